This is an optimization exercise on Yosys and OpenROAD, whose aim is small area, a short achievable clock period and few clock cycles, not a production implementation. In this exercise RTL edits were held to simulation tests only and were not proved equivalent to the original. The runs stand in the order in which they began. Some may have run side by side, so a run need not build on the results above it, and the first need not be the original design. Not every run is shown, and edits may drop behaviour that the tests do not exercise. No activity file was given, so power comes from the tool's default toggle rates.

**flow/run.sh**
```bash
#!/bin/bash
# synth_recipe.tcl (not shown) runs the flow's synth.tcl, then flattens the netlist and writes it again
# the make line also repeats each setting of config.mk as NAME=value (left out here)
make -C /OpenROAD-flow-scripts/flow DESIGN_CONFIG=/design/flow/config.mk WORK_HOME=/design/flow/orfs CLKGATE_MAP_FILE= SYNTH_SCRIPT=/design/flow/synth_recipe.tcl finish
```
**flow/config.mk**
```make
export PLATFORM = sky130hd
export DESIGN_NAME = live_timer
export DESIGN_NICKNAME = live_timer
export VERILOG_FILES = /design/flow/design.v
export SDC_FILE = /design/flow/constraint.sdc
export NUM_CORES = 4
export LEC_CHECK = 0
export CAP_MARGIN = 20
export CORE_MARGIN = 2
export CORE_UTILIZATION = 40
export SLEW_MARGIN = 20
```
**flow/constraint.sdc**
```tcl
create_clock -name core_clock -period 10.0 [get_ports {clk}]
set_input_delay 2.0000 -clock core_clock [delete_from_list [all_inputs] [get_ports {clk}]]
set_output_delay 2.0000 -clock core_clock [all_outputs]
set_load 0.01 [all_outputs]
```
**flow/design.v**
```verilog
module live_timer #(
    parameter integer NT = 16
) (
    input  wire        clk,
    input  wire        rst,             
    input  wire        cmd_valid,
    input  wire [1:0]  cmd_op,          
    input  wire [3:0]  cmd_slot,
    input  wire [6:0]  cmd_node,
    input  wire [7:0]  cmd_fidx,
    input  wire [31:0] cmd_tmo,
    output wire        cmd_ready,
    output wire        idle,
    output reg         alert_valid,
    output reg  [3:0]  alert_slot,
    output reg  [6:0]  alert_node,
    output reg  [7:0]  alert_fidx,
    output reg         rd_valid,
    output reg  [31:0] rd_rem
);
    localparam [1:0] OP_CONFIG = 2'd0,
                     OP_KICK   = 2'd1,
                     OP_TICK   = 2'd2,
                     OP_READ   = 2'd3;
    localparam signed [31:0] TICK_MS        = 32'sd5;
    localparam signed [31:0] BACKOFF_MIN_MS = 32'sd1000;
    reg  [NT-1:0]     slot_act;
    reg  [NT-1:0]     slot_big;
    reg  [6:0]        slot_node [0:NT-1];
    reg  [7:0]        slot_fidx [0:NT-1];
    reg  [30:0]       slot_tmo  [0:NT-1];
    reg  [31:0]       slot_rem  [0:NT-1];
    reg  [NT-1:0]     pend;           
    reg               ready_q;
    reg               idle_q;
    assign cmd_ready = ready_q;
    assign idle      = idle_q;
    wire accept   = cmd_valid & ready_q;
    wire do_cfg   = accept & (cmd_op == OP_CONFIG);
    wire do_kick  = accept & (cmd_op == OP_KICK);
    wire do_tick  = accept & (cmd_op == OP_TICK);
    wire do_read  = accept & (cmd_op == OP_READ);
    wire cfg_act  = ~cmd_tmo[31] & (|cmd_tmo[30:0]);
    wire cfg_big  = ~cmd_tmo[31] & (cmd_tmo[30:0] > 31'd1000);
    wire [NT-1:0] neg;
    genvar g;
    generate
        for (g = 0; g < NT; g = g + 1) begin : g_neg
            assign neg[g] = slot_act[g] & slot_rem[g][31];
        end
    endgenerate
    wire [NT-1:0] pend_low = pend & (~pend + 1'b1);
    wire [NT-1:0] neg_low  = neg  & (~neg  + 1'b1);
    wire          pend_any = |pend;
    reg  [3:0]  p_slot, n_slot;
    reg  [6:0]  p_node, n_node;
    reg  [7:0]  p_fidx, n_fidx;
    integer i;
    always @* begin
        p_slot = 4'd0; p_node = 7'd0; p_fidx = 8'd0;
        n_slot = 4'd0; n_node = 7'd0; n_fidx = 8'd0;
        for (i = 0; i < NT; i = i + 1) begin
            if (pend_low[i]) begin
                p_slot = p_slot | i[3:0];
                p_node = p_node | slot_node[i];
                p_fidx = p_fidx | slot_fidx[i];
            end
            if (neg_low[i]) begin
                n_slot = n_slot | i[3:0];
                n_node = n_node | slot_node[i];
                n_fidx = n_fidx | slot_fidx[i];
            end
        end
    end
    wire [NT-1:0] pend_rest = pend & ~pend_low;
    wire [NT-1:0] pend_next = pend_any ? (pend_rest | (do_tick ? neg : {NT{1'b0}}))
                                       : (do_tick ? (neg & ~neg_low) : {NT{1'b0}});
    wire pend_le1 = ~|(pend_next & (pend_next - 1'b1));
    always @(posedge clk) begin
        if (rst) begin
            pend        <= {NT{1'b0}};
            ready_q     <= 1'b1;
            idle_q      <= 1'b1;
            alert_valid <= 1'b0;
            rd_valid    <= 1'b0;
        end else begin
            pend        <= pend_next;
            ready_q     <= pend_le1;
            idle_q      <= ~|pend_next;
            alert_valid <= pend_any | (do_tick & (|neg));
            if (pend_any) begin
                alert_slot <= p_slot;
                alert_node <= p_node;
                alert_fidx <= p_fidx;
            end else begin
                alert_slot <= n_slot;
                alert_node <= n_node;
                alert_fidx <= n_fidx;
            end
            rd_valid <= do_read;
            rd_rem   <= slot_rem[cmd_slot];
        end
    end
    generate
        for (g = 0; g < NT; g = g + 1) begin : g_slot
            wire        cfg   = do_cfg & (cmd_slot == g);
            wire        kick  = do_kick & slot_act[g] &
                                (slot_node[g] == cmd_node) &
                                (slot_fidx[g] == cmd_fidx);
            wire        tick  = do_tick & slot_act[g];
            wire [30:0] tmo_d = cfg ? cmd_tmo[30:0] : slot_tmo[g];
            wire [31:0] dec   = slot_rem[g] - TICK_MS;
            always @(posedge clk) begin
                if (rst) begin
                    slot_act[g] <= 1'b0;
                end else if (cfg) begin
                    slot_act[g] <= cfg_act;
                    slot_big[g] <= cfg_big;
                    slot_node[g] <= cmd_node;
                    slot_fidx[g] <= cmd_fidx;
                end
                slot_tmo[g] <= tmo_d;
                if (cfg)
                    slot_rem[g] <= {cmd_tmo[31], tmo_d};
                else if (kick || (tick && slot_rem[g][31] && slot_big[g]))
                    slot_rem[g] <= {1'b0, tmo_d};
                else if (tick && slot_rem[g][31])
                    slot_rem[g] <= BACKOFF_MIN_MS;
                else if (tick)
                    slot_rem[g] <= dec;
            end
        end
    endgenerate
endmodule
```
==> flow_metrics.env, run 1 <==
export IMPL_ir_drop_mv=0.180
export IMPL_tightest_slew_ns=1.24
export IMPL_setup_ws_ns=4.63
export IMPL_p_leak_nw=29.0
export IMPL_wl_met2_mm=135
export IMPL_holdWs_ns=0.441
export IMPL_yosysSeqAreaShare_pct=51.9
export IMPL_drt_total_wl_mm=316
export IMPL_hold_path_class="flip-flop to flip-flop"
export IMPL_boundaryPins=111
export IMPL_synth_async_reset_ratio_pct=0
export IMPL_synth_area_leaders="edfxtp_1 36%, dfxtp_1 16%, nand2_1 10%"
export IMPL_design_core_area_sq_um=169000
export IMPL_synth_cell_type_count=68
export IMPL_grt_max_degree=67
export IMPL_multi_input_area_sq_um=30900
export IMPL_power_density_nw_per_um2=170
export IMPL_cp_required_ns=10.55
export IMPL_slew_headroom_pct=17.3
export IMPL_worst_clock_skew_ns=0.0343
export IMPL_dp_cells=9361
export IMPL_wirelength_met1_mm=115
export IMPL_netlist_area_sq_um=67900
export IMPL_dp_hpwl_mm=215
export IMPL_cts_tree="done"
export IMPL_synth_main_ff_cell="edfxtp_1"
export IMPL_max_freq_mhz=186
export IMPL_end_kind="flip-flop"
export IMPL_synthesis_nets=7403
export IMPL_hold_violations=0
export IMPL_die_x_um=416
export IMPL_fin_tns_setup_ns=0
export IMPL_synth_edff_count=819
export IMPL_maxSlewViolCount=0
export IMPL_gp_congestion=1.09
export IMPL_htree_num_levels=4
export IMPL_drv_cap=0
export IMPL_outcome="complete, no violations"
export IMPL_cts_hold_buf=0
export IMPL_critPathMaxFanout=32
export IMPL_yosysTopAreaCellShare_pct=36.2
export IMPL_fillCellCount=16100
export IMPL_dpl_worst_slack_ns=3.93
export IMPL_cp_arrival_ns=5.93
export IMPL_grt_remaining_overflow=0
export IMPL_clk_path_buf_depth=3
export IMPL_ys_seq_elements=1351
export IMPL_layout_drive_gt1_share_pct=7.74
export IMPL_met3_length_mm=36.3
export IMPL_cts_made_buffers=157
export IMPL_die_h_um=416
export IMPL_cts_sinks=1351
export IMPL_cts_setup_buffers=0
export IMPL_wl_per_cell_um=32.6
export IMPL_grt_pass1_wl_mm=434
export IMPL_port_buffers=110
export IMPL_yosysWarnings=5
export IMPL_setup_viol=0
export IMPL_ant_nets=0
export IMPL_crit_type="input port to flip-flop"
export IMPL_yosysMostFrequentCell="nand2_1"
export IMPL_finalCritPeriodShare_pct=53.7
export IMPL_seqCellArea_sq_um=35200
export IMPL_highest_layer="met5"
export IMPL_cts_root_buf="clkbuf_16"
export IMPL_drc=0
export IMPL_cts_resized=0
export IMPL_syn_area_per_cell_sq_um=9.26
export IMPL_finalNonFillerCells=9675
export IMPL_avgViaCountPerCell=6.42
export IMPL_synth_common_cells="1,847 x nand2_1, 819 x edfxtp_1, 532 x dfxtp_1"
export IMPL_drt_pass1_iter_count=9
export IMPL_die_area_sq_um=173000
export IMPL_fp_row_count=151
export IMPL_synthCells=7331
export IMPL_syn_to_final_growth_pct=13.1
export IMPL_rsz0062_at_grt="no"
export IMPL_min_period_ns=5.37
export IMPL_start_util_pct=40.2
export IMPL_antenna_found_initial=27
export IMPL_drt_iter0_markers=9733
export IMPL_grt_pass1_vias=55500
export IMPL_synth_top_area_cell="edfxtp_1"
export IMPL_start_kind="input port"
export IMPL_vias=62200
export IMPL_grtUsageTotal_pct=35.3
export IMPL_nNetsFinal=7378
export IMPL_clkTransAtPathRegs_ns=0.06
export IMPL_clk_latency_ns=0.84
## final timing paths
kind	cells after the start	from	end	slack, ns
max	9	cmd_node[0]	slot_rem[11][10]$_DFFE_PP_	4.63
min	2	slot_tmo[4][17]$_DFF_P_	slot_tmo[4][17]$_DFF_P_	0.44
max reg2reg	10	pend[7]$_SDFF_PP0_	ready_q$_SDFF_PP1_	4.84
min reg2reg	2	slot_tmo[4][17]$_DFF_P_	slot_tmo[4][17]$_DFF_P_	0.44
## sequential cells by signal, summed over array words and instances, names as in the netlist
signal       count
alert_node       7
slot_tmo       496
pend            16
idle_q           1
slot_fidx      128
ready_q          1
alert_fidx       8
slot_act        16
slot_rem       512
slot_node      112
slot_big        16
alert_slot       4
rd_rem          32
rd_valid         1
alert_valid      1
## logic make-up (layout without fill, tap and decap cells)
group | Yosys count | count (layout) | share of synthesized area, %
and+or+nand+nor | 3127 | 3127 | 20.0
AOI/OAI and AO/OA | 1610 | 1610 | 16.0
DFF | 1351 | 1351 | 51.9
xor gates and xnor gates | 672 | 672 | 8.67
buffers and inverters | 553 | 664 | 3.06
adders and majority gates | 17 | 17 | 0.310
muxes | 1 | 1 | 0.0147
other | 0 | 15 | 0
## power by group
part	switching [W]	leakage, nW	internal, W
sequential	0.000168	11.8	0.00617
clock	0.00252	2.56	0.00344
combinational	0.000538	14.7	0.000229
total	0.00322	29.0	0.00984
## metal layers
| layer | up-vias | track usage, % |
|---|---|---|
| met3 | 1029 | 9.12 |
| li1 | 26500 | - |
| met4 | 16 | 27.3 |
| met5 | - | 0 |
| met1 | 30300 | 44.0 |
| met2 | 4303 | 52.1 |
## area by class of cell
type                    instances  area share [%]
inverters                      70           0.344
repair buffers                299            3.01
well taps                    2218            3.61
clock inverters                68           0.996
flip-flops and latches       1351            45.9
clock buffers                 227            5.84
multi-input cells            5427            40.2
diodes                         15          0.0489
## metrics by stage
stage               total power [W]  cell area [sq um]  util, %
finish                       0.0131              76800     45.5
global route                 0.0134              76700     45.4
CTS                          0.0131              76700     45.4
detailed placement          0.00718              71400     42.3
global placement            0.00715              71400     42.3
floorplan                   0.00679              67900        -
## layout by cell type (no fill, tap or decap), drive strengths merged, types with 89 or more instances in the layout
cell    instances
a21oi         179
a221oi        168
a22oi         506
buf           233
clkbuf        228
dfxtp         532
edfxtp        819
nand2        1847
nand3         101
nand4          89
nor2          509
nor3          154
nor4          129
o21ai         456
xnor2         200
xor2          472
## worst max-delay path, stage by stage
cell and delay [ns]:
buf_2 0.08, buf_4 0.42, xor2_1 0.14, nor4_1 0.89, nand4_1 0.94, o21ai_1 1.03
a21oi_1 0.11, a21oi_1 0.16, o21ai_0 0.08
Testbench counts, summed over its fixed seeds: cycles 24,036.
==> run 2: changes to the inputs <==
--- a/flow/config.mk
+++ b/flow/config.mk
@@ -6,6 +6,8 @@
 export NUM_CORES = 4
 export LEC_CHECK = 0
+export ABC_CLOCK_PERIOD_IN_PS = 3000
 export CAP_MARGIN = 20
 export CORE_MARGIN = 2
 export CORE_UTILIZATION = 40
+export SETUP_SLACK_MARGIN = 5
 export SLEW_MARGIN = 20
==> flow_metrics.env, run 2 <==
export IMPL_outcome="complete, no violations"
export IMPL_fin_tns_setup_ns=0
export IMPL_hold_path_startpoint="slot_tmo[6][28]$_DFF_P_"
export IMPL_rsz0062_at_grt="no"
export IMPL_synthCells=7331
export IMPL_grt_max_degree=67
export IMPL_setup_viol=0
export IMPL_end_kind="flip-flop"
export IMPL_synth_area_leaders="edfxtp_1 36%, dfxtp_1 16%, nand2_1 10%"
export IMPL_max_freq_mhz=192
export IMPL_synth_cell_type_count=68
export IMPL_cp_arrival_ns=5.75
export IMPL_grt_remaining_overflow=0
export IMPL_regMostFlops="slot_rem"
export IMPL_drt_total_wl_mm=316
export IMPL_yosysTopAreaCellShare_pct=36.2
export IMPL_largest_reg_flops=512
export IMPL_grtUsageTotal_pct=35.3
export IMPL_most_common_layout_cells="1,842 x nand2_1, 819 x edfxtp_1, 532 x dfxtp_1"
export IMPL_hold_path_class="flip-flop to flip-flop"
export IMPL_hold_violations=0
export IMPL_start_util_pct=40.2
export IMPL_cts_sinks=1351
export IMPL_synth_main_ff_cell="edfxtp_1"
export IMPL_finalCritPeriodShare_pct=52.0
export IMPL_drt_iter0_markers=10000
export IMPL_cts_root_buf="clkbuf_16"
export IMPL_p_leak_nw=29.1
export IMPL_startpoint="cmd_slot[3]"
export IMPL_wl_per_cell_um=32.6
export IMPL_ant_nets=0
export IMPL_final_common_cell="nand2_1"
export IMPL_drc=0
export IMPL_reg_top3="slot_rem x512, slot_tmo x496, slot_fidx x128"
export IMPL_drt_pass1_iter_count=10
export IMPL_port_buffers=110
export IMPL_maxSlewViolCount=0
export IMPL_yosysMostFrequentCell="nand2_1"
export IMPL_synth_edff_count=819
export IMPL_gp_congestion=1.09
export IMPL_start_kind="input port"
export IMPL_yosysWarnings=5
export IMPL_fp_row_count=151
export IMPL_slew_headroom_pct=10.4
export IMPL_netlist_area_sq_um=67900
export IMPL_cp_required_ns=10.56
export IMPL_die_x_um=416
export IMPL_dp_hpwl_mm=215
export IMPL_yosysSeqAreaShare_pct=51.9
export IMPL_die_area_sq_um=173000
export IMPL_synth_top_area_cell="edfxtp_1"
export IMPL_drv_cap=0
export IMPL_cts_hold_buf=0
export IMPL_clkTransAtPathRegs_ns=0.06
export IMPL_design_core_area_sq_um=169000
export IMPL_layout_drive_gt1_share_pct=7.95
export IMPL_htree_num_levels=4
export IMPL_worst_clock_skew_ns=0.0357
export IMPL_grt_pass1_vias=55600
export IMPL_grt_pass1_wl_mm=434
export IMPL_clk_path_buf_depth=3
export IMPL_antenna_found_initial=26
export IMPL_vias=62000
export IMPL_ir_drop_mv=0.179
export IMPL_die_h_um=416
export IMPL_cts_made_buffers=157
export IMPL_min_period_ns=5.20
export IMPL_dpl_worst_slack_ns=3.93
export IMPL_setup_ws_ns=4.80
export IMPL_syn_area_per_cell_sq_um=9.26
export IMPL_cts_tree="done"
export IMPL_timing_rr_start="pend[7]$_SDFF_PP0_"
export IMPL_synth_common_cells="1,847 x nand2_1, 819 x edfxtp_1, 532 x dfxtp_1"
export IMPL_clk_latency_ns=0.84
export IMPL_holdWs_ns=0.443
export IMPL_critPathMaxFanout=32
export IMPL_avgViaCountPerCell=6.40
export IMPL_nNetsFinal=7387
export IMPL_power_density_nw_per_um2=170
export IMPL_synthesis_nets=7403
export IMPL_tightest_slew_ns=1.34
export IMPL_ys_seq_elements=1351
export IMPL_synth_async_reset_ratio_pct=0
export IMPL_syn_to_final_growth_pct=13.3
export IMPL_crit_type="input port to flip-flop"
export IMPL_boundaryPins=111
[run 2: cell counts after synthesis]
No cell type changed its count.
[run 2: metal layers]
layer	up-vias	global-route usage, %	routed length, um
li1	26500	-	-
met3	1057	9.16	36300
met5	-	0	154
met1	30200	44.0	115000
met4	20	27.4	30100
met2	4249	52.1	134000
[run 2: per-stage QoR]
stage	power, W	cell area, sq um	cells	util (%)
final	0.0131	76900	9680	45.5
after global routing	0.0134	76800	9669	45.5
after CTS	0.0131	76700	9659	45.4
after detailed placement	0.00718	71400	9361	42.3
after global placement	0.00715	71400	9360	42.3
after floorplan	0.00679	67900	7331	-
[run 2: final cells by class]
| cell class | count | area (sq um) |
|---|---|---|
| fillers | 16100 | 92000 |
| flip-flops and latches | 1351 | 35200 |
| multi-input cells | 5427 | 30900 |
| clock buffers | 227 | 4490 |
| well taps | 2218 | 2780 |
| repair buffers | 308 | 2390 |
| clock inverters | 68 | 764 |
| inverters | 70 | 264 |
| diodes | 11 | 27.5 |
[run 2: critical path, stage by stage]
cell             delay [ns]
clkdlybuf4s50_1        0.67
nand2b_1               0.48
nor3_2                 0.11
buf_4                  0.34
a22o_1                 0.30
a221oi_1               1.03
nand3_1                0.43
o22a_1                 0.37
[run 2: cells by family after synthesis]
logic type | synth area share [%]
and+or+nand+nor | 20.0
AOI/OAI and AO/OA | 16.0
xor gates and xnor gates | 8.67
buffers and inverters | 3.06
DFF | 51.9
adders and majority gates | 0.310
muxes | 0.0147
[run 2: final timing paths]
| path | to | slack, ns | cells past startpoint |
|---|---|---|---|
| max | rd_rem[26]$_DFFE_PN_ | 4.80 | 8 |
| min | slot_tmo[6][28]$_DFF_P_ | 0.44 | 2 |
| max reg2reg | ready_q$_SDFF_PP1_ | 5.68 | 11 |
| min reg2reg | slot_tmo[6][28]$_DFF_P_ | 0.44 | 2 |
[run 2: timing repair]
action                                 4_1_cts  5_1_grt
gates cloned                                 0        0
endpoints found under the hold margin        0        0
setup endpoints to repair                   31       89
setup buffers                                3        6
pin swaps                                    1        4
resized for setup                            6        5
[run 2: power breakdown]
| group | switching [W] | internal, W |
|---|---|---|
| Sequential | 0.000167 | 0.00617 |
| Clock | 0.00252 | 0.00344 |
| Combinational | 0.000537 | 0.000230 |
| Total | 0.00322 | 0.00985 |
==> run 3: changes to the inputs <==
--- a/flow/design.v
+++ b/flow/design.v
@@ -50,30 +50,23 @@
         end
     endgenerate
-    wire [NT-1:0] pend_low = pend & (~pend + 1'b1);
-    wire [NT-1:0] neg_low  = neg  & (~neg  + 1'b1);
     wire          pend_any = |pend;
-    reg  [3:0]  p_slot, n_slot;
-    reg  [6:0]  p_node, n_node;
-    reg  [7:0]  p_fidx, n_fidx;
+    wire [NT-1:0] src      = pend_any ? pend : neg;
+    wire [NT-1:0] src_low  = src & (~src + 1'b1);
+    reg  [3:0]  a_slot;
+    reg  [6:0]  a_node;
+    reg  [7:0]  a_fidx;
     integer i;
     always @* begin
-        p_slot = 4'd0; p_node = 7'd0; p_fidx = 8'd0;
-        n_slot = 4'd0; n_node = 7'd0; n_fidx = 8'd0;
-        for (i = 0; i < NT; i = i + 1) begin
-            if (pend_low[i]) begin
-                p_slot = p_slot | i[3:0];
-                p_node = p_node | slot_node[i];
-                p_fidx = p_fidx | slot_fidx[i];
+        a_slot = 4'd0; a_node = 7'd0; a_fidx = 8'd0;
+        for (i = 0; i < NT; i = i + 1)
+            if (src_low[i]) begin
+                a_slot = a_slot | i[3:0];
+                a_node = a_node | slot_node[i];
+                a_fidx = a_fidx | slot_fidx[i];
             end
-            if (neg_low[i]) begin
-                n_slot = n_slot | i[3:0];
-                n_node = n_node | slot_node[i];
-                n_fidx = n_fidx | slot_fidx[i];
-            end
-        end
     end
-    wire [NT-1:0] pend_rest = pend & ~pend_low;
-    wire [NT-1:0] pend_next = pend_any ? (pend_rest | (do_tick ? neg : {NT{1'b0}}))
-                                       : (do_tick ? (neg & ~neg_low) : {NT{1'b0}});
+    wire [NT-1:0] src_rest  = src & ~src_low;
+    wire [NT-1:0] pend_next = pend_any ? (src_rest | (do_tick ? neg : {NT{1'b0}}))
+                                       : (do_tick ? src_rest : {NT{1'b0}});
     wire pend_le1 = ~|(pend_next & (pend_next - 1'b1));
     always @(posedge clk) begin
@@ -89,13 +82,7 @@
             idle_q      <= ~|pend_next;
             alert_valid <= pend_any | (do_tick & (|neg));
-            if (pend_any) begin
-                alert_slot <= p_slot;
-                alert_node <= p_node;
-                alert_fidx <= p_fidx;
-            end else begin
-                alert_slot <= n_slot;
-                alert_node <= n_node;
-                alert_fidx <= n_fidx;
-            end
+            alert_slot  <= a_slot;
+            alert_node  <= a_node;
+            alert_fidx  <= a_fidx;
             rd_valid <= do_read;
             rd_rem   <= slot_rem[cmd_slot];
@@ -110,5 +97,19 @@
             wire        tick  = do_tick & slot_act[g];
             wire [30:0] tmo_d = cfg ? cmd_tmo[30:0] : slot_tmo[g];
-            wire [31:0] dec   = slot_rem[g] - TICK_MS;
+            wire        neg_g = slot_rem[g][31];
+            wire        ld    = cfg | kick | (tick & neg_g & slot_big[g]);
+            wire        s1k   = tick & neg_g & ~slot_big[g];
+            wire [32:0] bor;
+            assign bor[0] = 1'b0;
+            genvar j;
+            for (j = 0; j < 32; j = j + 1) begin : g_b
+                if (j == 0 || j == 2)
+                    assign bor[j+1] = ~slot_rem[g][j] | bor[j];
+                else
+                    assign bor[j+1] = ~slot_rem[g][j] & bor[j];
+            end
+            wire [31:0] dflip = {bor[31:1], 1'b0} ^ 32'd5;   
+            wire [31:0] x     = slot_rem[g] ^ (dflip & {32{tick}});
+            wire [31:0] rem_nx = ld ? {cfg & cmd_tmo[31], tmo_d} : s1k ? 32'd1000 : x;
             always @(posedge clk) begin
                 if (rst) begin
@@ -121,12 +122,5 @@
                 end
                 slot_tmo[g] <= tmo_d;
-                if (cfg)
-                    slot_rem[g] <= {cmd_tmo[31], tmo_d};
-                else if (kick || (tick && slot_rem[g][31] && slot_big[g]))
-                    slot_rem[g] <= {1'b0, tmo_d};
-                else if (tick && slot_rem[g][31])
-                    slot_rem[g] <= BACKOFF_MIN_MS;
-                else if (tick)
-                    slot_rem[g] <= dec;
+                slot_rem[g] <= rem_nx;
             end
         end
==> flow/flow/run.sh (new file) <==
#!/bin/bash
set -euo pipefail
bash standard.sh SETUP_SLACK_MARGIN=6.8 finish > standard_flow.log 2>&1
==> flow/standard.sh (new file) <==
#!/bin/bash
# synth_recipe.tcl (not shown) runs the flow's synth.tcl, then flattens the netlist and writes it again
# the make line also repeats each setting of config.mk as NAME=value (left out here)
make -C /OpenROAD-flow-scripts/flow DESIGN_CONFIG=/design/flow/config.mk WORK_HOME=/design/flow/orfs CLKGATE_MAP_FILE= SYNTH_SCRIPT=/design/flow/synth_recipe.tcl "${@:-finish}"
--- a/flow/config.mk
+++ b/flow/config.mk
@@ -6,8 +6,6 @@
 export NUM_CORES = 4
 export LEC_CHECK = 0
-export ABC_CLOCK_PERIOD_IN_PS = 3000
 export CAP_MARGIN = 20
 export CORE_MARGIN = 2
 export CORE_UTILIZATION = 40
-export SETUP_SLACK_MARGIN = 5
 export SLEW_MARGIN = 20
removed: flow/run.sh
==> flow_metrics.env, run 3 <==
export IMPL_outcome="complete, no violations"
export IMPL_syn_area_per_cell_sq_um=10.4
export IMPL_maxSlewViolCount=0
export IMPL_synth_async_reset_ratio_pct=0
export IMPL_antenna_found_initial=12
export IMPL_yosysSeqAreaShare_pct=51.3
export IMPL_cts_root_buf="clkbuf_16"
export IMPL_grt_max_degree=36
export IMPL_p_sw_w=0.00393
export IMPL_synth_common_cells="1,044 x dfxtp_1, 387 x inv_1, 336 x mux2i_1, 336 x xor2_1, 330 x o22ai_1"
export IMPL_start_util_pct=40.3
export IMPL_synth_edff_count=307
export IMPL_fp_row_count=140
export IMPL_highest_layer="met5"
export IMPL_nNetsFinal=6516
export IMPL_final_cell_area_sq_um=82900
export IMPL_cts_sinks=1351
export IMPL_regMostFlops="slot_rem"
export IMPL_multi_input_area_sq_um=32500
export IMPL_drc=0
export IMPL_most_common_layout_cells="1,027 x dfxtp_1, 386 x inv_1, 356 x buf_4"
export IMPL_dp_hpwl_mm=155
export IMPL_finalCritPeriodShare_pct=46.6
export IMPL_synth_main_ff_cell="dfxtp_1"
export IMPL_hold_violations=0
export IMPL_combPwrFrac_pct=11.5
export IMPL_synth_cell_type_count=80
export IMPL_met3_length_mm=28.2
export IMPL_ys_seq_elements=1351
export IMPL_power_density_nw_per_um2=171
export IMPL_reg2reg_depth=9
export IMPL_p_int_w=0.0102
export IMPL_grt_pass1_wl_mm=358
export IMPL_min_period_ns=4.66
export IMPL_final_common_cell="dfxtp_1"
export IMPL_ant_nets=0
export IMPL_design_core_area_sq_um=146000
export IMPL_netlist_area_sq_um=58700
export IMPL_largest_reg_flops=512
export IMPL_die_x_um=387
export IMPL_tightest_slew_ns=1.02
export IMPL_layout_drive_gt1_share_pct=33.6
export IMPL_clk_latency_ns=0.82
export IMPL_drt_total_wl_mm=265
export IMPL_cp_required_ns=10.68
export IMPL_grt_remaining_overflow=0
export IMPL_cp_arrival_ns=5.34
export IMPL_reg_top3="slot_rem x512, slot_tmo x496, slot_fidx x128"
export IMPL_swShare_pct=27.8
export IMPL_port_buffers=110
export IMPL_cts_tree="done"
export IMPL_rsz0062_at_grt="yes"
export IMPL_crit_type="input port to flip-flop"
export IMPL_worst_clock_skew_ns=0.0676
export IMPL_critPathMaxFanout=3
export IMPL_grt_pass1_vias=48500
export IMPL_fin_tns_setup_ns=0
export IMPL_wirelength_met1_mm=101
export IMPL_clk_path_buf_depth=3
export IMPL_vias=52900
export IMPL_post_dp_cell_area_sq_um=64200
export IMPL_drv_cap=0
export IMPL_yosysMostFrequentCell="dfxtp_1"
export IMPL_clkTransAtPathRegs_ns=0.06
export IMPL_seqCellArea_sq_um=30200
export IMPL_drt_iter0_markers=6799
export IMPL_die_h_um=387
export IMPL_hold_path_class="flip-flop to flip-flop"
export IMPL_avgViaCountPerCell=6.24
export IMPL_p_leak_nw=35.4
export IMPL_max_freq_mhz=215
export IMPL_wl_met2_mm=113
export IMPL_setup_viol=0
export IMPL_holdWs_ns=0.454
export IMPL_ir_drop_mv=0.137
export IMPL_htree_num_levels=4
export IMPL_start_kind="input port"
export IMPL_cts_hold_buf=0
export IMPL_synthCells=5662
export IMPL_synth_top_area_cell="dfxtp_1"
export IMPL_yosysTopAreaCellShare_pct=35.6
export IMPL_grtUsageTotal_pct=33.0
export IMPL_p_seq_share_pct=47.6
export IMPL_slew_headroom_pct=32.1
export IMPL_yosysWarnings=5
export IMPL_wl_per_cell_um=31.3
export IMPL_boundaryPins=111
export IMPL_synthesis_nets=5734
export IMPL_gp_congestion=0.959
export IMPL_end_kind="flip-flop"
export IMPL_cts_made_buffers=146
export IMPL_synth_area_leaders="dfxtp_1 36%, edfxtp_1 16%, mux2i_1 5.7%"
export IMPL_drt_pass1_iter_count=7
export IMPL_fillCellCount=11900
export IMPL_syn_to_final_growth_pct=41.2
export IMPL_power_frac_clock_pct=40.9
export IMPL_min_path_cells=2
export IMPL_die_area_sq_um=150000
-- run 3: changes by cell type in the layout (fill, tap and decap cells not counted), moves of 218 or more --
cell      delta
a22oi_1    -336
buf_6      +252
dfxtp_1    +495
edfxtp_1   -512
inv_1      +317
mux2i_1    +334
nand2_1   -1633
nor2_1     -362
o21ai_0    -370
o22ai_1    +218
-- run 3: final timing paths --
kind	to	slack [ns]	from
max	slot_rem[11][6]$_DFF_P_	5.34	cmd_op[0]
min	slot_tmo[9][4]$_DFF_P_	0.45	slot_tmo[9][4]$_DFF_P_
max reg2reg	slot_rem[6][29]$_DFF_P_	6.27	slot_rem[6][8]$_DFF_P_
min reg2reg	slot_tmo[9][4]$_DFF_P_	0.45	slot_tmo[9][4]$_DFF_P_
-- run 3: final cells by class --
class                      instances  area share (%)
timing repair buffer             941            13.6
tap                             1917            2.89
clock inverter                    45           0.877
timing repair inverter             1         0.00604
multi-input combinational       3616            39.2
inverter                         387            1.76
antenna                            3         0.00906
sequential                      1351            36.4
clock buffer                     220            5.25
-- run 3: logic make-up after synthesis --
kind of cell	synth area share [%]
flip-flops	51.3
AND/OR/NAND/NOR	11.3
AO/OA/AOI/OAI	14.5
buffers and inverters	4.78
XOR/XNOR	9.01
multiplexers	8.70
adder cells (fa/ha/maj)	0.375
-- run 3: power by group through the flow --
stage                     logic (W)  clock network (W)  registers (W)
after floorplan            0.000982                  0        0.00651
after global placement      0.00128                  0        0.00674
after detailed placement    0.00131                  0        0.00676
after CTS                   0.00148            0.00578        0.00666
after global routing        0.00173            0.00602        0.00674
final                       0.00163            0.00577        0.00673
-- run 3: what timing repair did --
| item | CTS | global route |
|---|---|---|
| endpoints found under the setup margin | 1417 | 767 |
| gates resized for setup | 1229 | 487 |
| pin swaps | 308 | 393 |
| setup buffers | 480 | 194 |
| gates cloned | 74 | 26 |
-- run 3: metal layers --
metal | GRT usage [%] | vias up
li1 | - | 22300
met1 | 42.1 | 26300
met2 | 49.5 | 3408
met3 | 7.29 | 902
met4 | 23.6 | 14
met5 | 0 | -
-- run 3: worst max-delay path, cell delays in order --
cell and delay (ns):
buf_8 0.09, and4b_4 0.38, buf_12 0.14, nand4_1 0.17
buf_4 0.21, buf_6 0.11, buf_6 0.10, buf_6 0.10
buf_6 0.10, buf_6 0.10, buf_6 0.10, buf_6 0.10
buf_6 0.10, buf_6 0.10, buf_6 0.10, buf_6 0.11
buf_6 0.10, buf_6 0.10, buf_6 0.10, buf_6 0.10
buf_6 0.10, buf_6 0.11, buf_6 0.12, o21a_1 0.17
o32a_1 0.29
-- run 3: stage by stage --
step	setup WS, ns	utilization (%)	cells	total power (W)
2_1_floorplan	5.09	-	5662	0.00749
3_3_place_gp	3.56	44.0	7439	0.00803
3_5_place_dp	3.54	44.0	7439	0.00806
4_1_cts	5.47	53.9	8258	0.0139
5_1_grt	5.33	56.9	8478	0.0145
6_report	5.34	56.9	8481	0.0141
Testbench counts for the RTL of run 3, summed over its fixed seeds: cycles 24,036.
==> run 4: changes to the inputs <==
--- a/flow/design.v
+++ b/flow/design.v
@@ -23,6 +23,4 @@
                      OP_TICK   = 2'd2,
                      OP_READ   = 2'd3;
-    localparam signed [31:0] TICK_MS        = 32'sd5;
-    localparam signed [31:0] BACKOFF_MIN_MS = 32'sd1000;
     reg  [NT-1:0]     slot_act;
     reg  [NT-1:0]     slot_big;
@@ -36,18 +34,30 @@
     assign cmd_ready = ready_q;
     assign idle      = idle_q;
+    reg         c_v;
+    reg  [1:0]  c_op;
+    reg  [3:0]  c_slot;
+    reg  [6:0]  c_node;
+    reg  [7:0]  c_fidx;
+    reg  [31:0] c_tmo;
+    reg         c_act, c_big;
     wire accept   = cmd_valid & ready_q;
-    wire do_cfg   = accept & (cmd_op == OP_CONFIG);
-    wire do_kick  = accept & (cmd_op == OP_KICK);
-    wire do_tick  = accept & (cmd_op == OP_TICK);
-    wire do_read  = accept & (cmd_op == OP_READ);
-    wire cfg_act  = ~cmd_tmo[31] & (|cmd_tmo[30:0]);
-    wire cfg_big  = ~cmd_tmo[31] & (cmd_tmo[30:0] > 31'd1000);
+    wire in_tick  = accept & (cmd_op == OP_TICK);
+    always @(posedge clk) begin
+        if (rst) c_v <= 1'b0;
+        else     c_v <= accept;
+        c_op   <= cmd_op;
+        c_slot <= cmd_slot;
+        c_node <= cmd_node;
+        c_fidx <= cmd_fidx;
+        c_tmo  <= cmd_tmo;
+        c_act  <= ~cmd_tmo[31] & (|cmd_tmo[30:0]);
+        c_big  <= ~cmd_tmo[31] & (cmd_tmo[30:0] > 31'd1000);
+    end
+    wire do_cfg   = c_v & (c_op == OP_CONFIG);
+    wire do_kick  = c_v & (c_op == OP_KICK);
+    wire do_tick  = c_v & (c_op == OP_TICK);
+    wire do_read  = c_v & (c_op == OP_READ);
     wire [NT-1:0] neg;
-    genvar g;
-    generate
-        for (g = 0; g < NT; g = g + 1) begin : g_neg
-            assign neg[g] = slot_act[g] & slot_rem[g][31];
-        end
-    endgenerate
+    wire [NT-1:0] neg_next;
     wire          pend_any = |pend;
     wire [NT-1:0] src      = pend_any ? pend : neg;
@@ -69,5 +79,14 @@
     wire [NT-1:0] pend_next = pend_any ? (src_rest | (do_tick ? neg : {NT{1'b0}}))
                                        : (do_tick ? src_rest : {NT{1'b0}});
-    wire pend_le1 = ~|(pend_next & (pend_next - 1'b1));
+    wire [NT-1:0] pend_left = pend_next & (pend_next - 1'b1);
+    wire left_any  = |pend_left;
+    wire left_2    = |(pend_left & (pend_left - 1'b1));
+    wire nn_any    = |neg_next;
+    wire [NT-1:0] nn_r1 = neg_next & (neg_next - 1'b1);
+    wire nn_2      = |nn_r1;
+    wire nn_3      = |(nn_r1 & (nn_r1 - 1'b1));
+    wire pn_any    = |pend_next;
+    wire ready_nx  = ~in_tick ? ~left_2 :
+                     pn_any   ? ~(left_2 | nn_2 | (left_any & nn_any)) : ~nn_3;
     always @(posedge clk) begin
         if (rst) begin
@@ -79,25 +98,28 @@
         end else begin
             pend        <= pend_next;
-            ready_q     <= pend_le1;
-            idle_q      <= ~|pend_next;
+            ready_q     <= ready_nx;
+            idle_q      <= ~|pend_next & ~accept;
             alert_valid <= pend_any | (do_tick & (|neg));
             alert_slot  <= a_slot;
             alert_node  <= a_node;
             alert_fidx  <= a_fidx;
-            rd_valid <= do_read;
-            rd_rem   <= slot_rem[cmd_slot];
+            rd_valid    <= do_read;
+            rd_rem      <= slot_rem[c_slot];
         end
     end
+    genvar g;
     generate
         for (g = 0; g < NT; g = g + 1) begin : g_slot
-            wire        cfg   = do_cfg & (cmd_slot == g);
+            wire        cfg   = do_cfg & (c_slot == g);
             wire        kick  = do_kick & slot_act[g] &
-                                (slot_node[g] == cmd_node) &
-                                (slot_fidx[g] == cmd_fidx);
+                                (slot_node[g] == c_node) &
+                                (slot_fidx[g] == c_fidx);
             wire        tick  = do_tick & slot_act[g];
-            wire [30:0] tmo_d = cfg ? cmd_tmo[30:0] : slot_tmo[g];
+            wire [30:0] tmo_d = cfg ? c_tmo[30:0] : slot_tmo[g];
             wire        neg_g = slot_rem[g][31];
             wire        ld    = cfg | kick | (tick & neg_g & slot_big[g]);
             wire        s1k   = tick & neg_g & ~slot_big[g];
+            wire        low   = ~|slot_rem[g][31:3] &
+                                ~(slot_rem[g][2] & (slot_rem[g][1] | slot_rem[g][0]));
             wire [32:0] bor;
             assign bor[0] = 1'b0;
@@ -111,13 +133,16 @@
             wire [31:0] dflip = {bor[31:1], 1'b0} ^ 32'd5;   
             wire [31:0] x     = slot_rem[g] ^ (dflip & {32{tick}});
-            wire [31:0] rem_nx = ld ? {cfg & cmd_tmo[31], tmo_d} : s1k ? 32'd1000 : x;
+            wire [31:0] rem_nx = ld ? {cfg & c_tmo[31], tmo_d} : s1k ? 32'd1000 : x;
+            assign neg[g]      = slot_act[g] & neg_g;
+            assign neg_next[g] = ~cfg & ~kick & slot_act[g] &
+                                 (do_tick ? (~neg_g & low) : neg_g);
             always @(posedge clk) begin
                 if (rst) begin
                     slot_act[g] <= 1'b0;
                 end else if (cfg) begin
-                    slot_act[g] <= cfg_act;
-                    slot_big[g] <= cfg_big;
-                    slot_node[g] <= cmd_node;
-                    slot_fidx[g] <= cmd_fidx;
+                    slot_act[g] <= c_act;
+                    slot_big[g] <= c_big;
+                    slot_node[g] <= c_node;
+                    slot_fidx[g] <= c_fidx;
                 end
                 slot_tmo[g] <= tmo_d;
--- a/flow/config.mk
+++ b/flow/config.mk
@@ -10,2 +10,3 @@
 export CORE_UTILIZATION = 40
 export SLEW_MARGIN = 20
+export TNS_END_PERCENT = 10
==> flow_metrics.env, run 4 <==
export IMPL_outcome="complete, no violations"
export IMPL_drc=0
export IMPL_drt_iter0_markers=6718
export IMPL_fp_row_count=143
export IMPL_maxSlewViolCount=0
export IMPL_crit_type="flip-flop to flip-flop"
export IMPL_wl_per_cell_um=30.9
export IMPL_synthesis_nets=5849
export IMPL_min_period_ns=3.70
export IMPL_cp_required_ns=10.72
export IMPL_cts_made_buffers=152
export IMPL_boundaryPins=111
export IMPL_hold_path_class="flip-flop to flip-flop"
export IMPL_grt_remaining_overflow=0
export IMPL_finalNonFillerCells=8211
export IMPL_netlist_area_sq_um=60800
export IMPL_grt_max_degree=43
export IMPL_power_density_nw_per_um2=184
export IMPL_synth_top_area_cell="dfxtp_1"
export IMPL_power_total_w=0.0136
export IMPL_yosysMostFrequentCell="dfxtp_1"
export IMPL_grt_pass1_vias=46900
export IMPL_cts_hold_buf=0
export IMPL_start_kind="flip-flop"
export IMPL_synth_cell_type_count=93
export IMPL_die_area_sq_um=155000
export IMPL_drt_total_wl_mm=254
export IMPL_reg2reg_depth=15
export IMPL_design_core_area_sq_um=152000
export IMPL_ant_nets=0
export IMPL_drv_cap=0
export IMPL_clk_path_buf_depth=3
export IMPL_ir_drop_mv=0.140
export IMPL_syn_to_final_growth_pct=21.7
export IMPL_die_x_um=394
export IMPL_dp_hpwl_mm=176
export IMPL_final_cell_area_sq_um=74100
export IMPL_p_sw_w=0.00359
export IMPL_fin_tns_setup_ns=0
export IMPL_hold_violations=0
export IMPL_clkTransAtPathRegs_ns=0.06
export IMPL_layout_drive_gt1_share_pct=21.7
export IMPL_cts_tree="done"
export IMPL_p_leak_nw=30.2
export IMPL_grtUsageTotal_pct=31.2
export IMPL_drt_pass1_iter_count=10
export IMPL_yosysWarnings=5
export IMPL_synth_edff_count=307
export IMPL_syn_area_per_cell_sq_um=10.5
export IMPL_swShare_pct=26.4
export IMPL_die_h_um=394
export IMPL_largest_reg_flops=512
export IMPL_finalCritPeriodShare_pct=37.0
export IMPL_synthCells=5777
export IMPL_cts_sinks=1407
export IMPL_reg_top3="slot_rem x512, slot_tmo x496, slot_fidx x128"
export IMPL_combPwrFrac_pct=8.8
export IMPL_antenna_found_initial=25
export IMPL_vias=50900
export IMPL_most_common_layout_cells="1,036 x dfxtp_1, 339 x xor2_1, 307 x edfxtp_1"
export IMPL_nNetsFinal=6134
export IMPL_yosysTopAreaCellShare_pct=36.2
export IMPL_synth_async_reset_ratio_pct=0
export IMPL_cts_root_buf="clkbuf_16"
export IMPL_rsz0062_at_grt="yes"
export IMPL_synth_area_leaders="dfxtp_1 36%, edfxtp_1 15%, mux2_2 5.5%"
export IMPL_synth_main_ff_cell="dfxtp_1"
export IMPL_setup_viol=0
export IMPL_cp_arrival_ns=4.42
export IMPL_min_path_cells=2
export IMPL_end_kind="flip-flop"
export IMPL_synth_common_cells="1,100 x dfxtp_1, 341 x xor2_1, 307 x edfxtp_1"
export IMPL_slew_headroom_pct=21.8
export IMPL_avgViaCountPerCell=6.20
export IMPL_wirelength_met1_mm=106
export IMPL_dp_cells=7698
export IMPL_clk_latency_ns=0.82
export IMPL_max_freq_mhz=270
export IMPL_start_util_pct=40.2
export IMPL_gp_congestion=1.03
export IMPL_port_buffers=110
export IMPL_regMostFlops="slot_rem"
export IMPL_met3_length_mm=31.4
export IMPL_power_frac_clock_pct=42.7
export IMPL_num_antenna_cells=0
export IMPL_post_dp_cell_area_sq_um=64500
export IMPL_worst_clock_skew_ns=0.0475
export IMPL_ys_seq_elements=1407
export IMPL_final_common_cell="dfxtp_1"
export IMPL_p_int_w=0.0100
export IMPL_final_core_util_pct=48.9
export IMPL_p_seq_share_pct=48.6
export IMPL_yosysSeqAreaShare_pct=51.3
export IMPL_highest_layer="met5"
export IMPL_tightest_slew_ns=1.17
export IMPL_grt_pass1_wl_mm=350
export IMPL_wl_met2_mm=105
export IMPL_htree_num_levels=4
export IMPL_critPathMaxFanout=8
run 4: what timing repair did:
item,in CTS,in global routing
gates resized for setup,385,191
setup buffers,112,112
setup endpoints to repair,689,341
cloned,10,5
pin swaps,61,79
run 4: logic make-up (layout without fill, tap and decap cells):
group	after synthesis	in the layout	synth area share, %
adder cells (fa/ha/maj)	21	21	0.413
buffers and inverters	585	984	3.73
AND/OR/NAND/NOR	1327	1332	11.2
multiplexers	502	502	8.87
XOR/XNOR	593	593	8.54
flip-flops	1407	1407	51.3
AO/OA/AOI/OAI	1342	1342	15.9
run 4: path summary, 6_finish.rpt:
| check | slack (ns) | startpoint | end |
|---|---|---|---|
| worst min register to register | 0.45 | slot_tmo[15][6]$_DFF_P_ | slot_tmo[15][6]$_DFF_P_ |
| worst min-delay path | 0.45 | slot_tmo[15][6]$_DFF_P_ | slot_tmo[15][6]$_DFF_P_ |
| worst max-delay path | 6.30 | c_node[4]$_DFF_P_ | ready_q$_SDFF_PP1_ |
| worst max register to register | 6.30 | c_node[4]$_DFF_P_ | ready_q$_SDFF_PP1_ |
run 4: critical path, stage by stage (launching register included):
cell      delay (ns)
dfxtp_4         0.38
buf_12          0.15
buf_4           0.13
buf_4           0.12
xor2_1          0.14
nor3_2          0.40
nand3_1         0.22
o21ai_4         0.25
nor3b_4         0.11
nor4_4          0.16
buf_6           0.17
a31oi_4         0.08
maj3_2          0.31
o32a_1          0.31
or4_4           0.49
o221ai_2        0.17
run 4: through the flow:
step,setup slack (ns),hold WS [ns]
after CTS,6.35,0.451
after detailed placement,4.62,0.437
after global placement,4.73,0.432
after global routing,6.23,0.467
final,6.30,0.454
after floorplan,6.53,0.419
run 4: layout make-up:
cell class              instances  area (sq um)
fillers                     14000         77500
flip-flops and latches       1407         31400
multi-input cells            3790         29700
clock buffers                 215          4470
repair buffers                467          4350
well taps                    2030          2540
inverters                     244           920
clock inverters                58           656
run 4: metal layers:
layer / up-vias / GRT usage [%]
met4: 16 / 12.5
met1: 25300 / 43.4
met5: - / 0.739
li1: 21900 / -
met2: 3028 / 44.9
met3: 612 / 9.39
run 4: power groups by stage:
stage          registers (W)  clock network [W]  logic (W)
2_1_floorplan        0.00646                  0   0.000679
3_3_place_gp         0.00669                  0    0.00102
3_5_place_dp         0.00670                  0    0.00103
4_1_cts              0.00657            0.00586    0.00111
5_1_grt              0.00662            0.00609    0.00126
6_report             0.00661            0.00581    0.00119
Testbench counts for the RTL of run 4, summed over its fixed seeds: cycles 24,044.
==> run 5: changes to the inputs <==
==> flow/design.v (replaced) <==
module live_timer #(
    parameter integer NT = 16
) (
    input  wire        clk,
    input  wire        rst,             
    input  wire        cmd_valid,
    input  wire [1:0]  cmd_op,          
    input  wire [3:0]  cmd_slot,
    input  wire [6:0]  cmd_node,
    input  wire [7:0]  cmd_fidx,
    input  wire [31:0] cmd_tmo,
    output wire        cmd_ready,
    output wire        idle,
    output reg         alert_valid,
    output reg  [3:0]  alert_slot,
    output reg  [6:0]  alert_node,
    output reg  [7:0]  alert_fidx,
    output reg         rd_valid,
    output reg  [31:0] rd_rem
);
    localparam [1:0] OP_CONFIG = 2'd0,
                     OP_KICK   = 2'd1,
                     OP_TICK   = 2'd2,
                     OP_READ   = 2'd3;
    reg  [NT-1:0]     slot_act;
    reg  [NT-1:0]     slot_big;
    reg  [6:0]        slot_node [0:NT-1];
    reg  [7:0]        slot_fidx [0:NT-1];
    reg  [30:0]       slot_tmo  [0:NT-1];
    reg  [31:0]       slot_rem  [0:NT-1];
    reg  [NT-1:0]     slot_low;
    reg  [NT-1:0]     slot_tlow;
    reg  [NT-1:0]     pend;           
    reg               ready_q;
    reg               idle_q;
    assign cmd_ready = ready_q;
    assign idle      = idle_q;
    integer i;
    reg  [NT-1:0] c_sel;              
    reg         c_cfg, c_tick, c_read;
    reg  [NT-1:0] c_tk, c_kk;
    reg  [6:0]  c_node;
    reg  [7:0]  c_fidx;
    reg  [31:0] c_tmo;
    reg         c_act, c_big, c_low;
    wire accept   = cmd_valid & ready_q;
    wire in_tick  = accept & (cmd_op == OP_TICK);
    wire in_kick  = accept & (cmd_op == OP_KICK);
    wire [NT-1:0] act_after;
    wire [NT-1:0] kmatch;
    wire          kmatch_c = c_act & (cmd_node == c_node) & (cmd_fidx == c_fidx);
    always @(posedge clk) begin
        if (rst) begin
            c_cfg  <= 1'b0;
            c_tk   <= {NT{1'b0}};
            c_kk   <= {NT{1'b0}};
            c_tick <= 1'b0;
            c_read <= 1'b0;
        end else begin
            c_cfg  <= accept & (cmd_op == OP_CONFIG);
            c_tk   <= {NT{in_tick}} & act_after;
            c_kk   <= {NT{in_kick}} & kmatch;
            c_tick <= in_tick;
            c_read <= accept & (cmd_op == OP_READ);
        end
        for (i = 0; i < NT; i = i + 1)
            c_sel[i] <= (cmd_slot == i);
        c_node <= cmd_node;
        c_fidx <= cmd_fidx;
        c_tmo  <= cmd_tmo;
        c_act  <= ~cmd_tmo[31] & (|cmd_tmo[30:0]);
        c_big  <= ~cmd_tmo[31] & (cmd_tmo[30:0] > 31'd1000);
        c_low  <= ~|cmd_tmo[31:3] & ~(cmd_tmo[2] & (cmd_tmo[1] | cmd_tmo[0]));
    end
    wire do_tick  = c_tick;
    wire do_read  = c_read;
    wire [NT-1:0] neg;
    wire [NT-1:0] neg_next;
    reg           pend_any;           
    wire [NT-1:0] src      = pend_any ? pend : neg;
    wire [NT-1:0] src_low  = src & (~src + 1'b1);
    reg  [3:0]  a_slot;
    reg  [6:0]  a_node;
    reg  [7:0]  a_fidx;
    always @* begin
        a_slot = 4'd0; a_node = 7'd0; a_fidx = 8'd0;
        for (i = 0; i < NT; i = i + 1)
            if (src_low[i]) begin
                a_slot = a_slot | i[3:0];
                a_node = a_node | slot_node[i];
                a_fidx = a_fidx | slot_fidx[i];
            end
    end
    wire [NT-1:0] src_rest  = src & ~src_low;
    wire [NT-1:0] pend_next = pend_any ? (src_rest | (do_tick ? neg : {NT{1'b0}}))
                                       : (do_tick ? src_rest : {NT{1'b0}});
    wire [3:0] ge [0:2];
    genvar q, h;
    generate
        for (q = 0; q < 3; q = q + 1) begin : g_cnt
            wire [NT-1:0] v = (q == 0) ? pend : (q == 1) ? neg : neg_next;
            wire [3:0] gg [0:3];
            for (h = 0; h < 4; h = h + 1) begin : g_grp
                wire a = v[4*h], b = v[4*h+1], c = v[4*h+2], d = v[4*h+3];
                assign gg[h] = {a & b & c & d,
                                (a & b & (c | d)) | (c & d & (a | b)),
                                (a & (b | c | d)) | (b & (c | d)) | (c & d),
                                a | b | c | d};
            end
            wire [3:0] x = gg[0], y = gg[1], u = gg[2], w = gg[3];
            wire [3:0] m0 = {x[3] | y[3] | (x[2] & y[0]) | (x[1] & y[1]) | (x[0] & y[2]),
                             x[2] | y[2] | (x[1] & y[0]) | (x[0] & y[1]),
                             x[1] | y[1] | (x[0] & y[0]),
                             x[0] | y[0]};
            wire [3:0] m1 = {u[3] | w[3] | (u[2] & w[0]) | (u[1] & w[1]) | (u[0] & w[2]),
                             u[2] | w[2] | (u[1] & w[0]) | (u[0] & w[1]),
                             u[1] | w[1] | (u[0] & w[0]),
                             u[0] | w[0]};
            assign ge[q] = {m0[3] | m1[3] | (m0[2] & m1[0]) | (m0[1] & m1[1]) | (m0[0] & m1[2]),
                            m0[2] | m1[2] | (m0[1] & m1[0]) | (m0[0] & m1[1]),
                            m0[1] | m1[1] | (m0[0] & m1[0]),
                            m0[0] | m1[0]};
        end
    endgenerate
    wire [3:0] gp = ge[0], gn = ge[1], gnn = ge[2];
    wire s_ge2 = do_tick ? (gn[1] | (gp[0] & gn[0]) | gp[1]) : gp[1];
    wire s_ge3 = do_tick ? (gn[2] | (gp[0] & gn[1]) | gp[2]) : gp[2];
    wire s_ge4 = do_tick ? (gn[3] | (gp[0] & gn[2]) | gp[3]) : gp[3];
    wire ready_nx = ~s_ge4 & ~(in_tick & (gnn[2] | (s_ge2 & gnn[1]) | (s_ge3 & gnn[0])));
    always @(posedge clk) begin
        if (rst) begin
            pend        <= {NT{1'b0}};
            pend_any    <= 1'b0;
            ready_q     <= 1'b1;
            idle_q      <= 1'b1;
            alert_valid <= 1'b0;
            rd_valid    <= 1'b0;
        end else begin
            pend        <= pend_next;
            pend_any    <= |pend_next;
            ready_q     <= ready_nx;
            idle_q      <= ~|pend_next & ~accept;
            alert_valid <= pend_any | (do_tick & (|neg));
            rd_valid    <= do_read;
        end
        alert_slot <= a_slot;
        alert_node <= a_node;
        alert_fidx <= a_fidx;
        rd_rem     <= rd_mux;
    end
    reg [31:0] rd_mux;
    always @* begin
        rd_mux = 32'd0;
        for (i = 0; i < NT; i = i + 1)
            if (c_sel[i]) rd_mux = rd_mux | slot_rem[i];
    end
    genvar g;
    generate
        for (g = 0; g < NT; g = g + 1) begin : g_slot
            wire        cfg   = c_cfg & c_sel[g];
            wire        kick  = c_kk[g];
            wire        tick  = c_tk[g];
            assign act_after[g] = cfg ? c_act : slot_act[g];
            assign kmatch[g]    = cfg ? kmatch_c
                                      : slot_act[g] & (slot_node[g] == cmd_node) &
                                        (slot_fidx[g] == cmd_fidx);
            wire [30:0] tmo_d = cfg ? c_tmo[30:0] : slot_tmo[g];
            wire        neg_g = slot_rem[g][31];
            wire        ld    = cfg | kick | (tick & neg_g & slot_big[g]);
            wire        s1k   = tick & neg_g & ~slot_big[g];
            wire        in59  = ~|slot_rem[g][31:4] &
                                (slot_rem[g][3] ? ~(slot_rem[g][2] | slot_rem[g][1])
                                                : (slot_rem[g][2] & (slot_rem[g][1] | slot_rem[g][0])));
            wire        low   = slot_low[g];
            wire [32:0] bor;
            assign bor[0] = 1'b0;
            genvar j;
            for (j = 0; j < 32; j = j + 1) begin : g_b
                if (j == 0 || j == 2)
                    assign bor[j+1] = ~slot_rem[g][j] | bor[j];
                else
                    assign bor[j+1] = ~slot_rem[g][j] & bor[j];
            end
            wire [31:0] dflip = {bor[31:1], 1'b0} ^ 32'd5;   
            wire [31:0] x     = slot_rem[g] ^ (dflip & {32{tick}});
            wire [31:0] rem_nx = ld ? {cfg & c_tmo[31], tmo_d} : s1k ? 32'd1000 : x;
            assign neg[g]      = slot_act[g] & neg_g;
            assign neg_next[g] = slot_act[g] & (do_tick ? (~neg_g & low) : neg_g);
            always @(posedge clk) begin
                if (rst)
                    slot_act[g] <= 1'b0;
                else if (cfg)
                    slot_act[g] <= c_act;
                if (cfg) begin
                    slot_big[g] <= c_big;
                    slot_node[g] <= c_node;
                    slot_fidx[g] <= c_fidx;
                    slot_tlow[g] <= c_low;
                end
                if (cfg)
                    slot_low[g] <= c_low;
                else if (kick)
                    slot_low[g] <= slot_tlow[g];
                else if (tick)
                    slot_low[g] <= ~neg_g & in59;
                slot_tmo[g] <= tmo_d;
                slot_rem[g] <= rem_nx;
            end
        end
    endgenerate
endmodule
==> flow/flow/run.sh (replaced) <==
#!/bin/bash
# Standard layout (standard.sh: the standard synthesis and ORFS
# flow). The SDC, clock period and I/O constraints are the design's own;
# only how hard the resizer works differs: a tighter setup-repair target
# and cell resizing not limited to the same footprint.
set -euo pipefail
bash standard.sh SETUP_SLACK_MARGIN=6.7 MATCH_CELL_FOOTPRINT=0 finish > standard_flow.log 2>&1
--- a/flow/config.mk
+++ b/flow/config.mk
@@ -8,5 +8,7 @@
 export CAP_MARGIN = 20
 export CORE_MARGIN = 2
-export CORE_UTILIZATION = 40
+export CORE_UTILIZATION = 60
+export CTS_CLUSTER_DIAMETER = 60
+export CTS_CLUSTER_SIZE = 25
 export SLEW_MARGIN = 20
 export TNS_END_PERCENT = 10
==> flow_metrics.env, run 5 <==
export IMPL_layout_drive_gt1_share_pct=7.67
export IMPL_swShare_pct=28.6
export IMPL_crit_type="flip-flop to output pin"
export IMPL_cts_root_buf="clkbuf_16"
export IMPL_yosysTopAreaCellShare_pct=37.9
export IMPL_cp_arrival_ns=1.65
export IMPL_largest_reg_flops=512
export IMPL_cts_sinks=1485
export IMPL_synth_common_cells="2,092 x nand2_1, 1,197 x dfxtp_1, 480 x xnor2_1"
export IMPL_worst_clock_skew_ns=0.0457
export IMPL_synth_edff_count=288
export IMPL_yosysSeqAreaShare_pct=51.5
export IMPL_grtUsageTotal_pct=49.3
export IMPL_synth_area_leaders="dfxtp_1 38%, edfxtp_1 14%, nand2_1 12%"
export IMPL_synth_cell_type_count=78
export IMPL_holdWs_ns=0.441
export IMPL_finalCritPeriodShare_pct=36.5
export IMPL_avgViaCountPerCell=6.74
export IMPL_fp_row_count=119
export IMPL_grt_pass1_vias=50700
export IMPL_clk_path_buf_depth=3
export IMPL_vias=58100
export IMPL_hold_path_class="flip-flop to flip-flop"
export IMPL_p_seq_share_pct=52.9
export IMPL_netlist_area_sq_um=63300
export IMPL_min_period_ns=3.65
export IMPL_die_x_um=329
export IMPL_cp_endpoint="alert_slot[3]"
export IMPL_grt_remaining_overflow=0
export IMPL_drt_iter0_markers=9572
export IMPL_final_common_cell="nand2_1"
export IMPL_ys_seq_elements=1485
export IMPL_grt_max_degree=55
export IMPL_seqCellArea_sq_um=32600
export IMPL_drt_pass1_iter_count=9
export IMPL_critPathSlowestCell="clkdlybuf4s50_1"
export IMPL_port_buffers=110
export IMPL_start_util_pct=60.3
export IMPL_nNetsFinal=7197
export IMPL_power_frac_clock_pct=38.5
export IMPL_rsz0062_at_grt="yes"
export IMPL_grt_pass1_wl_mm=379
export IMPL_fillCellCount=8428
export IMPL_path_cells="clkdlybuf4s50_1"
export IMPL_synthCells=7084
export IMPL_dp_hpwl_mm=189
export IMPL_final_core_util_pct=67.5
export IMPL_power_density_nw_per_um2=184
export IMPL_reg2reg_depth=10
export IMPL_combPwrFrac_pct=8.7
export IMPL_finalNonFillerCells=8623
export IMPL_setup_viol=0
export IMPL_max_freq_mhz=274
export IMPL_die_h_um=329
export IMPL_most_common_layout_cells="2,090 x nand2_1, 1,183 x dfxtp_1, 477 x xnor2_1"
export IMPL_yosysWarnings=5
export IMPL_syn_to_final_growth_pct=12.0
export IMPL_tightest_slew_ns=1.36
export IMPL_boundaryPins=111
export IMPL_outcome="complete, no violations"
export IMPL_synth_main_ff_cell="dfxtp_1"
export IMPL_synth_async_reset_ratio_pct=0
export IMPL_yosysMostFrequentCell="nand2_1"
export IMPL_htree_num_levels=3
export IMPL_cp_required_ns=8.00
export IMPL_timing_rr_start="slot_rem[6][31]$_DFF_P_"
export IMPL_antenna_found_initial=30
export IMPL_startpoint="alert_slot[3]$_SDFF_PP1_"
export IMPL_clkTransAtPathRegs_ns=0.09
export IMPL_maxSlewViolCount=0
export IMPL_multi_input_area_sq_um=29000
export IMPL_synth_top_area_cell="dfxtp_1"
export IMPL_wl_per_cell_um=32.0
export IMPL_r2r_slack_ns=6.45
export IMPL_regMostFlops="slot_rem"
export IMPL_p_int_w=0.00930
export IMPL_ant_nets=0
export IMPL_gp_congestion=1.11
export IMPL_cts_made_buffers=109
export IMPL_hold_violations=0
export IMPL_slew_headroom_pct=9.44
export IMPL_cp_slowest_stage_delay_ns=0.55
export IMPL_fin_tns_setup_ns=0
export IMPL_drv_cap=0
export IMPL_reg_top3="slot_rem x512, slot_tmo x496, slot_fidx x128"
export IMPL_cts_tree="done"
export IMPL_ir_drop_mv=0.189
export IMPL_cts_hold_buf=0
export IMPL_drc=0
export IMPL_p_sw_w=0.00373
export IMPL_die_area_sq_um=108000
export IMPL_r2r_end="alert_node[3]$_DFF_P_"
export IMPL_design_core_area_sq_um=105000
export IMPL_drt_total_wl_mm=276
export IMPL_path_depth=1
export IMPL_critPathMaxFanout=1
export IMPL_crit_family="buffers and inverters"
export IMPL_p_leak_nw=28.3
export IMPL_clk_latency_ns=0.77
export IMPL_synthesis_nets=7156
export IMPL_syn_area_per_cell_sq_um=8.94
export IMPL_dp_cells=8287
export IMPL_end_kind="output pin"
export IMPL_start_kind="flip-flop"
export IMPL_path_buf_inv=1
==> run 5: cell count changes after synthesis, moves of 150 or more <==
cell / change
a22o_1: +168
a22oi_1: -150
inv_1: -203
mux2_2: -296
mux2i_1: -185
nand2_1: +1859
o21ai_0: +282
o22ai_1: -209
xnor2_1: +228
xor2_1: -179
==> run 5: repair_timing <==
item / CTS / global route
setup buffers: 5 / 107
setup endpoints to repair: 95 / 174
pin swaps: 3 / 6
gates resized for setup: 23 / 71
cloned: 0 / 3
==> run 5: cell families (layout without fill, tap and decap cells) <==
group / Yosys count / count (layout) / share of synthesized area, %
simple gates: 3131 / 3131 / 21.6
flops: 1485 / 1485 / 51.5
xor+xnor: 642 / 642 / 8.88
buf+inv: 489 / 624 / 2.96
mux: 21 / 21 / 0.332
compound gates: 1289 / 1289 / 14.3
fa+ha+maj: 27 / 27 / 0.490
other cells: 0 / 13 / 0
==> run 5: area by class of cell <==
type / instances / area share (%)
multi-input combinational: 5110 / 40.8
sequential: 1485 / 46.0
inverter: 49 / 0.261
timing repair buffer: 370 / 4.65
clock buffer: 120 / 4.05
antenna: 13 / 0.0459
clock inverter: 85 / 1.66
tap: 1391 / 2.46
==> run 5: layer usage <==
| layer | routed length (um) | share of wire (%) | GRT usage (%) | vias up |
|---|---|---|---|---|
| li1 | - | - | - | 24700 |
| met1 | 99000 | 36 | 64.3 | 27800 |
| met2 | 108000 | 39 | 67.3 | 4566 |
| met3 | 43800 | 16 | 17.7 | 1058 |
| met4 | 24400 | 8.9 | 35.0 | 18 |
| met5 | 113 | 0.041 | 0 | - |
==> run 5: power groups by stage <==
stage	clock (W)	combinational, W	sequential, W
6_report	0.00501	0.00113	0.00689
5_1_grt	0.00520	0.00119	0.00688
4_1_cts	0.00498	0.00103	0.00684
3_5_place_dp	0	0.00102	0.00697
3_3_place_gp	0	0.000999	0.00696
2_1_floorplan	0	0.000659	0.00676
==> run 5: how the worst min path moves through the flow <==
| stage | startpoint | end | cells after the start |
|---|---|---|---|
| after global routing | c_read$_SDFF_PP0_ | rd_valid$_SDFF_PP0_ | 1 |
| after floorplan | c_read$_SDFF_PP0_ | rd_valid$_SDFF_PP0_ | 1 |
| after global placement | slot_tmo[7][4]$_DFF_P_ | slot_tmo[7][4]$_DFF_P_ | 2 |
| final | c_read$_SDFF_PP0_ | rd_valid$_SDFF_PP0_ | 1 |
| after CTS | c_read$_SDFF_PP0_ | rd_valid$_SDFF_PP0_ | 1 |
| after detailed placement | c_read$_SDFF_PP0_ | rd_valid$_SDFF_PP0_ | 1 |
==> run 5: per-stage QoR <==
| step | cell area, sq um | power [W] | setup WS, ns |
|---|---|---|---|
| after floorplan | 63400 | 0.00742 | 6.57 |
| after global placement | 65600 | 0.00796 | 5.63 |
| after detailed placement | 65600 | 0.00800 | 5.67 |
| after CTS | 69700 | 0.0129 | 6.33 |
| after global routing | 70900 | 0.0133 | 6.33 |
| final | 70900 | 0.0130 | 6.35 |
Testbench counts for the RTL of run 5, summed over its fixed seeds: cycles 24,044.
==> run 6: changes to the inputs <==
--- a/flow/config.mk
+++ b/flow/config.mk
@@ -8,5 +8,5 @@
 export CAP_MARGIN = 20
 export CORE_MARGIN = 2
-export CORE_UTILIZATION = 60
+export CORE_UTILIZATION = 40
 export CTS_CLUSTER_DIAMETER = 60
 export CTS_CLUSTER_SIZE = 25
==> flow_metrics.env, run 6 <==
export IMPL_slew_headroom_pct=20.9
export IMPL_die_area_sq_um=161000
export IMPL_critPathMaxFanout=10
export IMPL_antenna_found_initial=20
export IMPL_cp_arrival_ns=4.37
export IMPL_fp_row_count=145
export IMPL_drc=0
export IMPL_synth_cell_type_count=78
export IMPL_synthCells=7084
export IMPL_synth_edff_count=288
export IMPL_ant_nets=0
export IMPL_final_common_cell="nand2_1"
export IMPL_drt_iter0_markers=7724
export IMPL_die_h_um=402
export IMPL_hold_violations=0
export IMPL_htree_num_levels=3
export IMPL_cts_root_buf="clkbuf_16"
export IMPL_synth_top_area_cell="dfxtp_1"
export IMPL_cp_required_ns=10.63
export IMPL_power_total_w=0.0132
export IMPL_cts_tree="done"
export IMPL_drv_cap=0
export IMPL_worst_clock_skew_ns=0.0630
export IMPL_design_core_area_sq_um=157000
export IMPL_synth_async_reset_ratio_pct=0
export IMPL_hold_path_startpoint="slot_tmo[15][12]$_DFF_P_"
export IMPL_ir_drop_mv=0.147
export IMPL_synthesis_nets=7156
export IMPL_nNetsFinal=7112
export IMPL_synth_common_cells="2,092 x nand2_1, 1,197 x dfxtp_1, 480 x xnor2_1"
export IMPL_synth_main_ff_cell="dfxtp_1"
export IMPL_dp_hpwl_mm=189
export IMPL_startpoint="c_tk[3]$_SDFF_PP0_"
export IMPL_fin_tns_setup_ns=0
export IMPL_ys_seq_elements=1485
export IMPL_grt_max_degree=55
export IMPL_maxSlewViolCount=0
export IMPL_tightest_slew_ns=1.19
export IMPL_timing_rr_start="c_tk[3]$_SDFF_PP0_"
export IMPL_max_freq_mhz=267
export IMPL_power_density_nw_per_um2=185
export IMPL_rsz0062_at_grt="yes"
export IMPL_clkTransAtPathRegs_ns=0.08
export IMPL_cts_made_buffers=116
export IMPL_grt_remaining_overflow=0
export IMPL_largest_reg_flops=512
export IMPL_drt_total_wl_mm=271
export IMPL_avgViaCountPerCell=6.06
export IMPL_min_period_ns=3.74
export IMPL_most_common_layout_cells="2,091 x nand2_1, 1,170 x dfxtp_1, 480 x xnor2_1"
export IMPL_grt_pass1_wl_mm=378
export IMPL_syn_to_final_growth_pct=12.6
export IMPL_end_kind="flip-flop"
export IMPL_p_leak_nw=28.4
export IMPL_start_kind="flip-flop"
export IMPL_fillCellCount=15100
export IMPL_clk_path_buf_depth=3
export IMPL_yosysTopAreaCellShare_pct=37.9
export IMPL_gp_congestion=1.00
export IMPL_grtUsageTotal_pct=32.3
export IMPL_outcome="complete, no violations"
export IMPL_crit_type="flip-flop to flip-flop"
export IMPL_layout_drive_gt1_share_pct=7.00
export IMPL_syn_area_per_cell_sq_um=8.94
export IMPL_wl_per_cell_um=29.4
export IMPL_cts_sinks=1485
export IMPL_yosysSeqAreaShare_pct=51.5
export IMPL_drt_pass1_iter_count=6
export IMPL_die_x_um=402
export IMPL_synth_area_leaders="dfxtp_1 38%, edfxtp_1 14%, nand2_1 12%"
export IMPL_start_util_pct=40.4
export IMPL_boundaryPins=111
export IMPL_setup_viol=0
export IMPL_netlist_area_sq_um=63300
export IMPL_reg_top3="slot_rem x512, slot_tmo x496, slot_fidx x128"
export IMPL_port_buffers=110
export IMPL_reg2reg_depth=7
export IMPL_yosysMostFrequentCell="nand2_1"
export IMPL_min_path_cells=2
export IMPL_clk_latency_ns=0.81
export IMPL_hold_path_class="flip-flop to flip-flop"
export IMPL_vias=55800
export IMPL_yosysWarnings=5
export IMPL_finalCritPeriodShare_pct=37.4
export IMPL_regMostFlops="slot_rem"
export IMPL_grt_pass1_vias=50400
## run 6: timing repair
item                                    4_1_cts  5_1_grt
pin swaps                                     3        7
hold buffers                                  0        0
resized for setup                            61       45
endpoints found under the setup margin      120      196
setup buffers                                 8       11
gates cloned                                  0        2
## run 6: kinds of logic after synthesis
group / synth area share (%)
AOI/OAI and AO/OA: 14.3
xor gates and xnor gates: 8.88
adders and majority gates: 0.490
buffers and inverters: 2.96
DFF: 51.5
muxes: 0.332
and+or+nand+nor: 21.6
## run 6: area by class of cell
class	count	area, sq um	area share, %
Inverter	49	185	0.260
Clock buffer	129	3060	4.29
Timing Repair Buffer	276	2480	3.48
Tap cell	2058	2570	3.61
Clock inverter	93	1260	1.77
Antenna cell	9	22.5	0.0316
Multi-Input combinational cell	5112	29000	40.7
Sequential cell	1485	32700	45.8
## run 6: report_power, final
part	total, W	switching [W]	internal (W)	leakage [nW]
Sequential	0.00685	0.000409	0.00644	12.3
Combinational	0.00109	0.000691	0.000402	13.9
Clock	0.00525	0.00269	0.00256	2.08
Total	0.0132	0.00379	0.00940	28.4
## run 6: path summary, 6_finish.rpt
path | slack, ns | endpoint
min | 0.45 | slot_tmo[15][12]$_DFF_P_
max reg2reg | 6.26 | slot_rem[3][30]$_DFF_P_
min reg2reg | 0.45 | slot_tmo[15][12]$_DFF_P_
max | 6.26 | slot_rem[3][30]$_DFF_P_
## run 6: metal layers
layer | vias up | part of all wire (%) | global-route usage (%)
met4 | 18 | 6.8 | 18.2
met2 | 3203 | 43 | 48.4
met1 | 27300 | 40 | 43.4
li1 | 24600 | - | -
met5 | - | 0.039 | 0
met3 | 691 | 10 | 6.63
## run 6: worst max-delay path, stage by stage, from the launching register on
cell and delay (ns):
dfxtp_1 0.69, nand4bb_1 0.42, nor3_1 0.64, nand2b_1 0.34, or3_1 0.55, nor4_1 0.66, xnor2_1 0.20, o21ai_0 0.09
## run 6: metrics by stage
step	area, sq um	setup slack [ns]	util (%)	std cells	hold WS, ns
finish	71300	6.26	45.5	9211	0.446
global route	71200	6.31	45.4	9202	0.455
CTS	71000	6.32	45.3	9188	0.449
detailed placement	66500	5.63	42.4	8958	0.433
global placement	66400	5.59	42.4	8957	0.428
floorplan	63400	6.57	-	7084	0.414
==> run 7: changes to the inputs <==
--- a/flow/design.v
+++ b/flow/design.v
@@ -42,5 +42,5 @@
     reg  [6:0]  c_node;
     reg  [7:0]  c_fidx;
-    reg  [31:0] c_tmo;
+    reg         c_neg;                
     reg         c_act, c_big, c_low;
     wire accept   = cmd_valid & ready_q;
@@ -68,5 +68,5 @@
         c_node <= cmd_node;
         c_fidx <= cmd_fidx;
-        c_tmo  <= cmd_tmo;
+        c_neg  <= cmd_tmo[31];
         c_act  <= ~cmd_tmo[31] & (|cmd_tmo[30:0]);
         c_big  <= ~cmd_tmo[31] & (cmd_tmo[30:0] > 31'd1000);
@@ -165,5 +165,5 @@
                                       : slot_act[g] & (slot_node[g] == cmd_node) &
                                         (slot_fidx[g] == cmd_fidx);
-            wire [30:0] tmo_d = cfg ? c_tmo[30:0] : slot_tmo[g];
+            wire        cfg_in = accept & (cmd_op == OP_CONFIG) & (cmd_slot == g);
             wire        neg_g = slot_rem[g][31];
             wire        ld    = cfg | kick | (tick & neg_g & slot_big[g]);
@@ -184,5 +184,5 @@
             wire [31:0] dflip = {bor[31:1], 1'b0} ^ 32'd5;   
             wire [31:0] x     = slot_rem[g] ^ (dflip & {32{tick}});
-            wire [31:0] rem_nx = ld ? {cfg & c_tmo[31], tmo_d} : s1k ? 32'd1000 : x;
+            wire [31:0] rem_nx = ld ? {cfg & c_neg, slot_tmo[g]} : s1k ? 32'd1000 : x;
             assign neg[g]      = slot_act[g] & neg_g;
             assign neg_next[g] = slot_act[g] & (do_tick ? (~neg_g & low) : neg_g);
@@ -204,5 +204,6 @@
                 else if (tick)
                     slot_low[g] <= ~neg_g & in59;
-                slot_tmo[g] <= tmo_d;
+                if (cfg_in)
+                    slot_tmo[g] <= cmd_tmo[30:0];
                 slot_rem[g] <= rem_nx;
             end
--- a/flow/flow/run.sh
+++ b/flow/flow/run.sh
@@ -5,3 +5,3 @@
 # and cell resizing not limited to the same footprint.
 set -euo pipefail
-bash standard.sh SETUP_SLACK_MARGIN=6.7 MATCH_CELL_FOOTPRINT=0 finish > standard_flow.log 2>&1
+bash standard.sh SETUP_SLACK_MARGIN=6.8 MATCH_CELL_FOOTPRINT=0 finish > standard_flow.log 2>&1
--- a/flow/config.mk
+++ b/flow/config.mk
@@ -12,3 +12,3 @@
 export CTS_CLUSTER_SIZE = 25
 export SLEW_MARGIN = 20
-export TNS_END_PERCENT = 10
+export TNS_END_PERCENT = 100
==> flow_metrics.env, run 7 <==
export IMPL_cts_root_buf="clkbuf_16"
export IMPL_grt_pass1_vias=44900
export IMPL_swShare_pct=28.1
export IMPL_wl_per_cell_um=30.8
export IMPL_setup_ws_ns=6.69
export IMPL_min_period_ns=3.31
export IMPL_largest_reg_flops=512
export IMPL_cts_sinks=1454
export IMPL_synth_top_area_cell="edfxtp_1"
export IMPL_dpl_worst_slack_ns=5.12
export IMPL_syn_area_per_cell_sq_um=11.1
export IMPL_most_common_layout_cells="784 x edfxtp_1, 687 x nand2_1, 606 x dfxtp_1"
export IMPL_clk_latency_ns=0.79
export IMPL_netlist_area_sq_um=62300
export IMPL_drt_pass1_iter_count=9
export IMPL_die_area_sq_um=159000
export IMPL_synth_edff_count=784
export IMPL_start_kind="input port"
export IMPL_fillCellCount=13900
export IMPL_maxSlewViolCount=0
export IMPL_final_common_cell="edfxtp_1"
export IMPL_cts_hold_buf=0
export IMPL_syn_to_final_growth_pct=17.4
export IMPL_yosysSeqAreaShare_pct=59.3
export IMPL_drt_total_wl_mm=247
export IMPL_setup_viol=0
export IMPL_reg2reg_depth=5
export IMPL_r2r_end="slot_low[5]$_DFFE_PP_"
export IMPL_synth_cell_type_count=101
export IMPL_busiest_layer="met2"
export IMPL_ant_nets=0
export IMPL_hold_path_class="flip-flop to flip-flop"
export IMPL_cts_tree="done"
export IMPL_grt_max_degree=52
export IMPL_nNetsFinal=5939
export IMPL_yosysWarnings=5
export IMPL_cp_arrival_ns=4.02
export IMPL_drc=0
export IMPL_ir_drop_mv=0.165
export IMPL_cp_required_ns=10.71
export IMPL_synthesis_nets=5688
export IMPL_crit_type="input port to flip-flop"
export IMPL_whs_endpoint="slot_rem[2][4]$_DFF_P_"
export IMPL_tightest_slew_ns=1.23
export IMPL_fp_row_count=144
export IMPL_fin_tns_setup_ns=0
export IMPL_port_buffers=110
export IMPL_p_sw_w=0.00374
export IMPL_finalCritPeriodShare_pct=33.1
export IMPL_rsz0062_at_grt="yes"
export IMPL_synth_area_leaders="edfxtp_1 38%, dfxtp_1 22%, xnor2_1 7.0%"
export IMPL_clkTransAtPathRegs_ns=0.09
export IMPL_seqCellArea_sq_um=37000
export IMPL_p_int_w=0.00957
export IMPL_p_leak_nw=25.0
export IMPL_dp_hpwl_mm=170
export IMPL_min_path_cells=2
export IMPL_synth_main_ff_cell="edfxtp_1"
export IMPL_die_h_um=399
export IMPL_ys_seq_elements=1454
export IMPL_end_kind="flip-flop"
export IMPL_grtUsageTotal_pct=30.0
export IMPL_synthCells=5616
export IMPL_met2_usage_pct=46.4
export IMPL_power_frac_clock_pct=38.1
export IMPL_gp_congestion=0.984
export IMPL_regMostFlops="slot_rem"
export IMPL_slew_headroom_pct=17.8
export IMPL_drt_iter0_markers=7001
export IMPL_r2r_slack_ns=6.73
export IMPL_synth_common_cells="784 x edfxtp_1, 701 x nand2_1, 670 x dfxtp_1"
export IMPL_design_core_area_sq_um=154000
export IMPL_combPwrFrac_pct=9.2
export IMPL_drv_cap=0
export IMPL_synth_async_reset_ratio_pct=0
export IMPL_multi_input_area_sq_um=24700
export IMPL_yosysMostFrequentCell="edfxtp_1"
export IMPL_vias=49200
export IMPL_cts_made_buffers=112
export IMPL_max_freq_mhz=302
export IMPL_antenna_found_initial=16
export IMPL_layout_drive_gt1_share_pct=14.0
export IMPL_p_seq_share_pct=52.7
export IMPL_htree_num_levels=3
export IMPL_power_density_nw_per_um2=182
export IMPL_boundaryPins=111
export IMPL_met3_usage_pct=5.22
export IMPL_avgViaCountPerCell=6.14
export IMPL_grt_pass1_wl_mm=338
export IMPL_die_x_um=399
export IMPL_critPathMaxFanout=7
export IMPL_reg_top3="slot_rem x512, slot_tmo x496, slot_fidx x128"
export IMPL_yosysTopAreaCellShare_pct=37.8
export IMPL_hold_violations=0
export IMPL_clk_path_buf_depth=3
export IMPL_worst_clock_skew_ns=0.0637
export IMPL_outcome="complete, no violations"
export IMPL_hold_path_startpoint="slot_tmo[2][4]$_DFFE_PP_"
export IMPL_use_met1_pct=39.4
export IMPL_grt_remaining_overflow=0
export IMPL_start_util_pct=40.3
export IMPL_timing_rr_start="slot_rem[5][20]$_DFF_P_"
-- run 7: changes by cell type after synthesis, sizes merged, moves of 61 or more --
cell and delta:
edfxtp +496, nand2 -1391, o22a +68, a22o -61
o21ai +86, dfxtp -527, clkbuf -136
-- run 7: worst max path at each step --
stage	startpoint	endpoint	slack, ns	depth (start not counted)
floorplan	cmd_slot[0]	slot_tmo[2][0]$_DFFE_PP_	6.30	4
global placement	cmd_valid	slot_tmo[11][26]$_DFFE_PP_	5.15	5
detailed placement	cmd_valid	slot_tmo[11][25]$_DFFE_PP_	5.12	5
CTS	ready_q$_SDFF_PP1_	cmd_ready	6.64	1
global route	cmd_fidx[5]	c_kk[10]$_SDFF_PP0_	6.69	8
finish	cmd_fidx[5]	c_kk[10]$_SDFF_PP0_	6.69	8
-- run 7: repair_timing --
action / in CTS / in global routing
pin swaps: 35 / 18
gates resized for setup: 289 / 157
gates cloned: 14 / 7
setup buffers: 51 / 120
setup endpoints to repair: 712 / 418
-- run 7: final cells by class --
cell class                      count  share of cell area [%]
Sequential cell                  1454                    50.6
Multi-Input combinational cell   3810                    33.8
Timing Repair Buffer              425                    6.03
Clock buffer                      122                    4.00
Tap cell                         2044                    3.50
Clock inverter                     92                    1.71
Inverter                           64                   0.334
Antenna cell                        5                  0.0171
-- run 7: per-layer routing --
layer  part of all wire, %  wire length, um
met5                0.0037                9
met2                    45           110000
met1                    38            94800
met3                   9.9            24500
met4                   6.9            16900
-- run 7: power groups by stage --
stage | combinational [W] | sequential, W | clock [W]
after floorplan | 0.000620 | 0.00690 | 0
after global placement | 0.00106 | 0.00712 | 0
after detailed placement | 0.00108 | 0.00712 | 0
after CTS | 0.00109 | 0.00699 | 0.00510
after global routing | 0.00128 | 0.00703 | 0.00533
final | 0.00122 | 0.00702 | 0.00508
-- run 7: worst max-delay path, stage by stage --
cell             delay (ns)
clkdlybuf4s50_1        0.45
buf_12                 0.17
clkbuf_4               0.18
xnor2_1                0.27
nand4_1                0.20
nor4_4                 0.45
nand2_1                0.13
a21oi_2                0.16
-- run 7: logic make-up after synthesis --
group / after synthesis / synth area share [%]
adder cells (fa/ha/maj): 30 / 0.550
buffers and inverters: 366 / 2.36
AO/OA/AOI/OAI: 1256 / 13.7
flip-flops: 1454 / 59.3
XOR/XNOR: 651 / 9.15
multiplexers: 18 / 0.291
AND/OR/NAND/NOR: 1841 / 14.6
-- run 7: through the flow --
step / total power [W] / utilization, % / hold WS (ns) / cell area, sq um / std cells
2_1_floorplan: 0.00752 / - / 0.414 / 62700 / 5616
3_3_place_gp: 0.00818 / 42.7 / 0.419 / 66000 / 7602
3_5_place_dp: 0.00820 / 42.7 / 0.426 / 66000 / 7603
4_1_cts: 0.0132 / 46.2 / 0.401 / 71300 / 7882
5_1_grt: 0.0136 / 47.4 / 0.412 / 73100 / 8011
6_report: 0.0133 / 47.4 / 0.403 / 73100 / 8016
Testbench counts for the RTL of run 7, summed over its fixed seeds: cycles 24,044.
==> run 8: changes to the inputs <==
--- a/flow/config.mk
+++ b/flow/config.mk
@@ -8,5 +8,5 @@
 export CAP_MARGIN = 20
 export CORE_MARGIN = 2
-export CORE_UTILIZATION = 40
+export CORE_UTILIZATION = 60
 export CTS_CLUSTER_DIAMETER = 60
 export CTS_CLUSTER_SIZE = 25
==> flow_metrics.env, run 8 <==
export IMPL_outcome="complete, no violations"
export IMPL_port_buffers=110
export IMPL_synth_edff_count=784
export IMPL_ys_seq_elements=1454
export IMPL_cts_root_buf="clkbuf_16"
export IMPL_synth_xor_area_share_pct=9.15
export IMPL_avgViaCountPerCell=6.77
export IMPL_syn_to_final_growth_pct=14.4
export IMPL_synth_async_reset_ratio_pct=0
export IMPL_cts_made_buffers=104
export IMPL_die_x_um=326
export IMPL_drt_pass1_iter_count=8
export IMPL_cp_endpoint="alert_node[3]$_DFF_P_"
export IMPL_cp_arrival_ns=3.89
export IMPL_gp_congestion=1.03
export IMPL_start_kind="flip-flop"
export IMPL_worst_clock_skew_ns=0.0579
export IMPL_crit_type="flip-flop to flip-flop"
export IMPL_tightest_slew_ns=1.24
export IMPL_grtUsageTotal_pct=43.2
export IMPL_clkTransAtPathRegs_ns=0.09
export IMPL_most_common_layout_cells="784 x edfxtp_1, 685 x nand2_1, 633 x dfxtp_1"
export IMPL_synth_top_area_cell="edfxtp_1"
export IMPL_synthCells=5616
export IMPL_synth_cell_type_count=101
export IMPL_syn_area_per_cell_sq_um=11.1
export IMPL_min_period_ns=3.30
export IMPL_power_density_nw_per_um2=181
export IMPL_htree_num_levels=3
export IMPL_timing_rr_start="slot_act[2]$_SDFF_PP0_"
export IMPL_netlist_area_sq_um=62300
export IMPL_rsz0062_at_grt="yes"
export IMPL_die_h_um=326
export IMPL_synthesis_nets=5688
export IMPL_antenna_found_initial=6
export IMPL_fillCellCount=7738
export IMPL_grt_pass1_wl_mm=326
export IMPL_p_leak_nw=24.5
export IMPL_r2r_end="alert_node[3]$_DFF_P_"
export IMPL_setup_viol=0
export IMPL_synth_comb_area_leader="simple AND/OR/NAND/NOR gates"
export IMPL_yosysWarnings=5
export IMPL_seqCellArea_sq_um=37000
export IMPL_hold_violations=0
export IMPL_regMostFlops="slot_rem"
export IMPL_end_kind="flip-flop"
export IMPL_drt_iter0_markers=7098
export IMPL_post_dp_cell_area_sq_um=65000
export IMPL_fp_row_count=118
export IMPL_grt_pass1_vias=45000
export IMPL_layout_drive_gt1_share_pct=12.5
export IMPL_nNetsFinal=5886
export IMPL_ant_nets=0
export IMPL_r2r_slack_ns=6.70
export IMPL_drt_total_wl_mm=237
export IMPL_yosysSeqAreaShare_pct=59.3
export IMPL_clk_latency_ns=0.77
export IMPL_startpoint="slot_act[2]$_SDFF_PP0_"
export IMPL_drv_cap=0
export IMPL_start_util_pct=60.4
export IMPL_ir_drop_mv=0.218
export IMPL_hold_path_class="flip-flop to flip-flop"
export IMPL_wl_per_cell_um=32.5
export IMPL_reg2reg_depth=9
export IMPL_dp_hpwl_mm=166
export IMPL_grt_remaining_overflow=0
export IMPL_synth_compound_area_share_pct=13.7
export IMPL_synth_adder_area_share_pct=0.550
export IMPL_max_freq_mhz=303
export IMPL_cts_tree="done"
export IMPL_final_cell_area_sq_um=71300
export IMPL_synth_area_leaders="edfxtp_1 38%, dfxtp_1 22%, xnor2_1 7.0%"
export IMPL_drc=0
export IMPL_vias=49300
export IMPL_final_common_cell="edfxtp_1"
export IMPL_clk_path_buf_depth=3
export IMPL_muxShareOfSynthArea_pct=0.291
export IMPL_multi_input_area_sq_um=24700
export IMPL_maxSlewViolCount=0
export IMPL_synth_simple_area_share_pct=14.6
export IMPL_reg_top3="slot_rem x512, slot_tmo x496, slot_fidx x128"
export IMPL_finalCritPeriodShare_pct=33.0
export IMPL_synth_main_ff_cell="edfxtp_1"
export IMPL_yosysTopAreaCellShare_pct=37.8
export IMPL_cts_sinks=1454
export IMPL_design_core_area_sq_um=103000
export IMPL_synth_common_cells="784 x edfxtp_1, 701 x nand2_1, 670 x dfxtp_1"
export IMPL_critPathMaxFanout=16
export IMPL_cp_required_ns=10.59
export IMPL_yosysMostFrequentCell="edfxtp_1"
export IMPL_die_area_sq_um=106000
export IMPL_boundaryPins=111
export IMPL_slew_headroom_pct=17.4
export IMPL_largest_reg_flops=512
export IMPL_grt_max_degree=52
export IMPL_fin_tns_setup_ns=0
==> run 8: cell count changes in the layout (fill, tap and decap cells not counted), sizes merged <==
| cell | change |
|---|---|
| buf | -57 |
| inv | +10 |
| clkinv | -8 |
| bufinv | -7 |
| dlymetal6s2s | +6 |
| clkinvlp | -3 |
| clkbuf | -2 |
| clkdlybuf4s50 | -2 |
| nor2 | +2 |
==> run 8: logic make-up after synthesis <==
kind of cell,count (synthesis)
AOI/OAI and AO/OA,1256
xor gates and xnor gates,651
adders and majority gates,30
buffers and inverters,366
DFF,1454
muxes,18
and+or+nand+nor,1841
==> run 8: what timing repair did <==
action                                  in CTS  in global routing
resized for setup                          254                132
setup buffers                               61                 93
hold buffers                                 0                  0
cloned                                      16                  2
endpoints found under the setup margin     665                481
pin swaps                                   39                 24
hold endpoints to repair                     0                  0
==> run 8: stage by stage <==
| stage | worst slack [ns] | hold WS, ns | utilization [%] | cells | total power, W |
|---|---|---|---|---|---|
| finish | 6.70 | 0.410 | 69.1 | 7291 | 0.0129 |
| global route | 6.71 | 0.458 | 69.0 | 7286 | 0.0132 |
| CTS | 6.77 | 0.421 | 67.7 | 7188 | 0.0128 |
| detailed placement | 5.15 | 0.427 | 62.9 | 6913 | 0.00814 |
| global placement | 5.19 | 0.419 | 62.9 | 6912 | 0.00812 |
| floorplan | 6.30 | 0.414 | - | 5616 | 0.00752 |
==> run 8: worst min-delay path by stage <==
stage          depth (start not counted)                      end  slack [ns]                      start
6_report                               2  slot_rem[9][10]$_DFF_P_        0.41  slot_tmo[9][10]$_DFFE_PP_
5_1_grt                                2  slot_rem[9][10]$_DFF_P_        0.46  slot_tmo[9][10]$_DFFE_PP_
4_1_cts                                2  slot_rem[9][10]$_DFF_P_        0.42  slot_tmo[9][10]$_DFFE_PP_
3_5_place_dp                           2  slot_rem[2][23]$_DFF_P_        0.43  slot_tmo[2][23]$_DFFE_PP_
3_3_place_gp                           1      rd_valid$_SDFF_PP0_        0.42          c_read$_SDFF_PP0_
2_1_floorplan                          1      rd_valid$_SDFF_PP0_        0.41          c_read$_SDFF_PP0_
==> run 8: layout make-up <==
type | count | area share [%]
Inverter | 64 | 0.337
Tap cell | 1380 | 2.42
Clock buffer | 114 | 3.81
Clock inverter | 84 | 1.57
Multi-Input combinational cell | 3812 | 34.7
Sequential cell | 1454 | 51.9
Timing Repair Buffer | 378 | 5.27
Antenna cell | 5 | 0.0176
==> run 8: per-layer routing <==
layer | vias to the layer above | GRT usage [%] | share of wire (%) | routed length (um)
li1 | 21200 | - | - | -
met4 | 4 | 37.7 | 11 | 25700
met1 | 24000 | 52.0 | 35 | 82200
met2 | 3262 | 66.8 | 45 | 106000
met5 | - | 0 | 0.0080 | 19
met3 | 881 | 8.14 | 9.9 | 23400
==> run 8: critical path, stage by stage, from the launching register on <==
cell       delay [ns]
dfxtp_2          0.50
nand2_2          0.22
o2111ai_4        0.31
or2_4            0.23
nor3_4           0.05
buf_4            0.22
a222oi_1         0.88
nand3_1          0.30
nor3_2           0.27
nand3_1          0.13
==> run 8: power breakdown <==
group	switching, W	internal [W]	leakage (nW)
clock	0.00249	0.00224	1.85
combinational	0.000700	0.000467	10.1
sequential	0.000463	0.00654	12.6
total	0.00365	0.00925	24.5
==> run 9: changes to the inputs <==
--- a/flow/design.v
+++ b/flow/design.v
@@ -39,5 +39,5 @@
     reg  [NT-1:0] c_sel;              
     reg         c_cfg, c_tick, c_read;
-    reg  [NT-1:0] c_tk, c_kk;
+    reg  [NT-1:0] c_kk;
     reg  [6:0]  c_node;
     reg  [7:0]  c_fidx;
@@ -47,5 +47,4 @@
     wire in_tick  = accept & (cmd_op == OP_TICK);
     wire in_kick  = accept & (cmd_op == OP_KICK);
-    wire [NT-1:0] act_after;
     wire [NT-1:0] kmatch;
     wire          kmatch_c = c_act & (cmd_node == c_node) & (cmd_fidx == c_fidx);
@@ -53,5 +52,4 @@
         if (rst) begin
             c_cfg  <= 1'b0;
-            c_tk   <= {NT{1'b0}};
             c_kk   <= {NT{1'b0}};
             c_tick <= 1'b0;
@@ -59,5 +57,4 @@
         end else begin
             c_cfg  <= accept & (cmd_op == OP_CONFIG);
-            c_tk   <= {NT{in_tick}} & act_after;
             c_kk   <= {NT{in_kick}} & kmatch;
             c_tick <= in_tick;
@@ -160,6 +157,5 @@
             wire        cfg   = c_cfg & c_sel[g];
             wire        kick  = c_kk[g];
-            wire        tick  = c_tk[g];
-            assign act_after[g] = cfg ? c_act : slot_act[g];
+            wire        tick  = do_tick & slot_act[g];
             assign kmatch[g]    = cfg ? kmatch_c
                                       : slot_act[g] & (slot_node[g] == cmd_node) &
--- a/flow/flow/run.sh
+++ b/flow/flow/run.sh
@@ -5,3 +5,3 @@
 # and cell resizing not limited to the same footprint.
 set -euo pipefail
-bash standard.sh SETUP_SLACK_MARGIN=6.8 MATCH_CELL_FOOTPRINT=0 finish > standard_flow.log 2>&1
+bash standard.sh SETUP_SLACK_MARGIN=7.0 MATCH_CELL_FOOTPRINT=0 finish > standard_flow.log 2>&1
==> flow_metrics.env, run 9 <==
export IMPL_swShare_pct=27.5
export IMPL_cp_required_ns=8.00
export IMPL_drc=0
export IMPL_htree_num_levels=3
export IMPL_layout_drive_gt1_share_pct=14.7
export IMPL_r2r_slack_ns=6.98
export IMPL_setup_viol=0
export IMPL_synth_edff_count=784
export IMPL_drv_cap=0
export IMPL_largest_reg_flops=512
export IMPL_design_core_area_sq_um=101000
export IMPL_critPathSlowestCell="dfxtp_2"
export IMPL_synth_async_reset_ratio_pct=0
export IMPL_syn_to_final_growth_pct=17.0
export IMPL_ir_drop_mv=0.214
export IMPL_rsz0062_at_grt="yes"
export IMPL_met3_usage_pct=11.4
export IMPL_crit_type="flip-flop to output pin"
export IMPL_die_area_sq_um=105000
export IMPL_p_sw_w=0.00359
export IMPL_vias=49900
export IMPL_fp_row_count=117
export IMPL_drt_pass1_iter_count=8
export IMPL_reg2reg_depth=10
export IMPL_regMostFlops="slot_rem"
export IMPL_netlist_area_sq_um=61300
export IMPL_yosysMostFrequentCell="edfxtp_1"
export IMPL_hold_violations=0
export IMPL_grt_pass1_vias=45600
export IMPL_path_cells="buf_6"
export IMPL_synth_common_cells="784 x edfxtp_1, 684 x nand2_1, 654 x dfxtp_1"
export IMPL_tightest_slew_ns=1.35
export IMPL_power_frac_clock_pct=38.2
export IMPL_timing_rr_start="slot_rem[13][31]$_DFF_P_"
export IMPL_fin_tns_setup_ns=0
export IMPL_avgViaCountPerCell=6.90
export IMPL_final_common_cell="edfxtp_1"
export IMPL_finalCritPeriodShare_pct=31.9
export IMPL_gp_congestion=1.05
export IMPL_synth_cell_type_count=76
export IMPL_clk_latency_ns=0.75
export IMPL_hold_path_startpoint="slot_tmo[13][17]$_DFFE_PP_"
export IMPL_end_kind="output pin"
export IMPL_dp_hpwl_mm=164
export IMPL_grtUsageTotal_pct=45.8
export IMPL_ant_nets=0
export IMPL_drt_total_wl_mm=244
export IMPL_clkTransAtPathRegs_ns=0.08
export IMPL_synthesis_nets=5623
export IMPL_grt_max_degree=40
export IMPL_boundaryPins=111
export IMPL_most_common_layout_cells="784 x edfxtp_1, 661 x nand2_1, 581 x dfxtp_1"
export IMPL_die_x_um=324
export IMPL_port_buffers=110
export IMPL_use_met1_pct=54.9
export IMPL_cts_hold_buf=0
export IMPL_p_leak_nw=24.9
export IMPL_grt_pass1_wl_mm=336
export IMPL_start_kind="flip-flop"
export IMPL_synth_main_ff_cell="edfxtp_1"
export IMPL_min_path_cells=1
export IMPL_nNetsFinal=5834
export IMPL_path_buf_inv=1
export IMPL_cts_root_buf="clkbuf_16"
export IMPL_p_seq_share_pct=52.9
export IMPL_yosysWarnings=5
export IMPL_cts_made_buffers=112
export IMPL_outcome="complete, no violations"
export IMPL_r2r_end="ready_q$_SDFF_PP1_"
export IMPL_start_util_pct=60.4
export IMPL_reg_top3="slot_rem x512, slot_tmo x496, slot_fidx x128"
export IMPL_max_freq_mhz=314
export IMPL_synthCells=5551
export IMPL_wl_per_cell_um=33.7
export IMPL_cp_slowest_stage_delay_ns=0.34
export IMPL_antenna_found_initial=10
export IMPL_worst_clock_skew_ns=0.0305
export IMPL_min_period_ns=3.19
export IMPL_power_total_w=0.0131
export IMPL_whs_endpoint="slot_rem[13][17]$_DFF_P_"
export IMPL_grt_remaining_overflow=0
export IMPL_clk_path_buf_depth=3
export IMPL_yosysSeqAreaShare_pct=59.8
export IMPL_busiest_layer="met2"
export IMPL_cts_sinks=1438
export IMPL_power_density_nw_per_um2=182
export IMPL_hold_path_class="flip-flop to flip-flop"
export IMPL_synth_top_area_cell="edfxtp_1"
export IMPL_drt_iter0_markers=8664
export IMPL_combPwrFrac_pct=8.9
export IMPL_yosysTopAreaCellShare_pct=38.4
export IMPL_cts_tree="done"
export IMPL_synth_area_leaders="edfxtp_1 38%, dfxtp_1 21%, xnor2_1 6.8%"
export IMPL_p_int_w=0.00947
export IMPL_ys_seq_elements=1438
export IMPL_maxSlewViolCount=0
export IMPL_slew_headroom_pct=9.95
export IMPL_met2_usage_pct=69.3
export IMPL_crit_family="flip-flops"
export IMPL_critPathMaxFanout=1
export IMPL_syn_area_per_cell_sq_um=11.0
export IMPL_cp_arrival_ns=1.19
export IMPL_die_h_um=324
==> run 9: layout make-up <==
cell class	instances	area [sq um]
antenna	4	10.0
clock inverter	83	1060
timing repair inverter	1	5.00
inverter	54	214
sequential	1438	36700
tap	1368	1710
clock buffer	131	3070
multi-input combinational	3765	24600
fill	7304	29800
timing repair buffer	390	4230
==> run 9: worst reg2reg max path, stage by stage (launching register included) <==
cell and delay (ns):
dfxtp_1 0.56, a222oi_1 0.42, buf_4 0.19, nand2_1 0.11
a211oi_2 0.33, o22ai_1 0.12, nor3_1 0.38, o22ai_1 0.17
nor3_1 0.24, a21oi_1 0.09, nor3_1 0.28
==> run 9: worst max path at each step <==
stage                                   from                       end  cells past startpoint  slack, ns
after floorplan                  cmd_slot[0]  slot_tmo[2][0]$_DFFE_PP_                      4       6.30
after global placement           cmd_fidx[2]        c_kk[5]$_SDFF_PP0_                      6       5.13
after detailed placement         cmd_fidx[2]       c_kk[12]$_SDFF_PP0_                      6       5.07
after CTS                 rd_rem[20]$_DFF_P_                rd_rem[20]                      1       6.78
after global routing      rd_rem[20]$_DFF_P_                rd_rem[20]                      1       6.79
final                     rd_rem[22]$_DFF_P_                rd_rem[22]                      1       6.81
==> run 9: what timing repair did <==
action / CTS / global route
setup buffers: 136 / 30
pin swaps: 62 / 30
gates resized for setup: 464 / 172
gates cloned: 27 / 3
endpoints found under the setup margin: 934 / 471
==> run 9: power by group through the flow <==
stage	clock network [W]	registers [W]	logic, W
after floorplan	0	0.00681	0.000600
after global placement	0	0.00700	0.000961
after detailed placement	0	0.00700	0.000978
after CTS	0.00497	0.00687	0.00107
after global routing	0.00519	0.00692	0.00121
final	0.00498	0.00691	0.00116
==> run 9: cell families after synthesis <==
family	synth area share (%)
compound gates	14.2
xor+xnor	8.88
fa+ha+maj	0.474
buf+inv	2.27
flops	59.8
mux	0.133
simple gates	14.2
==> run 9: layer usage <==
layer  wire, um  share of wire (%)  up-vias
met3      28200                 12      938
li1           -                  -    21000
met2     107000                 44     3756
met5         47              0.019        -
met1      82400                 34    24200
met4      26500                 11        6
==> run 9: per-stage QoR <==
step | area, sq um | hold WS [ns] | std cells | worst slack, ns | utilization [%]
3_5_place_dp | 63900 | 0.427 | 6818 | 5.07 | 63.0
6_report | 71700 | 0.429 | 7234 | 6.81 | 70.7
5_1_grt | 71700 | 0.452 | 7230 | 6.79 | 70.6
3_3_place_gp | 63900 | 0.420 | 6818 | 5.13 | 63.0
2_1_floorplan | 61700 | 0.414 | 5551 | 6.30 | -
4_1_cts | 70700 | 0.431 | 7195 | 6.78 | 69.7
Testbench counts for the RTL of run 9, summed over its fixed seeds: cycles 24,044.
==> run 10: changes to the inputs <==
==> flow/flow/run.sh (replaced) <==
#!/bin/bash
# Standard layout (standard.sh: the standard synthesis and ORFS
# flow). The SDC, clock period and I/O constraints are the design's own;
# only how hard the resizer works differs: a tighter setup-repair target,
# cell resizing not limited to the same footprint, and plain buffers
# (instead of delay cells) on the ports.
set -euo pipefail
bash standard.sh SETUP_SLACK_MARGIN=6.9 MATCH_CELL_FOOTPRINT=0 \
    "BUFFER_PORTS_ARGS=-buffer_cell sky130_fd_sc_hd__buf_4" \
    finish > standard_flow.log 2>&1
--- a/flow/config.mk
+++ b/flow/config.mk
@@ -11,4 +11,4 @@
 export CTS_CLUSTER_DIAMETER = 60
 export CTS_CLUSTER_SIZE = 25
-export SLEW_MARGIN = 20
+export SLEW_MARGIN = 60
 export TNS_END_PERCENT = 100
==> flow_metrics.env, run 10 <==
export IMPL_max_freq_mhz=310
export IMPL_regMostFlops="slot_rem"
export IMPL_design_core_area_sq_um=101000
export IMPL_boundaryPins=111
export IMPL_p_sw_w=0.00363
export IMPL_synth_async_reset_ratio_pct=0
export IMPL_yosysMostFrequentCell="edfxtp_1"
export IMPL_yosysTopAreaCellShare_pct=38.4
export IMPL_netlist_area_sq_um=61300
export IMPL_drc=0
export IMPL_power_frac_clock_pct=38.9
export IMPL_clk_path_buf_depth=3
export IMPL_synth_area_leaders="edfxtp_1 38%, dfxtp_1 21%, xnor2_1 6.8%"
export IMPL_combPwrFrac_pct=8.0
export IMPL_hold_violations=0
export IMPL_cp_endpoint="cmd_ready"
export IMPL_slew_headroom_pct=50.3
export IMPL_cp_slowest_stage_delay_ns=0.36
export IMPL_ir_drop_mv=0.197
export IMPL_rsz0062_at_grt="yes"
export IMPL_finalNonFillerCells=7085
export IMPL_avgViaCountPerCell=6.86
export IMPL_synth_top_area_cell="edfxtp_1"
export IMPL_r2r_end="slot_rem[1][21]$_DFF_P_"
export IMPL_multi_input_area_sq_um=24500
export IMPL_die_x_um=324
export IMPL_wl_per_cell_um=32.5
export IMPL_dp_cells=6823
export IMPL_r2r_slack_ns=6.93
export IMPL_finalCritPeriodShare_pct=32.3
export IMPL_clk_latency_ns=0.76
export IMPL_tightest_slew_ns=0.740
export IMPL_swShare_pct=27.9
export IMPL_hold_path_class="flip-flop to flip-flop"
export IMPL_dp_hpwl_mm=164
export IMPL_ys_seq_elements=1438
export IMPL_cts_tree="done"
export IMPL_cp_required_ns=8.00
export IMPL_critPathSlowestCell="dfxtp_4"
export IMPL_grt_pass1_wl_mm=319
export IMPL_critPathMaxFanout=2
export IMPL_cts_sinks=1438
export IMPL_yosysSeqAreaShare_pct=59.8
export IMPL_ant_nets=0
export IMPL_vias=48600
export IMPL_grtUsageTotal_pct=43.3
export IMPL_layout_drive_gt1_share_pct=14.4
export IMPL_fin_tns_setup_ns=0
export IMPL_fillCellCount=7521
export IMPL_syn_area_per_cell_sq_um=11.0
export IMPL_startpoint="ready_q$_SDFF_PP1_"
export IMPL_die_area_sq_um=105000
export IMPL_seqCellArea_sq_um=36800
export IMPL_final_core_util_pct=68.8
export IMPL_fp_row_count=117
export IMPL_maxSlewViolCount=0
export IMPL_cts_root_buf="clkbuf_16"
export IMPL_final_common_cell="edfxtp_1"
export IMPL_outcome="complete, no violations"
export IMPL_start_kind="flip-flop"
export IMPL_start_util_pct=60.4
export IMPL_synth_edff_count=784
export IMPL_synthCells=5551
export IMPL_cts_made_buffers=113
export IMPL_p_int_w=0.00940
export IMPL_yosysWarnings=5
export IMPL_largest_reg_flops=512
export IMPL_p_leak_nw=23.8
export IMPL_path_buf_inv=1
export IMPL_drt_pass1_iter_count=9
export IMPL_drt_iter0_markers=7203
export IMPL_setup_viol=0
export IMPL_min_period_ns=3.23
export IMPL_port_buffers=110
export IMPL_cp_arrival_ns=1.23
export IMPL_grt_max_degree=58
export IMPL_crit_type="flip-flop to output pin"
export IMPL_power_total_w=0.0130
export IMPL_synth_cell_type_count=76
export IMPL_nNetsFinal=5687
export IMPL_reg2reg_depth=9
export IMPL_die_h_um=324
export IMPL_grt_pass1_vias=44000
export IMPL_grt_remaining_overflow=0
export IMPL_crit_family="flip-flops"
export IMPL_htree_num_levels=3
export IMPL_power_density_nw_per_um2=187
export IMPL_path_cells="buf_6"
export IMPL_worst_clock_skew_ns=0.0300
export IMPL_synth_common_cells="784 x edfxtp_1, 684 x nand2_1, 654 x dfxtp_1"
export IMPL_synth_main_ff_cell="edfxtp_1"
export IMPL_drv_cap=0
export IMPL_clkTransAtPathRegs_ns=0.09
export IMPL_path_depth=1
export IMPL_timing_rr_start="c_tick$_SDFF_PP0_"
export IMPL_holdWs_ns=0.428
export IMPL_syn_to_final_growth_pct=14.0
export IMPL_p_seq_share_pct=53.1
export IMPL_reg_top3="slot_rem x512, slot_tmo x496, slot_fidx x128"
export IMPL_synthesis_nets=5623
export IMPL_antenna_found_initial=8
export IMPL_gp_congestion=1.07
export IMPL_end_kind="output pin"
export IMPL_drt_total_wl_mm=230
export IMPL_most_common_layout_cells="784 x edfxtp_1, 662 x nand2_1, 539 x dfxtp_1"
[run 10: cell count changes in the layout (fill, tap and decap cells not counted), sizes merged]
| cell | previous run | this run |
|---|---|---|
| dlymetal6s2s | 31 | 2 |
| buf | 324 | 246 |
| clkbuf | 152 | 133 |
| inv | 80 | 100 |
| nor2 | 346 | 331 |
| diode | 4 | 2 |
| bufinv | 8 | 6 |
| clkinvlp | 9 | 5 |
| clkinv | 41 | 35 |
| clkdlybuf4s50 | 14 | 0 |
[run 10: what timing repair did]
item	CTS	global route
hold buffers	0	0
gates resized for setup	131	85
setup buffers	14	24
setup endpoints to repair	259	254
pin swaps	11	12
hold endpoints to repair	0	0
[run 10: how the worst min path moves through the flow]
stage	slack (ns)	from	endpoint	depth (start not counted)
after global routing	0.42	slot_tmo[2][4]$_DFFE_PP_	slot_rem[2][4]$_DFF_P_	1
after global placement	0.42	c_read$_SDFF_PP0_	rd_valid$_SDFF_PP0_	1
final	0.43	slot_tmo[12][2]$_DFFE_PP_	slot_rem[12][2]$_DFF_P_	2
after floorplan	0.41	c_read$_SDFF_PP0_	rd_valid$_SDFF_PP0_	1
after CTS	0.43	slot_tmo[12][2]$_DFFE_PP_	slot_rem[12][2]$_DFF_P_	2
after detailed placement	0.42	c_read$_SDFF_PP0_	rd_valid$_SDFF_PP0_	1
[run 10: metal layers]
layer	vias up	GRT usage [%]	wire length [um]
li1	20700	-	-
met1	23800	53.4	81500
met2	3289	67.9	103000
met3	867	7.33	22200
met4	6	34.1	23100
met5	-	0	43
[run 10: cell type report]
| class | count | share of cell area, % |
|---|---|---|
| flip-flops and latches | 1438 | 52.7 |
| multi-input cells | 3750 | 35.1 |
| clock buffers | 123 | 4.29 |
| repair buffers | 258 | 3.43 |
| well taps | 1368 | 2.45 |
| clock inverters | 92 | 1.78 |
| inverters | 54 | 0.296 |
| diodes | 2 | 0.00717 |
[run 10: cells by family (layout without fill, tap and decap cells)]
family                   Yosys count  count (layout)  synth area share (%)
XOR/XNOR                         621             621                  8.88
flip-flops                      1438            1438                  59.8
other                              0               2                     0
buffers and inverters            363             527                  2.27
AND/OR/NAND/NOR                 1814            1814                  14.2
adder cells (fa/ha/maj)           25              25                 0.474
AO/OA/AOI/OAI                   1282            1282                  14.2
multiplexers                       8               8                 0.133
[run 10: power groups by stage]
stage	Clock, W	Sequential, W	Combinational [W]
5_1_grt	0.00529	0.00692	0.00110
3_5_place_dp	0	0.00701	0.000957
3_3_place_gp	0	0.00700	0.000917
6_report	0.00507	0.00692	0.00104
2_1_floorplan	0	0.00681	0.000597
4_1_cts	0.00508	0.00688	0.000982
[run 10: tightest hold or removal path: stages (launching register included)]
cell	delay [ns]
edfxtp_1	0.32
nand2_1	0.04
o21ai_0	0.05
[run 10: stage by stage]
| stage | area, sq um | setup WS, ns |
|---|---|---|
| after floorplan | 61700 | 6.30 |
| after global placement | 63300 | 5.67 |
| after detailed placement | 64300 | 5.94 |
| after CTS | 69100 | 6.76 |
| after global routing | 69800 | 6.75 |
| final | 69800 | 6.77 |
==> run 11: changes to the inputs <==
--- a/flow/flow/run.sh
+++ b/flow/flow/run.sh
@@ -6,5 +6,5 @@
 # (instead of delay cells) on the ports.
 set -euo pipefail
-bash standard.sh SETUP_SLACK_MARGIN=6.9 MATCH_CELL_FOOTPRINT=0 \
+bash standard.sh SETUP_SLACK_MARGIN=7.05 MATCH_CELL_FOOTPRINT=0 \
     "BUFFER_PORTS_ARGS=-buffer_cell sky130_fd_sc_hd__buf_4" \
     finish > standard_flow.log 2>&1
==> flow_metrics.env, run 11 <==
export IMPL_outcome="complete, no violations"
export IMPL_drt_pass1_iter_count=8
export IMPL_holdWs_ns=0.435
export IMPL_boundaryPins=111
export IMPL_largest_reg_flops=512
export IMPL_synth_edff_count=784
export IMPL_end_kind="output pin"
export IMPL_nNetsFinal=5743
export IMPL_path_buf_inv=1
export IMPL_regMostFlops="slot_rem"
export IMPL_cp_arrival_ns=1.26
export IMPL_die_h_um=324
export IMPL_path_cells="buf_6"
export IMPL_htree_num_levels=3
export IMPL_drt_iter0_markers=7009
export IMPL_cts_root_buf="clkbuf_16"
export IMPL_netlist_area_sq_um=61300
export IMPL_hold_violations=0
export IMPL_slew_headroom_pct=56.0
export IMPL_finalNonFillerCells=7147
export IMPL_hold_path_class="flip-flop to flip-flop"
export IMPL_post_dp_cell_area_sq_um=64400
export IMPL_wl_per_cell_um=33.0
export IMPL_crit_type="flip-flop to output pin"
export IMPL_synth_async_reset_ratio_pct=0
export IMPL_synth_simple_area_share_pct=14.2
export IMPL_synth_compound_area_share_pct=14.2
export IMPL_synth_area_leaders="edfxtp_1 38%, dfxtp_1 21%, xnor2_1 6.8%"
export IMPL_multi_input_area_sq_um=24800
export IMPL_fillCellCount=7429
export IMPL_cts_made_buffers=118
export IMPL_syn_area_per_cell_sq_um=11.0
export IMPL_most_common_layout_cells="784 x edfxtp_1, 656 x nand2_1, 546 x dfxtp_1"
export IMPL_synth_adder_area_share_pct=0.474
export IMPL_fin_tns_setup_ns=0
export IMPL_yosysSeqAreaShare_pct=59.8
export IMPL_critPathMaxFanout=1
export IMPL_synth_top_area_cell="edfxtp_1"
export IMPL_synthesis_nets=5623
export IMPL_clk_path_buf_depth=3
export IMPL_ant_nets=0
export IMPL_grtUsageTotal_pct=44.4
export IMPL_dp_cells=6836
export IMPL_maxSlewViolCount=0
export IMPL_ys_seq_elements=1438
export IMPL_syn_to_final_growth_pct=15.6
export IMPL_synth_comb_area_leader="compound AO/OA/AOI/OAI gates"
export IMPL_synth_cell_type_count=76
export IMPL_cts_hold_buf=0
export IMPL_reg_top3="slot_rem x512, slot_tmo x496, slot_fidx x128"
export IMPL_start_util_pct=60.4
export IMPL_drc=0
export IMPL_critPathSlowestCell="dfxtp_4"
export IMPL_seqCellArea_sq_um=36800
export IMPL_port_buffers=110
export IMPL_min_period_ns=3.26
export IMPL_grt_pass1_vias=44900
export IMPL_gp_congestion=1.05
export IMPL_drt_total_wl_mm=236
export IMPL_design_core_area_sq_um=101000
export IMPL_final_cell_area_sq_um=70800
export IMPL_crit_family="flip-flops"
export IMPL_yosysTopAreaCellShare_pct=38.4
export IMPL_yosysWarnings=5
export IMPL_synthCells=5551
export IMPL_grt_max_degree=40
export IMPL_grt_pass1_wl_mm=327
export IMPL_synth_xor_area_share_pct=8.88
export IMPL_avgViaCountPerCell=6.84
export IMPL_cp_required_ns=8.00
export IMPL_cts_sinks=1438
export IMPL_layout_drive_gt1_share_pct=15.7
export IMPL_rsz0062_at_grt="yes"
export IMPL_tightest_slew_ns=0.659
export IMPL_finalCritPeriodShare_pct=32.6
export IMPL_muxShareOfSynthArea_pct=0.133
export IMPL_power_density_nw_per_um2=185
export IMPL_yosysMostFrequentCell="edfxtp_1"
export IMPL_max_freq_mhz=307
export IMPL_die_area_sq_um=105000
export IMPL_synth_common_cells="784 x edfxtp_1, 684 x nand2_1, 654 x dfxtp_1"
export IMPL_synth_main_ff_cell="edfxtp_1"
export IMPL_p_leak_nw=24.2
export IMPL_setup_ws_ns=6.74
export IMPL_die_x_um=324
export IMPL_fp_row_count=117
export IMPL_vias=48900
export IMPL_final_common_cell="edfxtp_1"
export IMPL_clkTransAtPathRegs_ns=0.09
export IMPL_cp_slowest_stage_delay_ns=0.39
export IMPL_cts_tree="done"
export IMPL_worst_clock_skew_ns=0.0458
export IMPL_clk_latency_ns=0.77
export IMPL_start_kind="flip-flop"
export IMPL_antenna_found_initial=11
export IMPL_setup_viol=0
export IMPL_drv_cap=0
export IMPL_ir_drop_mv=0.212
export IMPL_grt_remaining_overflow=0
export IMPL_dp_hpwl_mm=167
export IMPL_dpl_worst_slack_ns=6.01
==> run 11: layer usage <==
metal  share of wire [%]  vias to the layer above  track usage [%]
met4                  10                        8             38.3
met3                  10                      884             9.94
met1                  35                    23800             53.2
met2                  45                     3325             68.0
li1                    -                    20800                -
met5               0.023                        -                0
==> run 11: layout make-up <==
type	count	share of cell area (%)
sequential	1438	52.0
multi-input combinational	3750	35.0
clock buffer	125	4.28
timing repair buffer	309	4.25
tap	1368	2.42
clock inverter	101	1.76
inverter	54	0.295
antenna	2	0.00707
==> run 11: through the flow <==
stage	utilization [%]	power, W
4_1_cts	68.8	0.0130
6_report	69.8	0.0131
2_1_floorplan	-	0.00741
3_3_place_gp	62.4	0.00793
5_1_grt	69.8	0.0134
3_5_place_dp	63.5	0.00799
==> run 11: logic make-up after synthesis <==
group,after synthesis
buffers and inverters,363
and+or+nand+nor,1814
DFF,1438
adders and majority gates,25
muxes,8
AOI/OAI and AO/OA,1282
xor gates and xnor gates,621
==> run 11: worst min-delay path: stages, from the launching register on <==
cell,delay (ns)
edfxtp_1,0.32
nand2_1,0.04
o21ai_0,0.06
==> run 11: repair_timing <==
| action | CTS | global route |
|---|---|---|
| cloned | 5 | 0 |
| resized for setup | 181 | 110 |
| pin swaps | 16 | 33 |
| endpoints found under the setup margin | 377 | 351 |
| setup buffers | 43 | 25 |
| endpoints found under the hold margin | 0 | 0 |
==> run 11: power by group <==
group | leakage (nW) | internal, W | switching (W) | total (W)
clock | 2.07 | 0.00247 | 0.00261 | 0.00508
combinational | 9.72 | 0.000431 | 0.000660 | 0.00109
sequential | 12.4 | 0.00647 | 0.000444 | 0.00691
total | 24.2 | 0.00937 | 0.00371 | 0.0131
==> run 11: final timing paths <==
path	startpoint	to	slack, ns	cells after the start
worst min-delay path	slot_tmo[0][20]$_DFFE_PP_	slot_rem[0][20]$_DFF_P_	0.44	2
worst max-delay path	alert_node[5]$_DFF_P_	alert_node[5]	6.74	1
worst min register to register	slot_tmo[0][20]$_DFFE_PP_	slot_rem[0][20]$_DFF_P_	0.44	2
worst max register to register	c_tick$_SDFF_PP0_	slot_rem[3][28]$_DFF_P_	7.02	9
==> run 12: changes to the inputs <==
--- a/flow/flow/run.sh
+++ b/flow/flow/run.sh
@@ -6,5 +6,5 @@
 # (instead of delay cells) on the ports.
 set -euo pipefail
-bash standard.sh SETUP_SLACK_MARGIN=7.05 MATCH_CELL_FOOTPRINT=0 \
+bash standard.sh SETUP_SLACK_MARGIN=6.9 MATCH_CELL_FOOTPRINT=0 \
     "BUFFER_PORTS_ARGS=-buffer_cell sky130_fd_sc_hd__buf_4" \
     finish > standard_flow.log 2>&1
--- a/flow/config.mk
+++ b/flow/config.mk
@@ -9,6 +9,6 @@
 export CORE_MARGIN = 2
 export CORE_UTILIZATION = 60
-export CTS_CLUSTER_DIAMETER = 60
-export CTS_CLUSTER_SIZE = 25
+export CTS_CLUSTER_DIAMETER = 70
+export CTS_CLUSTER_SIZE = 30
 export SLEW_MARGIN = 60
 export TNS_END_PERCENT = 100
==> flow_metrics.env, run 12 <==
export IMPL_hold_path_class="flip-flop to flip-flop"
export IMPL_yosysSeqAreaShare_pct=59.8
export IMPL_yosysMostFrequentCell="edfxtp_1"
export IMPL_tightest_slew_ns=0.721
export IMPL_start_util_pct=60.4
export IMPL_cts_tree="done"
export IMPL_reg2reg_depth=10
export IMPL_startpoint="rd_rem[16]$_DFF_P_"
export IMPL_syn_to_final_growth_pct=11.8
export IMPL_hold_path_startpoint="slot_tmo[14][26]$_DFFE_PP_"
export IMPL_synth_cell_type_count=76
export IMPL_crit_family="flip-flops"
export IMPL_path_cells="buf_6"
export IMPL_fp_row_count=117
export IMPL_critPathMaxFanout=1
export IMPL_wl_per_cell_um=32.6
export IMPL_yosysTopAreaCellShare_pct=38.4
export IMPL_slew_headroom_pct=51.6
export IMPL_path_buf_inv=1
export IMPL_drv_cap=0
export IMPL_grt_pass1_vias=43500
export IMPL_design_core_area_sq_um=101000
export IMPL_synthesis_nets=5623
export IMPL_drt_total_wl_mm=229
export IMPL_vias=47900
export IMPL_worst_clock_skew_ns=0.0342
export IMPL_power_total_w=0.0118
export IMPL_largest_reg_flops=512
export IMPL_drc=0
export IMPL_critPathSlowestCell="dfxtp_2"
export IMPL_clkTransAtPathRegs_ns=0.11
export IMPL_synth_edff_count=784
export IMPL_synth_top_area_cell="edfxtp_1"
export IMPL_antenna_found_initial=9
export IMPL_avgViaCountPerCell=6.82
export IMPL_clk_latency_ns=0.73
export IMPL_die_x_um=324
export IMPL_netlist_area_sq_um=61300
export IMPL_synth_async_reset_ratio_pct=0
export IMPL_boundaryPins=111
export IMPL_nNetsFinal=5659
export IMPL_cts_made_buffers=75
export IMPL_final_common_cell="edfxtp_1"
export IMPL_min_path_cells=2
export IMPL_cts_sinks=1438
export IMPL_ir_drop_mv=0.198
export IMPL_outcome="complete, no violations"
export IMPL_ys_seq_elements=1438
export IMPL_gp_congestion=1.07
export IMPL_min_period_ns=3.17
export IMPL_layout_drive_gt1_share_pct=13.4
export IMPL_finalCritPeriodShare_pct=31.7
export IMPL_regMostFlops="slot_rem"
export IMPL_maxSlewViolCount=0
export IMPL_cp_required_ns=8.00
export IMPL_ant_nets=0
export IMPL_grt_remaining_overflow=0
export IMPL_synth_common_cells="784 x edfxtp_1, 684 x nand2_1, 654 x dfxtp_1"
export IMPL_grt_pass1_wl_mm=317
export IMPL_crit_type="flip-flop to output pin"
export IMPL_cts_hold_buf=0
export IMPL_setup_viol=0
export IMPL_cp_arrival_ns=1.17
export IMPL_synth_main_ff_cell="edfxtp_1"
export IMPL_synth_area_leaders="edfxtp_1 38%, dfxtp_1 21%, xnor2_1 6.8%"
export IMPL_cts_root_buf="clkbuf_16"
export IMPL_syn_area_per_cell_sq_um=11.0
export IMPL_port_buffers=110
export IMPL_end_kind="output pin"
export IMPL_timing_rr_start="slot_act[4]$_SDFFE_PP0P_"
export IMPL_die_area_sq_um=105000
export IMPL_htree_num_levels=3
export IMPL_start_kind="flip-flop"
export IMPL_power_density_nw_per_um2=173
export IMPL_synthCells=5551
export IMPL_max_freq_mhz=315
export IMPL_die_h_um=324
export IMPL_reg_top3="slot_rem x512, slot_tmo x496, slot_fidx x128"
export IMPL_clk_path_buf_depth=3
export IMPL_most_common_layout_cells="784 x edfxtp_1, 662 x nand2_1, 541 x dfxtp_1"
export IMPL_rsz0062_at_grt="yes"
export IMPL_p_leak_nw=23.1
export IMPL_grtUsageTotal_pct=43.1
export IMPL_yosysWarnings=5
export IMPL_cp_slowest_stage_delay_ns=0.34
export IMPL_grt_max_degree=58
export IMPL_drt_pass1_iter_count=9
export IMPL_hold_violations=0
export IMPL_fin_tns_setup_ns=0
export IMPL_dp_hpwl_mm=164
export IMPL_drt_iter0_markers=6862
export IMPL_path_depth=1
run 12: cell types whose count changed in the layout (fill, tap and decap cells not counted), moves of 8 or more:
cell | before | now
inv_8 | 18 | 5
clkinv_8 | 18 | 7
clkbuf_16 | 125 | 77
buf_4 | 156 | 144
clkbuf_2 | 14 | 6
dfxtp_2 | 100 | 108
inv_6 | 26 | 9
run 12: metrics by stage:
step | setup WS, ns | instance area (sq um) | std cells | hold WS, ns | util (%)
after floorplan | 6.30 | 61700 | 5551 | 0.414 | -
after global placement | 5.67 | 63300 | 6774 | 0.416 | 62.4
final | 6.83 | 68500 | 7021 | 0.430 | 67.5
after detailed placement | 5.94 | 64300 | 6823 | 0.421 | 63.4
after CTS | 6.81 | 67600 | 6985 | 0.428 | 66.6
after global routing | 6.79 | 68500 | 7018 | 0.446 | 67.5
run 12: cells by family (layout without fill, tap and decap cells):
logic type / Yosys count / in the layout / share of synthesized area (%)
flops: 1438 / 1438 / 59.8
compound gates: 1282 / 1282 / 14.2
mux: 8 / 8 / 0.133
other cells: 0 / 3 / 0
fa+ha+maj: 25 / 25 / 0.474
xor+xnor: 621 / 621 / 8.88
simple gates: 1814 / 1814 / 14.2
buf+inv: 363 / 462 / 2.27
run 12: metal layers:
metal  vias up  track usage [%]  wire length (um)
li1      20600                -                 -
met1     23300             53.3             81800
met2      3226             66.9            102000
met3       749             7.74             21900
met4         4             34.6             22700
met5         -                0                27
run 12: path summary, 6_finish.rpt:
kind	to	slack, ns
hold / removal	slot_rem[14][26]$_DFF_P_	0.43
setup reg to reg	alert_node[3]$_DFF_P_	6.93
hold reg to reg	slot_rem[14][26]$_DFF_P_	0.43
setup / recovery	rd_rem[16]	6.83
run 12: final cells by class:
type | count | area (sq um)
sequential | 1438 | 36800
fill | 7677 | 33000
multi-input combinational | 3750 | 24500
timing repair buffer | 268 | 2520
clock buffer | 84 | 1950
tap | 1368 | 1710
clock inverter | 56 | 803
inverter | 54 | 206
antenna | 3 | 7.51
run 12: repair_timing:
item / 4_1_cts / 5_1_grt
gates cloned: 0 / 0
pin swaps: 12 / 19
endpoints found under the setup margin: 283 / 247
setup buffers: 22 / 27
gates resized for setup: 124 / 103
run 12: report_power, final:
group          total (W)  switching (W)  leakage (nW)  internal (W)
clock            0.00388        0.00221          1.33       0.00167
combinational    0.00104       0.000622          9.34      0.000418
sequential       0.00691       0.000445          12.4       0.00647
total             0.0118        0.00328          23.1       0.00855
==> run 13: changes to the inputs <==
--- a/flow/flow/run.sh
+++ b/flow/flow/run.sh
@@ -6,5 +6,5 @@
 # (instead of delay cells) on the ports.
 set -euo pipefail
-bash standard.sh SETUP_SLACK_MARGIN=6.9 MATCH_CELL_FOOTPRINT=0 \
+bash standard.sh SETUP_SLACK_MARGIN=7.0 MATCH_CELL_FOOTPRINT=0 \
     "BUFFER_PORTS_ARGS=-buffer_cell sky130_fd_sc_hd__buf_4" \
     finish > standard_flow.log 2>&1
==> flow_metrics.env, run 13 <==
export IMPL_outcome="complete, no violations"
export IMPL_start_kind="flip-flop"
export IMPL_end_kind="output pin"
export IMPL_ir_drop_mv=0.218
export IMPL_synthCells=5551
export IMPL_syn_area_per_cell_sq_um=11.0
export IMPL_synth_top_area_cell="edfxtp_1"
export IMPL_tightest_slew_ns=0.652
export IMPL_cp_required_ns=8.00
export IMPL_clk_latency_ns=0.74
export IMPL_gp_congestion=1.05
export IMPL_drt_total_wl_mm=235
export IMPL_final_core_util_pct=68.4
export IMPL_cts_root_buf="clkbuf_16"
export IMPL_die_area_sq_um=105000
export IMPL_fp_row_count=117
export IMPL_yosysMostFrequentCell="edfxtp_1"
export IMPL_path_cells="buf_6"
export IMPL_antenna_found_initial=13
export IMPL_final_common_cell="edfxtp_1"
export IMPL_fillCellCount=7585
export IMPL_drt_iter0_markers=7147
export IMPL_largest_reg_flops=512
export IMPL_worst_clock_skew_ns=0.0561
export IMPL_dpl_worst_slack_ns=6.01
export IMPL_maxSlewViolCount=0
export IMPL_drc=0
export IMPL_start_util_pct=60.4
export IMPL_grt_pass1_vias=44500
export IMPL_rsz0062_at_grt="yes"
export IMPL_hold_violations=0
export IMPL_crit_family="flip-flops"
export IMPL_yosysSeqAreaShare_pct=59.8
export IMPL_grt_max_degree=40
export IMPL_drv_cap=0
export IMPL_setup_ws_ns=6.78
export IMPL_power_density_nw_per_um2=173
export IMPL_drt_pass1_iter_count=6
export IMPL_seqCellArea_sq_um=36800
export IMPL_synth_async_reset_ratio_pct=0
export IMPL_critPathMaxFanout=1
export IMPL_hold_path_class="flip-flop to flip-flop"
export IMPL_synthesis_nets=5623
export IMPL_dp_hpwl_mm=167
export IMPL_max_freq_mhz=311
export IMPL_fin_tns_setup_ns=0
export IMPL_synth_main_ff_cell="edfxtp_1"
export IMPL_die_h_um=324
export IMPL_grt_pass1_wl_mm=325
export IMPL_holdWs_ns=0.430
export IMPL_finalCritPeriodShare_pct=32.2
export IMPL_htree_num_levels=3
export IMPL_cp_arrival_ns=1.22
export IMPL_boundaryPins=111
export IMPL_reg_top3="slot_rem x512, slot_tmo x496, slot_fidx x128"
export IMPL_post_dp_cell_area_sq_um=64400
export IMPL_synth_area_leaders="edfxtp_1 38%, dfxtp_1 21%, xnor2_1 6.8%"
export IMPL_grt_remaining_overflow=0
export IMPL_crit_type="flip-flop to output pin"
export IMPL_die_x_um=324
export IMPL_clk_path_buf_depth=3
export IMPL_avgViaCountPerCell=6.87
export IMPL_yosysWarnings=5
export IMPL_design_core_area_sq_um=101000
export IMPL_p_leak_nw=23.6
export IMPL_syn_to_final_growth_pct=13.3
export IMPL_nNetsFinal=5712
export IMPL_synth_cell_type_count=76
export IMPL_ant_nets=0
export IMPL_netlist_area_sq_um=61300
export IMPL_cp_slowest_stage_delay_ns=0.38
export IMPL_yosysTopAreaCellShare_pct=38.4
export IMPL_min_period_ns=3.22
export IMPL_cts_sinks=1438
export IMPL_cts_hold_buf=0
export IMPL_vias=48600
export IMPL_most_common_layout_cells="784 x edfxtp_1, 659 x nand2_1, 553 x dfxtp_1"
export IMPL_synth_common_cells="784 x edfxtp_1, 684 x nand2_1, 654 x dfxtp_1"
export IMPL_wl_per_cell_um=33.2
export IMPL_cts_tree="done"
export IMPL_cts_made_buffers=78
export IMPL_ys_seq_elements=1438
export IMPL_port_buffers=110
export IMPL_multi_input_area_sq_um=24700
export IMPL_grtUsageTotal_pct=44.2
export IMPL_synth_edff_count=784
export IMPL_regMostFlops="slot_rem"
export IMPL_critPathSlowestCell="dfxtp_4"
export IMPL_clkTransAtPathRegs_ns=0.12
export IMPL_path_buf_inv=1
export IMPL_final_cell_area_sq_um=69400
export IMPL_slew_headroom_pct=56.4
export IMPL_setup_viol=0
export IMPL_layout_drive_gt1_share_pct=14.3
## run 13: area by class of cell
cell class	count	area share, %
diodes	4	0.0144
clock buffers	85	2.94
clock inverters	59	1.21
inverters	54	0.301
multi-input cells	3750	35.7
flip-flops and latches	1438	53.0
well taps	1368	2.47
repair buffers	318	4.40
## run 13: repair_timing
| action | CTS | global route |
|---|---|---|
| hold endpoints to repair | 0 | 0 |
| setup buffers | 36 | 42 |
| endpoints found under the setup margin | 360 | 260 |
| gates cloned | 5 | 1 |
| pin swaps | 14 | 23 |
| resized for setup | 168 | 86 |
## run 13: kinds of logic after synthesis
family | share of synthesized area (%)
simple gates | 14.2
flops | 59.8
compound gates | 14.2
xor+xnor | 8.88
buf+inv | 2.27
fa+ha+maj | 0.474
mux | 0.133
## run 13: layer usage
metal	global-route usage, %	vias up	share of wire, %
li1	-	20700	-
met1	53.0	23800	35
met2	67.8	3250	45
met3	9.65	885	10
met4	38.3	8	11
met5	0.324	-	0.031
## run 13: where the power goes
part / switching [W] / leakage (nW) / internal [W] / total, W
clock: 0.00225 / 1.39 / 0.00174 / 0.00399
combinational: 0.000658 / 9.73 / 0.000429 / 0.00109
sequential: 0.000443 / 12.4 / 0.00647 / 0.00691
total: 0.00335 / 23.6 / 0.00864 / 0.0120
## run 13: worst paths after layout
path / startpoint / slack (ns) / end / depth (start not counted)
setup / recovery: alert_node[5]$_DFF_P_ / 6.78 / alert_node[5] / 1
hold / removal: slot_tmo[13][10]$_DFFE_PP_ / 0.43 / slot_rem[13][10]$_DFF_P_ / 2
setup reg to reg: pend[9]$_SDFF_PP0_ / 6.97 / ready_q$_SDFF_PP1_ / 9
hold reg to reg: slot_tmo[13][10]$_DFFE_PP_ / 0.43 / slot_rem[13][10]$_DFF_P_ / 2
## run 13: stage by stage
step | total power [W] | instances
6_report | 0.0120 | 7076
4_1_cts | 0.0119 | 7021
2_1_floorplan | 0.00741 | 5551
3_3_place_gp | 0.00793 | 6780
3_5_place_dp | 0.00799 | 6836
5_1_grt | 0.0122 | 7072
==> run 14: changes to the inputs <==
--- a/flow/flow/run.sh
+++ b/flow/flow/run.sh
@@ -6,5 +6,5 @@
 # (instead of delay cells) on the ports.
 set -euo pipefail
-bash standard.sh SETUP_SLACK_MARGIN=7.0 MATCH_CELL_FOOTPRINT=0 \
+bash standard.sh SETUP_SLACK_MARGIN=6.9 MATCH_CELL_FOOTPRINT=0 \
     "BUFFER_PORTS_ARGS=-buffer_cell sky130_fd_sc_hd__buf_4" \
     finish > standard_flow.log 2>&1
--- a/flow/config.mk
+++ b/flow/config.mk
@@ -8,5 +8,5 @@
 export CAP_MARGIN = 20
 export CORE_MARGIN = 2
-export CORE_UTILIZATION = 60
+export CORE_UTILIZATION = 65
 export CTS_CLUSTER_DIAMETER = 70
 export CTS_CLUSTER_SIZE = 30
==> flow_metrics.env, run 14 <==
export IMPL_ir_drop_mv=0.194
export IMPL_fp_row_count=112
export IMPL_r2r_end="slot_rem[15][13]$_DFF_P_"
export IMPL_regMostFlops="slot_rem"
export IMPL_synth_area_leaders="edfxtp_1 38%, dfxtp_1 21%, xnor2_1 6.8%"
export IMPL_start_util_pct=65.6
export IMPL_synth_main_ff_cell="edfxtp_1"
export IMPL_cts_tree="done"
export IMPL_hold_path_startpoint="slot_tmo[11][2]$_DFFE_PP_"
export IMPL_rsz0062_at_grt="yes"
export IMPL_yosysWarnings=5
export IMPL_drt_total_wl_mm=239
export IMPL_hold_path_class="flip-flop to flip-flop"
export IMPL_drc=0
export IMPL_vias=50300
export IMPL_synth_top_area_cell="edfxtp_1"
export IMPL_maxSlewViolCount=0
export IMPL_crit_family="flip-flops"
export IMPL_layout_drive_gt1_share_pct=13.6
export IMPL_synth_cell_type_count=76
export IMPL_dp_cells=6749
export IMPL_synth_async_reset_ratio_pct=0
export IMPL_design_core_area_sq_um=93300
export IMPL_tightest_slew_ns=0.693
export IMPL_reg_top3="slot_rem x512, slot_tmo x496, slot_fidx x128"
export IMPL_crit_type="flip-flop to output pin"
export IMPL_most_common_layout_cells="784 x edfxtp_1, 662 x nand2_1, 539 x dfxtp_1"
export IMPL_multi_input_area_sq_um=24500
export IMPL_netlist_area_sq_um=61300
export IMPL_ant_nets=0
export IMPL_yosysMostFrequentCell="edfxtp_1"
export IMPL_critPathMaxFanout=1
export IMPL_grt_pass1_wl_mm=332
export IMPL_max_freq_mhz=313
export IMPL_final_common_cell="edfxtp_1"
export IMPL_cp_arrival_ns=1.20
export IMPL_synth_edff_count=784
export IMPL_synthCells=5551
export IMPL_min_period_ns=3.20
export IMPL_nNetsFinal=5704
export IMPL_gp_congestion=1.05
export IMPL_avgViaCountPerCell=7.23
export IMPL_setup_ws_ns=6.80
export IMPL_cts_root_buf="clkbuf_16"
export IMPL_path_buf_inv=1
export IMPL_fillCellCount=6552
export IMPL_r2r_slack_ns=6.90
export IMPL_die_area_sq_um=96700
export IMPL_end_kind="output pin"
export IMPL_antenna_found_initial=17
export IMPL_synthesis_nets=5623
export IMPL_cts_made_buffers=72
export IMPL_synth_common_cells="784 x edfxtp_1, 684 x nand2_1, 654 x dfxtp_1"
export IMPL_fin_tns_setup_ns=0
export IMPL_hold_violations=0
export IMPL_ys_seq_elements=1438
export IMPL_grt_pass1_vias=45900
export IMPL_yosysTopAreaCellShare_pct=38.4
export IMPL_syn_to_final_growth_pct=12.2
export IMPL_final_cell_area_sq_um=68700
export IMPL_cts_sinks=1438
export IMPL_cts_hold_buf=0
export IMPL_worst_clock_skew_ns=0.0376
export IMPL_setup_viol=0
export IMPL_start_kind="flip-flop"
export IMPL_drv_cap=0
export IMPL_port_buffers=110
export IMPL_yosysSeqAreaShare_pct=59.8
export IMPL_slew_headroom_pct=53.8
export IMPL_clk_latency_ns=0.71
export IMPL_outcome="complete, no violations"
export IMPL_grtUsageTotal_pct=48.2
export IMPL_cp_required_ns=8.00
export IMPL_boundaryPins=111
export IMPL_grt_remaining_overflow=0
export IMPL_critPathSlowestCell="dfxtp_4"
export IMPL_timing_rr_start="slot_act[15]$_SDFFE_PP0P_"
export IMPL_whs_endpoint="slot_rem[11][2]$_DFF_P_"
export IMPL_p_leak_nw=23.3
export IMPL_finalCritPeriodShare_pct=32.0
export IMPL_syn_area_per_cell_sq_um=11.0
export IMPL_htree_num_levels=3
export IMPL_grt_max_degree=58
export IMPL_wl_per_cell_um=34.4
export IMPL_min_path_cells=2
export IMPL_reg2reg_depth=7
export IMPL_die_h_um=311
export IMPL_clk_path_buf_depth=3
export IMPL_seqCellArea_sq_um=36800
export IMPL_finalNonFillerCells=6952
export IMPL_drt_pass1_iter_count=9
export IMPL_path_cells="buf_6"
export IMPL_dpl_worst_slack_ns=5.91
export IMPL_drt_iter0_markers=9421
export IMPL_dp_hpwl_mm=167
export IMPL_cp_slowest_stage_delay_ns=0.38
export IMPL_power_density_nw_per_um2=171
export IMPL_holdWs_ns=0.444
export IMPL_clkTransAtPathRegs_ns=0.11
export IMPL_largest_reg_flops=512
export IMPL_post_dp_cell_area_sq_um=64500
export IMPL_die_x_um=311
-- run 14: what timing repair did --
action,in CTS,in global routing
cloned,2,1
resized for setup,199,96
endpoints found under the setup margin,393,276
pin swaps,18,26
setup buffers,24,28
-- run 14: cells by family after synthesis --
kind of cell             synth area share, %
multiplexers                           0.133
flip-flops                              59.8
AO/OA/AOI/OAI                           14.2
adder cells (fa/ha/maj)                0.474
AND/OR/NAND/NOR                         14.2
XOR/XNOR                                8.88
buffers and inverters                   2.27
-- run 14: routing by layer --
layer | GRT usage, % | vias to the layer above | part of all wire (%)
met2 | 68.4 | 4629 | 41
met1 | 61.6 | 23900 | 34
met4 | 35.0 | 12 | 9.2
met5 | 0.543 | - | 0.055
met3 | 16.5 | 1031 | 16
li1 | - | 20700 | -
-- run 14: worst max-delay path by stage --
stage,start,endpoint,slack (ns),cells after the start
after floorplan,cmd_slot[0],slot_tmo[2][0]$_DFFE_PP_,6.30,4
after global placement,cmd_slot[1],slot_tmo[5][23]$_DFFE_PP_,5.77,4
after detailed placement,cmd_valid,slot_tmo[11][26]$_DFFE_PP_,5.91,7
after CTS,pend_any$_SDFF_PP0_,pend_any$_SDFF_PP0_,6.76,11
after global routing,pend_any$_SDFF_PP0_,pend_any$_SDFF_PP0_,6.77,10
final,rd_rem[26]$_DFF_P_,rd_rem[26],6.80,1
-- run 14: metrics by stage --
stage | utilization, % | total power, W
final | 73.6 | 0.0118
after global routing | 73.6 | 0.0120
after CTS | 72.7 | 0.0116
after detailed placement | 69.1 | 0.00803
after global placement | 68.0 | 0.00797
after floorplan | - | 0.00740
-- run 14: report_power, final --
part | switching [W] | internal, W
Clock | 0.00212 | 0.00156
Sequential | 0.000431 | 0.00647
Combinational | 0.000742 | 0.000465
Total | 0.00329 | 0.00849
-- run 14: area by class of cell --
cell class              count  area share (%)
multi-input cells        3750            35.7
well taps                1254            2.28
inverters                  54           0.300
clock inverters            42           0.863
diodes                      8          0.0291
flip-flops and latches   1438            53.5
clock buffers              90            2.83
repair buffers            316            4.44

afterwards: timing with drivers on the ports:
The flow's constraints put no driver on any port. The routed layouts listed below were extracted and timed again, unchanged, in two steps. Step 1 assumes that a clkbuf_16 drives the clock port and a buf_2 every other input. Step 2 moves the port delays by t, midway between the first and last clock arrival at a register: inputs arrive t later, outputs are due t later. That takes back most of the time a late clock gives input paths. Slacks: ideal / step 1 / step 2; pairs: ideal / step 1.
| run | t, ns | slack for setup (ns) | worst register clock-pin slew, ns | worst data-port slew with drivers (ns) |
|---|---|---|---|---|
| run 1 | 0.909 | 4.627 / 4.685 / 3.776 | 0.07 / 0.07 | 0.12 |
| run 2 | 0.907 | 4.804 / 4.766 / 3.859 | 0.07 / 0.07 | 0.12 |
| run 3 | 0.872 | 5.343 / 5.388 / 4.516 | 0.07 / 0.07 | 0.10 |
| run 4 | 0.885 | 6.296 / 6.296 / 5.659 | 0.07 / 0.07 | 0.06 |
| run 5 | 0.823 | 6.346 / 6.266 / 5.849 | 0.10 / 0.10 | 0.04 |
| run 6 | 0.867 | 6.261 / 6.253 / 5.792 | 0.09 / 0.09 | 0.10 |
| run 7 | 0.853 | 6.691 / 6.661 / 5.904 | 0.10 / 0.10 | 0.07 |
| run 8 | 0.816 | 6.701 / 6.701 / 6.025 | 0.10 / 0.10 | 0.13 |
| run 9 | 0.815 | 6.814 / 6.735 / 6.170 | 0.10 / 0.10 | 0.06 |
| run 10 | 0.828 | 6.774 / 6.693 / 6.086 | 0.09 / 0.09 | 0.06 |
| run 11 | 0.827 | 6.738 / 6.658 / 6.199 | 0.10 / 0.10 | 0.09 |
| run 12 | 0.792 | 6.825 / 6.746 / 6.128 | 0.12 / 0.12 | 0.06 |
| run 13 | 0.796 | 6.782 / 6.703 / 6.209 | 0.12 / 0.12 | 0.09 |
| run 14 | 0.774 | 6.802 / 6.722 / 6.164 | 0.12 / 0.12 | 0.13 |
After both steps setup and hold are still met in every run listed. For run 2, which loses most, drivers alone change the setup slack by -0.038 ns; drivers and shift together by -0.945 ns.
